This is an optimization exercise on Yosys and OpenROAD, whose aim is small area, a short achievable clock period and few clock cycles, not a production implementation.
Where RTL was checked, it was by simulation tests only, not by an equivalence proof against the original.
Runs are listed by start time; runs that overlapped did not see each other's results, and the first one shown may already differ from the original design.
Some runs may be left out. An edit can pass the tests and still lose a function that they never use.
Only the layout flow was run in run 4; the RTL was not checked for function there.
Power is estimated from default activity; no workload was simulated.

$ cat flow/run.sh
#!/bin/bash
# synth_recipe.tcl (not shown) runs the flow's synth.tcl, then flattens the netlist and writes it again
# the make line also repeats each setting of config.mk as NAME=value (left out here)
make -C /OpenROAD-flow-scripts/flow DESIGN_CONFIG=/design/flow/config.mk WORK_HOME=/design/flow/orfs CLKGATE_MAP_FILE= SYNTH_SCRIPT=/design/flow/synth_recipe.tcl finish
$ cat flow/config.mk
export PLATFORM = sky130hd
export DESIGN_NAME = qbc
export DESIGN_NICKNAME = qbc
export VERILOG_FILES = /design/flow/design.v
export SDC_FILE = /design/flow/constraint.sdc
export NUM_CORES = 4
export LEC_CHECK = 0
export CAP_MARGIN = 20
export CORE_MARGIN = 2
export CORE_UTILIZATION = 40
export SLEW_MARGIN = 20
$ cat flow/constraint.sdc
create_clock -name core_clock -period 5.0 [get_ports {clk}]
set_input_delay 1.0000 -clock core_clock [delete_from_list [all_inputs] [get_ports {clk}]]
set_output_delay 1.0000 -clock core_clock [all_outputs]
set_load 0.01 [all_outputs]
$ cat flow/design.v
module qbc (
    input  wire        clk,
    input  wire        rst_n,
    input  wire        req_valid,
    output wire        req_ready,
    input  wire        req_write,
    input  wire [7:0]  req_addr,
    input  wire [31:0] req_wdata,
    output wire        rsp_valid,
    output wire [31:0] rsp_rdata,
    output wire        rsp_err
);
    localparam [63:0] FOOTER    = 64'h000F_FFFF_FFFF_FFFF;
    localparam [63:0] HEADER    = 64'h4000_0000_0000_0000;
    localparam [63:0] MODE_CELL = 64'h0800_0000_0000_0000;
    localparam [63:0] RES_MASK  = 64'h01F0_0000_0000_0000;
    localparam [31:0] ID_VALUE  = 32'h5142_0701;
    localparam [3:0] OP_NOP       = 4'h0;
    localparam [3:0] OP_PACK      = 4'h1;
    localparam [3:0] OP_UNPACK    = 4'h2;
    localparam [3:0] OP_CHECK     = 4'h3;
    localparam [3:0] OP_GETRES    = 4'h4;
    localparam [3:0] OP_PARENT    = 4'h5;
    localparam [3:0] OP_CHILDREN  = 4'h6;
    localparam [3:0] OP_NEXTCHILD = 4'h7;
    localparam [3:0] OP_MENC      = 4'h8;
    localparam [3:0] OP_MDEC      = 4'h9;
    localparam [3:0] E_NONE    = 4'd0;
    localparam [3:0] E_INVRES  = 4'd1;
    localparam [3:0] E_ILLEGAL = 4'd2;
    localparam [3:0] E_RANGE   = 4'd3;
    localparam [3:0] E_NOITER  = 4'd4;
    reg [63:0] idx_in;
    reg [31:0] x_in, y_in;
    reg [63:0] res;
    reg [31:0] x_out, y_out, f_out;
    reg [31:0] cmd;
    reg        st_vi, st_vc, st_can, st_cha, st_err, st_errs;
    reg [3:0]  st_ecode;
    reg [63:0] ch_base, ch_k, ch_n;
    reg        running;       
    reg        rsp_pending;
    reg [31:0] rsp_data_q;
    reg        rsp_err_q;
    assign req_ready = running & rst_n;
    assign rsp_valid = rsp_pending & rst_n;
    assign rsp_rdata = rsp_data_q;
    assign rsp_err   = rsp_err_q;
    wire accept    = req_valid & req_ready;
    wire aligned   = (req_addr[1:0] == 2'b00);
    wire do_write  = accept & req_write & aligned;
    wire do_cmd    = do_write & (req_addr == 8'h00);
    wire [31:0] status = {20'd0, st_ecode, 2'b00, st_errs, st_err,
                          st_cha, st_can, st_vc, st_vi};
    wire [31:0] w  = req_wdata;
    wire [3:0]  op = w[3:0];
    wire [4:0]  r  = w[12:8];
    wire uses_r  = (op == OP_PACK) || (op == OP_PARENT) || (op == OP_CHILDREN);
    wire illegal = (w[31:13] != 19'd0) || (w[7:4] != 4'd0) ||
                   (op >= 4'hA) || (!uses_r && (r != 5'd0));
    wire [4:0] z_idx = idx_in[56:52];
    reg [63:0] menc_code;
    integer i;
    always @* begin
        for (i = 0; i < 32; i = i + 1) begin
            menc_code[2*i]     = x_in[i];
            menc_code[2*i + 1] = y_in[i];
        end
    end
    reg [31:0] mdec_x, mdec_y;
    always @* begin
        for (i = 0; i < 32; i = i + 1) begin
            mdec_x[i] = idx_in[2*i];
            mdec_y[i] = idx_in[2*i + 1];
        end
    end
    wire [63:0] unp_q = (idx_in & FOOTER) << 12;
    reg  [31:0] unp_xs, unp_ys;
    always @* begin
        for (i = 0; i < 32; i = i + 1) begin
            unp_xs[i] = unp_q[2*i];
            unp_ys[i] = unp_q[2*i + 1];
        end
    end
    wire [5:0]  unp_sh = 6'd32 - {1'b0, z_idx};
    wire [31:0] unp_x  = unp_xs >> unp_sh;
    wire [31:0] unp_y  = unp_ys >> unp_sh;
    wire [31:0] fields = {14'd0, idx_in[63], idx_in[62], 2'b00, idx_in[58:57],
                          1'b0, idx_in[61:59], 3'b000, idx_in[56:52]};
    wire [63:0] chk_footer = FOOTER >> {z_idx, 1'b0};
    wire chk_vi  = (idx_in[63] == 1'b0) && (idx_in[62] == 1'b1) &&
                   (idx_in[61:59] != 3'd7) && (z_idx <= 5'd26) &&
                   ((idx_in & chk_footer) == chk_footer);
    wire chk_vc  = chk_vi && (idx_in[61:59] == 3'd1);
    wire chk_can = chk_vc && (idx_in[58:57] == 2'd0);
    wire [5:0]  pk_sh  = 6'd32 - {1'b0, r};
    wire [63:0] pk_xa  = {32'd0, x_in} << pk_sh;
    wire [63:0] pk_ya  = {32'd0, y_in} << pk_sh;
    reg  [63:0] pk_m;
    always @* begin
        for (i = 0; i < 32; i = i + 1) begin
            pk_m[2*i]     = pk_xa[i];
            pk_m[2*i + 1] = pk_ya[i];
        end
    end
    wire pk_range = ((x_in >> r) != 32'd0) || ((y_in >> r) != 32'd0);
    wire [63:0] pk_res = HEADER | MODE_CELL | ({59'd0, r} << 52) |
                         (pk_m >> 12) | (FOOTER >> {r, 1'b0});
    wire [63:0] par_res = (idx_in & ~RES_MASK) | ({59'd0, r} << 52) |
                          (FOOTER >> {r, 1'b0});
    wire [4:0]  chl_d     = r - z_idx;
    wire [63:0] chl_n     = 64'd1 << {chl_d, 1'b0};
    wire [5:0]  chl_shift = 6'd52 - {r, 1'b0};
    wire [63:0] chl_base  = ((idx_in & ~RES_MASK) | ({59'd0, r} << 52)) &
                            ~((chl_n - 64'd1) << chl_shift);
    wire [5:0]  nc_shift = 6'd52 - {ch_base[56:52], 1'b0};
    wire [63:0] nc_res   = ch_base | (ch_k << nc_shift);
    wire [63:0] nc_k1    = ch_k + 64'd1;
    reg [3:0] cmd_err;
    always @* begin
        cmd_err = E_NONE;
        if (illegal)
            cmd_err = E_ILLEGAL;
        else case (op)
            OP_PACK:      if (r > 5'd26) cmd_err = E_INVRES;
                          else if (pk_range) cmd_err = E_RANGE;
            OP_PARENT:    if (r > 5'd26 || r > z_idx) cmd_err = E_INVRES;
            OP_CHILDREN:  if (r > 5'd26 || r <= z_idx) cmd_err = E_INVRES;
            OP_NEXTCHILD: if (!st_cha) cmd_err = E_NOITER;
            default:      cmd_err = E_NONE;
        endcase
    end
    wire cmd_ok = (cmd_err == E_NONE);
    reg [31:0] rd_data;
    always @* begin
        case (req_addr)
            8'h00: rd_data = cmd;
            8'h04: rd_data = status;
            8'h08: rd_data = ID_VALUE;
            8'h10: rd_data = idx_in[31:0];
            8'h14: rd_data = idx_in[63:32];
            8'h18: rd_data = x_in;
            8'h1C: rd_data = y_in;
            8'h20: rd_data = res[31:0];
            8'h24: rd_data = res[63:32];
            8'h28: rd_data = x_out;
            8'h2C: rd_data = y_out;
            8'h30: rd_data = f_out;
            8'h38: rd_data = ch_base[31:0];
            8'h3C: rd_data = ch_base[63:32];
            8'h40: rd_data = ch_k[31:0];
            8'h44: rd_data = ch_k[63:32];
            8'h48: rd_data = ch_n[31:0];
            8'h4C: rd_data = ch_n[63:32];
            default: rd_data = 32'd0;
        endcase
    end
    always @(posedge clk) begin
        if (!rst_n) begin
            running     <= 1'b0;
            rsp_pending <= 1'b0;
            rsp_data_q  <= 32'd0;
            rsp_err_q   <= 1'b0;
            idx_in   <= 64'd0;
            x_in     <= 32'd0;
            y_in     <= 32'd0;
            res      <= 64'd0;
            x_out    <= 32'd0;
            y_out    <= 32'd0;
            f_out    <= 32'd0;
            cmd      <= 32'd0;
            st_vi    <= 1'b0;
            st_vc    <= 1'b0;
            st_can   <= 1'b0;
            st_cha   <= 1'b0;
            st_err   <= 1'b0;
            st_errs  <= 1'b0;
            st_ecode <= 4'd0;
            ch_base  <= 64'd0;
            ch_k     <= 64'd0;
            ch_n     <= 64'd0;
        end else begin
            running     <= 1'b1;
            rsp_pending <= accept;
            if (accept) begin
                rsp_err_q  <= !aligned;
                rsp_data_q <= (!aligned || req_write) ? 32'd0 : rd_data;
            end
            if (do_write) begin
                case (req_addr)
                    8'h04: if (req_wdata[5]) st_errs <= 1'b0;
                    8'h10: idx_in[31:0]  <= req_wdata;
                    8'h14: idx_in[63:32] <= req_wdata;
                    8'h18: x_in <= req_wdata;
                    8'h1C: y_in <= req_wdata;
                    default: ;
                endcase
            end
            if (do_cmd) begin
                cmd      <= req_wdata;
                st_err   <= !cmd_ok;
                st_ecode <= cmd_err;
                if (!cmd_ok)
                    st_errs <= 1'b1;
                if (cmd_ok) begin
                    case (op)
                        OP_PACK:   res <= pk_res;
                        OP_UNPACK: begin
                            x_out <= unp_x;
                            y_out <= unp_y;
                            f_out <= fields;
                        end
                        OP_CHECK: begin
                            st_vi  <= chk_vi;
                            st_vc  <= chk_vc;
                            st_can <= chk_can;
                            f_out  <= fields;
                        end
                        OP_GETRES: f_out <= fields;
                        OP_PARENT: res <= par_res;
                        OP_CHILDREN: begin
                            ch_base <= chl_base;
                            ch_k    <= 64'd0;
                            ch_n    <= chl_n;
                            st_cha  <= 1'b1;
                        end
                        OP_NEXTCHILD: begin
                            res  <= nc_res;
                            ch_k <= nc_k1;
                            if (nc_k1 == ch_n)
                                st_cha <= 1'b0;
                        end
                        OP_MENC: res <= menc_code;
                        OP_MDEC: begin
                            x_out <= mdec_x;
                            y_out <= mdec_y;
                        end
                        default: ;
                    endcase
                end
            end
        end
    end
endmodule
==> metrics.cfg, run 1 <==
[detailed_routing]
route.vias.total=54300
drcViolationCount=0
drt_iter0_markers=9544
post_drt_via_cell_ratio=7.11
drt_wl_total_um=293000
wl_per_cell_um=38.3
drt_pre_antenna_iters=7
ant_nets=0

[sta]
setup_viol=0
slew_viol_final=0
final.min_clock_period_ns=4.50
finalHoldViolations=0
worstMarginPinSlew_ns=1.34
grt_setup_unrepaired=no
timing.slew.headroom_pct=10.9
fin_crit_sh_pct=89.9
clock-skew-final_ns=0.0361
worst_slack_ns=0.503
max_clock_freq_mhz=222

[grt]
grt_pass1_wl_um=398000
first_global_vias=48700
antenna_found_initial=46
grt.overflow.total=0
grt_start_max_net_pins=228
grt_usage_pct=51.0

[placed_design]
globalplace.congestion=1.14
dpl_worst_slack_ns=-0.0962
place_area_um2=49500
dpl.hpwl_um=222000
port_buffers=78

[logic_synthesis]
post-synth-top-area-cell=sky130_fd_sc_hd__dfxtp_1
synth_edf_count=0
synth_area_um2=42800
post_synthesis_sequential_area_ratio_pct=23.6
postSynthRegisterBits=504
yosysTopAreaCellShare_pct=23.6
postSynthCellCount=5925
syn_nets=5992
synth_flop_cell=sky130_fd_sc_hd__dfxtp_1
post_synth_num_cell_types=99
ys_async_sr_fraction_pct=0
synth.area.top_cells=sky130_fd_sc_hd__dfxtp_1, sky130_fd_sc_hd__nand2_1, sky130_fd_sc_hd__mux2i_1, sky130_fd_sc_hd__clkbuf_1, sky130_fd_sc_hd__o21ai_0
yosysWarnings=1
avgSynthCellArea_um2=7.23

[clock_network]
h-tree-depth=2
cts_max_path_buffers=3
tritoncts=built
clkLatencyLatePin_ns=0.73
post_cts_hold_buffer_count=0
number_of_buffers_created_by_cts=61
post_cts_resize_count=0
clk_pin_slew_ns=0.06
post_cts_buffers=0
cts.sink_count=504
ctsRootBufferMaster=sky130_fd_sc_hd__clkbuf_16

[job]
cap_violations=0

[power]
worst_ir_drop_vdd_uv=290
cellPowerDensity_nw_per_um2=222
p_total_mw=11.5
leakage_power_of_the_design_nw=18.9

[worst_hold_path]
worstHoldEndpoint=idx_in[0]$_SDFFE_PN0P_
min_path_cells=2
worst_hold_check_path_type=flop to flop
hold_path_startpoint=idx_in[0]$_SDFFE_PN0P_

[critical_path]
setup.reg_to_reg.worst_slack_ns=0.53
critPathRequiredTime_ns=5.58
crit_top_cell=sky130_fd_sc_hd__buf_4
worst_reg2reg_path_startpoint=idx_in[56]$_SDFFE_PN0P_
reg2reg_to=ch_base[49]$_SDFFE_PN0P_
cp_cell_sequence=clkbuf_8 -> buf_4 -> buf_12 -> mux2i_1 -> a32oi_1 -> a21oi_1 -> buf_4 -> a22oi_1 -> a22oi_1 -> buf_4 -> nand3_1 -> a31oi_1 -> nor3b_2 -> buf_12 -> buf_4 -> nand2_1 -> o211a_1
worst_path_largest_cell_delay_ns=0.42
worstSetupStartpointType=input pin
worst_setup_end_kind=flop
critical_path.max_fanout=106
critical_path_start_end_classification=input pin to flop
r2r.worst_path.cells=20
crit_arrival_ns=5.08
crit_path_top_delay_cell=sky130_fd_sc_hd__a31oi_1

[layout]
layout.nets=6218
layout.core_utilization_pct=48.5
flow.area_growth_from_synthesis_pct=20.8
drive_above_1_share_pct=17.9
finish.instance_area_um2=51700

[floorplanning]
core_area_um2=107000
die_area_um2=110000
floorplan.die.width_um=331
dieHeight_um=331
starting_density_pct=40.2
number_of_top_level_pins=79
fp-row-count=120

[run_status]
status=finished clean

## worst max path at each step
stage | slack, ns | to | startpoint | depth (start not counted)
after floorplan | -0.56 | ch_base[58]$_SDFFE_PN0P_ | req_wdata[8] | 27
after global placement | -0.08 | x_out[17]$_SDFFE_PN0P_ | req_wdata[8] | 16
after detailed placement | -0.1 | y_out[18]$_SDFFE_PN0P_ | req_wdata[8] | 16
after CTS | 0.60 | y_out[18]$_SDFFE_PN0P_ | req_wdata[8] | 16
after global routing | 0.34 | y_out[18]$_SDFFE_PN0P_ | req_wdata[8] | 16
final | 0.50 | y_out[18]$_SDFFE_PN0P_ | req_wdata[8] | 17
## power breakdown
part | internal (mW) | switching, mW
Combinational | 0.933 | 1.62
Sequential | 4.02 | 0.00126
Clock | 2.77 | 2.13
Total | 7.72 | 3.75
## metal layers
metal,wire length [um],global-route usage (%),vias up
met5,184,0,-
li1,-,-,22300
met1,111000,65.3,26200
met4,26100,38.4,20
met3,40900,17.6,1093
met2,114000,70.0,4683
## flip-flops by register name, summed over array words and instances (netlist names), 64 cells and up
name and cells:
res 64, idx_in 64, ch_base 64, ch_k 64
## cell families (layout without fill, tap and decap cells)
family          Yosys count  in the layout  synth area share (%)
compound gates         1956           1956                  31.6
xor+xnor                100            100                  2.06
fa+ha+maj                23             23                 0.689
buf+inv                 701            978                  6.44
flops                   504            504                  23.6
mux                     403            403                  12.0
other cells               0             37                     0
simple gates           2238           2238                  23.6
## Yosys cell counts, drive strengths merged (45+ instances only)
cell	number
a211oi	92
a21boi	251
a21oi	336
a221oi	101
a22o	47
a22oi	111
a31oi	90
and2	45
buf	120
clkbuf	539
dfxtp	504
mux2	46
mux2i	273
mux4	84
nand2	1102
nand3	204
nand4	59
nor2	331
nor2b	155
nor3	138
nor4	45
o211a	78
o211ai	103
o21ai	399
xnor2	74
## layout by cell type (no fill, tap or decap), drive strengths merged, types with 20 or more instances in the layout
| master | count |
|---|---|
| nor4 | 45 |
| or3 | 29 |
| diode | 37 |
| a31oi | 90 |
| dfxtp | 504 |
| inv | 41 |
| nand3 | 204 |
| o211ai | 103 |
| a22o | 47 |
| mux2 | 46 |
| nand3b | 20 |
| clkdlybuf4s50 | 71 |
| clkbuf | 81 |
| a22oi | 111 |
| and2 | 45 |
| nor2b | 155 |
| a221oi | 101 |
| o211a | 78 |
| nor2 | 331 |
| o2111ai | 34 |
| o31ai | 21 |
| a21oi | 336 |
| buf | 751 |
| a211oi | 92 |
| nor3 | 138 |
| o221ai | 25 |
| xnor2 | 74 |
| nand4 | 59 |
| nand2 | 1102 |
| nand2b | 21 |
| xor2 | 26 |
| mux4 | 84 |
| o22ai | 37 |
| and3 | 36 |
| o21ai | 399 |
| a21boi | 251 |
| mux2i | 273 |
| ha | 22 |
## worst max-delay path, delay by kind of cell
kind / cells / cell delay (ns)
compound gates: 6 / 1.48
buf+inv: 7 / 1.59
mux: 1 / 0.25
simple gates: 3 / 0.60
## area by class of cell
class | count | area, um2
clock buffer | 80 | 1700
sequential | 504 | 10100
clock inverter | 34 | 437
inverter | 41 | 166
tap | 1403 | 1760
fill | 10800 | 54900
timing repair buffer | 823 | 7000
multi-input combinational | 4720 | 30500
antenna | 37 | 92.6
## metrics by stage
stage | hold slack [ns] | std cells | setup TNS (ns)
detailed placement | 0.454 | 7489 | -0.593
CTS | 0.464 | 7603 | 0
global placement | 0.441 | 7489 | -0.557
finish | 0.469 | 7642 | 0
floorplan | 0.430 | 5925 | -5.26
global route | 0.504 | 7607 | 0
Testbench counts, summed over its fixed seeds: cycles 39,357.
==> inputs of run 2 (changes only) <==
==> flow/design.v (replaced) <==
module qbc (
    input  wire        clk,
    input  wire        rst_n,
    input  wire        req_valid,
    output wire        req_ready,
    input  wire        req_write,
    input  wire [7:0]  req_addr,
    input  wire [31:0] req_wdata,
    output wire        rsp_valid,
    output wire [31:0] rsp_rdata,
    output wire        rsp_err
);
    localparam [51:0] FOOT52   = {52{1'b1}};
    localparam [31:0] ID_VALUE = 32'h5142_0701;
    reg [63:0] idx_in;
    reg [31:0] x_in, y_in;
    reg [63:0] res;
    reg [31:0] x_out, y_out;
    reg [11:0] f_q;           
    reg [31:0] cmd;
    reg        st_vi, st_vc, st_can, st_cha, st_errs;
    reg [2:0]  st_ecode;      
    reg [63:0] ch_base;
    reg [52:0] ch_k;          
    reg [4:0]  ch_d;          
    reg        running;
    reg        rsp_pending;
    reg [31:0] rsp_data_q;
    reg        rsp_err_q;
    assign req_ready = running & rst_n;
    assign rsp_valid = rsp_pending & rst_n;
    assign rsp_rdata = rsp_data_q;
    assign rsp_err   = rsp_err_q;
    wire accept   = req_valid & req_ready;
    wire aligned  = (req_addr[1:0] == 2'b00);
    wire do_write = accept & req_write & aligned;
    wire do_cmd   = do_write & (req_addr[7:2] == 6'h00);
    wire rst      = ~rst_n;
    wire [31:0] wd = req_wdata & {32{rst_n}};
    wire [3:0] op = req_wdata[3:0];
    wire [4:0] r  = req_wdata[12:8];
    wire uses_r   = (op == 4'h1) | (op == 4'h5) | (op == 4'h6);
    wire illegal  = (|req_wdata[31:13]) | (|req_wdata[7:4]) | (op >= 4'hA) |
                    (~uses_r & (|r));
    wire op_pack  = ~illegal & (op == 4'h1);
    wire op_unp   = ~illegal & (op == 4'h2);
    wire op_chk   = ~illegal & (op == 4'h3);
    wire op_gres  = ~illegal & (op == 4'h4);
    wire op_par   = ~illegal & (op == 4'h5);
    wire op_chl   = ~illegal & (op == 4'h6);
    wire op_nc    = ~illegal & (op == 4'h7);
    wire op_menc  = ~illegal & (op == 4'h8);
    wire op_mdec  = ~illegal & (op == 4'h9);
    wire [4:0]  z      = idx_in[56:52];
    wire [51:0] v52    = idx_in[51:0];
    wire        r_big  = (r > 5'd26);
    wire [51:0] foot_r = FOOT52 >> {r, 1'b0};
    wire [51:0] foot_z = FOOT52 >> {z, 1'b0};
    reg [63:0] menc;
    reg [31:0] dex, dey;
    integer i;
    always @* begin
        for (i = 0; i < 32; i = i + 1) begin
            menc[2*i]     = x_in[i];
            menc[2*i + 1] = y_in[i];
            dex[i]        = idx_in[2*i];
            dey[i]        = idx_in[2*i + 1];
        end
    end
    wire [31:0] xy_or    = x_in | y_in;
    wire        pk_range = |(xy_or & ({32{1'b1}} << r));
    wire [51:0] pk_pos   = menc[51:0] << (6'd52 - {r, 1'b0});
    wire [63:0] pk_res   = {7'b0100100, r, pk_pos | foot_r};
    wire [31:0] ux = {1'b0, dex[25:0], 5'b0} >> (~z);
    wire [31:0] uy = {1'b0, dey[25:0], 5'b0} >> (~z);
    wire chk_vi  = ~idx_in[63] & idx_in[62] & (idx_in[61:59] != 3'd7) &
                   (z <= 5'd26) & (&(v52 | ~foot_z));
    wire chk_vc  = chk_vi & (idx_in[61:59] == 3'd1);
    wire chk_can = chk_vc & (idx_in[58:57] == 2'd0);
    wire [63:0] par_res = {idx_in[63:57], r, v52 | foot_r};
    wire [63:0] chl_base = {idx_in[63:57], r, v52 & ~(foot_z & ~foot_r)};
    wire [4:0]  chl_d    = r - z;
    wire [4:0]  cb_r    = ch_base[56:52];
    wire [51:0] nc_pos  = ch_k[51:0] << (6'd52 - {cb_r, 1'b0});
    wire [63:0] nc_res  = ch_base | {12'd0, nc_pos};
    wire [52:0] nc_k1   = ch_k + 53'd1;
    wire [51:0] lowd    = ~(FOOT52 << {ch_d, 1'b0});
    wire        nc_last = &(ch_k[51:0] | ~lowd);
    wire e_inv = (op_pack & r_big) |
                 (op_par & (r_big | (r > z))) |
                 (op_chl & (r_big | (r <= z)));
    wire e_rng = op_pack & ~r_big & pk_range;
    wire e_noi = op_nc & ~st_cha;
    wire [2:0] ecode = illegal ? 3'd2 : e_inv ? 3'd1 : e_rng ? 3'd3 :
                       e_noi ? 3'd4 : 3'd0;
    wire fail = illegal | e_inv | e_rng | e_noi;
    wire ok   = do_cmd & ~fail;
    wire [31:0] status = {20'd0, 1'b0, st_ecode, 2'b00, st_errs, |st_ecode,
                          st_cha, st_can, st_vc, st_vi};
    wire [31:0] f_out  = {14'd0, f_q[11], f_q[10], 2'b00, f_q[6:5], 1'b0,
                          f_q[9:7], 3'b000, f_q[4:0]};
    wire [63:0] ch_n   = (ch_d == 5'd0) ? 64'd0 : (64'd1 << {ch_d, 1'b0});
    reg [31:0] rd_data;
    always @* begin
        case (req_addr[7:2])
            6'h00: rd_data = cmd;
            6'h01: rd_data = status;
            6'h02: rd_data = ID_VALUE;
            6'h04: rd_data = idx_in[31:0];
            6'h05: rd_data = idx_in[63:32];
            6'h06: rd_data = x_in;
            6'h07: rd_data = y_in;
            6'h08: rd_data = res[31:0];
            6'h09: rd_data = res[63:32];
            6'h0A: rd_data = x_out;
            6'h0B: rd_data = y_out;
            6'h0C: rd_data = f_out;
            6'h0E: rd_data = ch_base[31:0];
            6'h0F: rd_data = ch_base[63:32];
            6'h10: rd_data = ch_k[31:0];
            6'h11: rd_data = {11'd0, ch_k[52:32]};
            6'h12: rd_data = ch_n[31:0];
            6'h13: rd_data = ch_n[63:32];
            default: rd_data = 32'd0;
        endcase
    end
    wire we_idx_lo = rst | (do_write & (req_addr[7:2] == 6'h04));
    wire we_idx_hi = rst | (do_write & (req_addr[7:2] == 6'h05));
    wire we_x      = rst | (do_write & (req_addr[7:2] == 6'h06));
    wire we_y      = rst | (do_write & (req_addr[7:2] == 6'h07));
    wire we_cmd    = rst | do_cmd;
    wire s_pack = ok & op_pack;
    wire s_par  = ok & op_par;
    wire s_nc   = ok & op_nc;
    wire s_menc = ok & op_menc;
    wire we_res = rst | s_pack | s_par | s_nc | s_menc;
    wire [63:0] res_nx = ({64{s_pack}} & pk_res) | ({64{s_par}} & par_res) |
                         ({64{s_nc}} & nc_res) | ({64{s_menc}} & menc);
    wire s_unp  = ok & op_unp;
    wire s_mdec = ok & op_mdec;
    wire we_xo  = rst | s_unp | s_mdec;
    wire [31:0] xo_nx = ({32{s_unp}} & ux) | ({32{s_mdec}} & dex);
    wire [31:0] yo_nx = ({32{s_unp}} & uy) | ({32{s_mdec}} & dey);
    wire we_f   = rst | (ok & (op_unp | op_chk | op_gres));
    wire we_chk = rst | (ok & op_chk);
    wire s_chl  = ok & op_chl;
    wire we_chb = rst | s_chl;
    wire we_chk_k = rst | s_chl | s_nc;
    always @(posedge clk) begin
        running     <= rst_n;
        rsp_pending <= accept;
        rsp_err_q   <= ~aligned;
        rsp_data_q  <= (req_write | ~aligned) ? 32'd0 : rd_data;
        if (we_idx_lo) idx_in[31:0]  <= wd;
        if (we_idx_hi) idx_in[63:32] <= wd;
        if (we_x)      x_in <= wd;
        if (we_y)      y_in <= wd;
        if (we_cmd)    cmd  <= wd;
        if (we_res) res <= res_nx;
        if (we_xo) begin
            x_out <= xo_nx;
            y_out <= yo_nx;
        end
        if (we_f) f_q <= idx_in[63:52] & {12{rst_n}};
        if (we_chk) begin
            st_vi  <= chk_vi & rst_n;
            st_vc  <= chk_vc & rst_n;
            st_can <= chk_can & rst_n;
        end
        if (we_chb) begin
            ch_base <= chl_base & {64{rst_n}};
            ch_d    <= chl_d & {5{rst_n}};
        end
        if (we_chk_k)
            ch_k <= s_nc ? nc_k1 : 53'd0;
        if (rst) begin
            st_cha   <= 1'b0;
            st_errs  <= 1'b0;
            st_ecode <= 3'd0;
        end else begin
            if (s_chl)
                st_cha <= 1'b1;
            else if (s_nc & nc_last)
                st_cha <= 1'b0;
            if (do_cmd) begin
                st_ecode <= ecode;
                if (fail) st_errs <= 1'b1;
            end else if (do_write & (req_addr[7:2] == 6'h01) & req_wdata[5])
                st_errs <= 1'b0;
        end
    end
endmodule
==> run 2 against run 1 <==
Critical path type is now flop to flop; utilization is 1.4 points lower; clock power is 15% lower; synthesized cell count fell by 51%; hold slack better by 0.075 ns; largest cell class unchanged; register-to-register slack worse by 0.08 ns; critical endpoint is now res[30]$_DFFE_PP_; first-iteration DRC count is 28% lower; still clean on timing, DRC and antenna; via count decreased by 43%.
==> metrics.cfg, run 2 <==
[layout]
nFillCells=6831
biggestRegsByFlops=ch_base x64, idx_in x64, res x64
drive_above_1_share_pct=17.5
finish.instance_area_um2=35100
layout.core_utilization_pct=47.2
top_library_cells_by_usage_in_the_layout_fill_and_taps_aside=sky130_fd_sc_hd__edfxtp_1, sky130_fd_sc_hd__nand2_1, sky130_fd_sc_hd__buf_4, sky130_fd_sc_hd__o21ai_0, sky130_fd_sc_hd__nor2_1
final_common_cell=sky130_fd_sc_hd__edfxtp_1
layout.nets=3060
flow.area_growth_from_synthesis_pct=16.9

[floorplanning]
floorplan.die.width_um=278
die_area_um2=77300
fp-row-count=100
number_of_top_level_pins=79
core_area_um2=74400
dieHeight_um=278
starting_density_pct=40.4

[sta]
fin_worst_hold_slack_ns=0.544
worstMarginPinSlew_ns=1.20
clock-skew-final_ns=0.0412
timing.slew.headroom_pct=19.1
slew_viol_final=0
fin_setup_tns_ns=0
grt_setup_unrepaired=no
max_clock_freq_mhz=220
setup_viol=0
fin_crit_sh_pct=91.0
final.min_clock_period_ns=4.55
finalHoldViolations=0

[placed_design]
place_area_um2=33300
dpl.hpwl_um=142000
port_buffers=78
globalplace.congestion=1.10

[clock_network]
clk_pin_slew_ns=0.06
post_cts_resize_count=0
tritoncts=built
h-tree-depth=2
number_of_buffers_created_by_cts=55
cts_max_path_buffers=3
post_cts_hold_buffer_count=0
ctsRootBufferMaster=sky130_fd_sc_hd__clkbuf_16
post_cts_buffers=0
clkLatencyLatePin_ns=0.67
cts.sink_count=465

[logic_synthesis]
ys_async_sr_fraction_pct=0
post_synth_num_cell_types=83
synth_area_um2=30000
syn_nets=2975
yosys-top-cells-count=sky130_fd_sc_hd__edfxtp_1, sky130_fd_sc_hd__nand2_1, sky130_fd_sc_hd__clkbuf_1
postSynthRegisterBits=465
avgSynthCellArea_um2=10.3
synth_flop_cell=sky130_fd_sc_hd__edfxtp_1
synth_edf_count=425
yosysMostFrequentCell=sky130_fd_sc_hd__edfxtp_1
post-synth-top-area-cell=sky130_fd_sc_hd__edfxtp_1
postSynthCellCount=2918
yosysTopAreaCellShare_pct=42.5
post_synthesis_sequential_area_ratio_pct=45.1
yosysWarnings=1
synth.area.top_cells=sky130_fd_sc_hd__edfxtp_1, sky130_fd_sc_hd__mux4_2, sky130_fd_sc_hd__nand2_1, sky130_fd_sc_hd__mux2i_1, sky130_fd_sc_hd__o21ai_0

[grt]
antenna_found_initial=36
grt.overflow.total=0
grt_usage_pct=48.4
grt_start_max_net_pins=83
grt_pass1_wl_um=253000
first_global_vias=28500

[critical_path]
critical_path_start_end_classification=flop to flop
worst_setup_end_kind=flop
worst_path_largest_cell_delay_ns=0.87
cp_cell_sequence=ha_2 -> mux2i_1 -> mux2i_1 -> mux2i_1 -> nand2_1 -> a31oi_1 -> o21ai_0 -> a221o_1
crit_path_top_delay_cell=sky130_fd_sc_hd__ha_2
critical_path_buffers_and_inverters=0
critical_path.max_fanout=27
cpLargestDelayFamily=multiplexers
crit_top_cell=sky130_fd_sc_hd__mux2i_1
worstSetupStartpointType=flop
crit_arrival_ns=4.95
critPathRequiredTime_ns=5.40

[detailed_routing]
dr.max_layer_used=met5
wl_met2_um=77700
ant_nets=0
wl_per_cell_um=47.5
post_drt_via_cell_ratio=7.67
route.met3.wl_um=28700
route.vias.total=30900
drt_wl_total_um=192000
drt_iter0_markers=6867
route.layer.met1.wl_um=68400
drt_pre_antenna_iters=9
drcViolationCount=0

[run_status]
status=finished clean

[power]
p_total_mw=11.9
cellPowerDensity_nw_per_um2=340
leakage_power_of_the_design_nw=12.4
worst_ir_drop_vdd_uv=325

[job]
cap_violations=0

[worst_hold_path]
worst_hold_check_path_type=flop to flop

## run 2: changes by cell type after synthesis, moves of 142 or more
cell and delta:
sky130_fd_sc_hd__dfxtp_1 -464, sky130_fd_sc_hd__clkbuf_1 -327, sky130_fd_sc_hd__nand2_1 -735, sky130_fd_sc_hd__o21ai_0 -193
sky130_fd_sc_hd__a21boi_0 -226, sky130_fd_sc_hd__a21oi_1 -218, sky130_fd_sc_hd__edfxtp_1 +425, sky130_fd_sc_hd__mux2i_1 -169
sky130_fd_sc_hd__nor2b_1 -142
## run 2: report_power, final
part	internal [mW]	switching [mW]	total, mW
Combinational	0.904	1.79	2.70
Clock	2.36	1.81	4.18
Sequential	4.47	0.584	5.06
Total	7.74	4.19	11.9
## run 2: logic make-up after synthesis
| group | after synthesis | synth area share (%) |
|---|---|---|
| compound gates | 873 | 20.5 |
| xor+xnor | 62 | 1.81 |
| fa+ha+maj | 16 | 0.666 |
| buf+inv | 338 | 4.36 |
| flops | 465 | 45.1 |
| mux | 246 | 13.1 |
| simple gates | 918 | 14.4 |
## run 2: metal layers
| layer | up-vias | global-route usage, % |
|---|---|---|
| met5 | - | 2.31 |
| li1 | 11600 | - |
| met2 | 3260 | 68.0 |
| met3 | 793 | 19.0 |
| met1 | 15200 | 60.6 |
| met4 | 24 | 33.7 |
## run 2: area by class of cell
cell class	instances	area [um2]	share of cell area, %
multi-input combinational	2115	15400	43.9
inverter	56	210	0.599
sequential	465	13600	38.6
timing repair buffer	310	2850	8.12
tap	969	1210	3.45
antenna	20	50.0	0.143
clock buffer	71	1530	4.35
clock inverter	27	280	0.798
## run 2: through the flow
stage	setup slack, ns	instances
4_1_cts	0.644	4013
3_3_place_gp	0.268	3915
2_1_floorplan	0.117	2918
3_5_place_dp	0.225	3915
6_report	0.450	4033
5_1_grt	0.532	4014
## run 2: worst paths after layout
path / slack (ns) / to / startpoint / depth (start not counted)
worst max-delay path: 0.45 / res[30]$_DFFE_PP_ / ch_base[53]$_DFFE_PP_ / 8
worst min-delay path: 0.54 / st_errs$_SDFFE_PN0P_ / st_errs$_SDFFE_PN0P_ / 2
worst max register to register: 0.45 / res[30]$_DFFE_PP_ / ch_base[53]$_DFFE_PP_ / 8
worst min register to register: 0.54 / st_errs$_SDFFE_PN0P_ / st_errs$_SDFFE_PN0P_ / 2
## run 2: worst min-delay path, delay by kind of cell, from the launching register on
family	cells	cell delay (ns)
AO/OA/AOI/OAI	2	0.17
flip-flops	1	0.33
Testbench counts for the RTL of run 2, summed over its fixed seeds: cycles 39,357.
==> inputs of run 3 (changes only) <==
--- a/flow/config.mk
+++ b/flow/config.mk
@@ -7,5 +7,7 @@
 export LEC_CHECK = 0
+export ABC_CLOCK_PERIOD_IN_PS = 2600
 export CAP_MARGIN = 20
 export CORE_MARGIN = 2
-export CORE_UTILIZATION = 40
+export CORE_UTILIZATION = 55
+export SETUP_SLACK_MARGIN = 2.4
 export SLEW_MARGIN = 20
==> run 3 against run 2 <==
The flow now stops in 5_1_grt; synthesized area unchanged; synthesized cell count is the same.
==> metrics.cfg, run 3 <==
[logic_synthesis]
avgSynthCellArea_um2=10.3
yosysMostFrequentCell=sky130_fd_sc_hd__edfxtp_1
post-synth-top-area-cell=sky130_fd_sc_hd__edfxtp_1
yosysWarnings=1
synth.area.top_cells=sky130_fd_sc_hd__edfxtp_1, sky130_fd_sc_hd__mux4_2, sky130_fd_sc_hd__nand2_1, sky130_fd_sc_hd__mux2i_1, sky130_fd_sc_hd__o21ai_0
synth_area_um2=30000
yosysTopAreaCellShare_pct=42.5
post_synthesis_sequential_area_ratio_pct=45.1
postSynthRegisterBits=465
synth_flop_cell=sky130_fd_sc_hd__edfxtp_1
syn_nets=2975
yosys-top-cells-count=sky130_fd_sc_hd__edfxtp_1, sky130_fd_sc_hd__nand2_1, sky130_fd_sc_hd__clkbuf_1
ys_async_sr_fraction_pct=0
post_synth_num_cell_types=83
postSynthCellCount=2918
synth_edf_count=425

[placed_design]
place_inst=3596
port_buffers=78
globalplace.congestion=1.20
dpl.hpwl_um=125000

[grt]
grt_start_max_net_pins=75
grt_usage_pct=72.8
grt.overflow.total=2

[floorplanning]
fp-row-count=85
starting_density_pct=55.7
number_of_top_level_pins=79
dieHeight_um=238
floorplan.die.width_um=238

[run_status]
stop_stage=5_1_grt
error=[ERROR GRT-0232] Routing congestion too high. Check the congestion heatmap in the GUI.
status=stopped before the end

[clock_network]
number_of_buffers_created_by_cts=49
ctsRootBufferMaster=sky130_fd_sc_hd__clkbuf_16
post_cts_hold_buffer_count=0
cts.sink_count=465
h-tree-depth=2
cts_max_path_buffers=3

-- run 3: through the flow --
step | area (um2) | worst slack, ns | utilization (%) | power [mW]
after floorplan | 30400 | 1.01 | - | 6.20
after global placement | 32600 | 0.0983 | 60.4 | 7.40
after detailed placement | 32600 | 0.0474 | 60.4 | 7.42
after CTS | 39500 | 1.65 | 73.2 | 11.5
-- run 3: how the worst max path moves through the flow --
stage	from	end	slack, ns
after CTS	req_wdata[29]	res[37]$_DFFE_PP_	1.65
after detailed placement	req_wdata[25]	y_out[26]$_DFFE_PP_	0.05
after global placement	req_wdata[25]	y_out[26]$_DFFE_PP_	0.1
after floorplan	req_wdata[8]	res[0]$_DFFE_PP_	1.01
-- run 3: power groups by stage --
stage | combinational, mW | sequential [mW] | clock (mW)
floorplan | 1.53 | 4.67 | 0
global placement | 2.37 | 5.04 | 0
detailed placement | 2.39 | 5.04 | 0
CTS | 2.80 | 4.91 | 3.78
-- run 3: kinds of logic after synthesis --
logic type,Yosys count,synth area share [%]
xor gates and xnor gates,62,1.81
and+or+nand+nor,918,14.4
adders and majority gates,16,0.666
muxes,246,13.1
buffers and inverters,338,4.36
AOI/OAI and AO/OA,873,20.5
DFF,465,45.1
-- run 3: timing repair --
item | in CTS
setup buffers | 220
gates cloned | 59
endpoints found under the setup margin | 662
hold endpoints to repair | 0
pin swaps | 118
gates resized for setup | 666
-- run 3: routing by layer --
layer,global-route usage (%),overflow
met1,76.0,0
met2,85.6,1
met3,59.1,0
met4,66.8,1
met5,42.5,0
==> inputs of run 4 (changes only) <==
--- a/flow/design.v
+++ b/flow/design.v
@@ -29,3 +29,3 @@
     reg        rsp_err_q;
-    assign req_ready = running & rst_n;
+    assign req_ready = running & rst_n & ~busy;
     assign rsp_valid = rsp_pending & rst_n;
@@ -69,8 +69,31 @@
     end
+    reg        m_pack, m_unp, m_nc;     
+    reg        busy;                    
+    reg        p_pack, p_unp, p_nc;     
+    wire [4:0]  r_eff  = busy ? cmd[12:8] : r;
+    wire [51:0] foot_e = FOOT52 >> {r_eff, 1'b0};
+    wire [4:0]  cb_r   = ch_base[56:52];
+    wire [4:0]  sh_a   = m_pack ? ~r_eff : m_nc ? ~cb_r : ~z;
+    reg [63:0] sh_in;
+    always @* begin
+        sh_in = 64'd0;
+        for (i = 0; i < 26; i = i + 1) begin
+            sh_in[2*i+2] = (m_pack & x_in[i]) | (m_nc & ch_k[2*i]) |
+                           (m_unp & idx_in[2*(25-i)]);
+            sh_in[2*i+3] = (m_pack & y_in[i]) | (m_nc & ch_k[2*i+1]) |
+                           (m_unp & idx_in[2*(25-i)+1]);
+        end
+    end
+    wire [63:0] sh_q = sh_in << {sh_a, 1'b0};
+    wire [63:0] sh_res = m_pack ? {7'b0100100, r_eff, sh_q[63:12] | foot_e}
+                                : {ch_base[63:52], ch_base[51:0] | sh_q[63:12]};
+    reg  [31:0] sh_x, sh_y;
+    always @* begin
+        for (i = 0; i < 32; i = i + 1) begin
+            sh_x[i] = sh_q[2*(31-i)];
+            sh_y[i] = sh_q[2*(31-i)+1];
+        end
+    end
     wire [31:0] xy_or    = x_in | y_in;
     wire        pk_range = |(xy_or & ({32{1'b1}} << r));
-    wire [51:0] pk_pos   = menc[51:0] << (6'd52 - {r, 1'b0});
-    wire [63:0] pk_res   = {7'b0100100, r, pk_pos | foot_r};
-    wire [31:0] ux = {1'b0, dex[25:0], 5'b0} >> (~z);
-    wire [31:0] uy = {1'b0, dey[25:0], 5'b0} >> (~z);
     wire chk_vi  = ~idx_in[63] & idx_in[62] & (idx_in[61:59] != 3'd7) &
@@ -82,5 +105,2 @@
     wire [4:0]  chl_d    = r - z;
-    wire [4:0]  cb_r    = ch_base[56:52];
-    wire [51:0] nc_pos  = ch_k[51:0] << (6'd52 - {cb_r, 1'b0});
-    wire [63:0] nc_res  = ch_base | {12'd0, nc_pos};
     wire [52:0] nc_k1   = ch_k + 53'd1;
@@ -131,24 +151,40 @@
     wire we_cmd    = rst | do_cmd;
-    wire s_pack = ok & op_pack;
     wire s_par  = ok & op_par;
-    wire s_nc   = ok & op_nc;
     wire s_menc = ok & op_menc;
-    wire we_res = rst | s_pack | s_par | s_nc | s_menc;
-    wire [63:0] res_nx = ({64{s_pack}} & pk_res) | ({64{s_par}} & par_res) |
-                         ({64{s_nc}} & nc_res) | ({64{s_menc}} & menc);
-    wire s_unp  = ok & op_unp;
     wire s_mdec = ok & op_mdec;
-    wire we_xo  = rst | s_unp | s_mdec;
-    wire [31:0] xo_nx = ({32{s_unp}} & ux) | ({32{s_mdec}} & dex);
-    wire [31:0] yo_nx = ({32{s_unp}} & uy) | ({32{s_mdec}} & dey);
+    wire s_chl  = ok & op_chl;
+    wire s_pack = ok & op_pack & m_pack;
+    wire s_unp  = ok & op_unp & m_unp;
+    wire s_nc   = ok & op_nc & m_nc;
+    wire defer  = ok & ((op_pack & ~m_pack) | (op_unp & ~m_unp) |
+                        (op_nc & ~m_nc));
+    wire f_res  = s_pack | s_nc | p_pack | p_nc;    
+    wire f_unp  = s_unp | p_unp;
+    wire f_nc   = s_nc | p_nc;
+    wire we_res = rst | s_par | s_menc | f_res;
+    wire [63:0] res_nx = ({64{s_par}} & par_res) | ({64{s_menc}} & menc) |
+                         ({64{f_res & rst_n}} & sh_res);
+    wire we_xo  = rst | s_mdec | f_unp;
+    wire [31:0] xo_nx = ({32{s_mdec}} & dex) | ({32{f_unp & rst_n}} & sh_x);
+    wire [31:0] yo_nx = ({32{s_mdec}} & dey) | ({32{f_unp & rst_n}} & sh_y);
     wire we_f   = rst | (ok & (op_unp | op_chk | op_gres));
     wire we_chk = rst | (ok & op_chk);
-    wire s_chl  = ok & op_chl;
     wire we_chb = rst | s_chl;
-    wire we_chk_k = rst | s_chl | s_nc;
+    wire we_chk_k = rst | s_chl | f_nc;
+    wire wr_xy  = do_write & ((req_addr[7:2] == 6'h06) | (req_addr[7:2] == 6'h07));
+    wire wr_idx = do_write & ((req_addr[7:2] == 6'h04) | (req_addr[7:2] == 6'h05));
     always @(posedge clk) begin
         running     <= rst_n;
-        rsp_pending <= accept;
-        rsp_err_q   <= ~aligned;
-        rsp_data_q  <= (req_write | ~aligned) ? 32'd0 : rd_data;
+        rsp_pending <= (accept & ~defer) | (busy & rst_n);
+        rsp_err_q   <= ~aligned & ~busy;
+        rsp_data_q  <= (req_write | ~aligned | busy) ? 32'd0 : rd_data;
+        busy        <= defer;
+        p_pack      <= defer & op_pack;
+        p_unp       <= defer & op_unp;
+        p_nc        <= defer & op_nc;
+        if (defer | wr_xy | wr_idx | s_chl) begin
+            m_pack <= defer ? op_pack : wr_xy;
+            m_unp  <= defer ? op_unp  : wr_idx;
+            m_nc   <= defer ? op_nc   : s_chl;
+        end
         if (we_idx_lo) idx_in[31:0]  <= wd;
@@ -174,3 +210,3 @@
         if (we_chk_k)
-            ch_k <= s_nc ? nc_k1 : 53'd0;
+            ch_k <= (f_nc & rst_n) ? nc_k1 : 53'd0;
         if (rst) begin
@@ -182,3 +218,3 @@
                 st_cha <= 1'b1;
-            else if (s_nc & nc_last)
+            else if (f_nc & nc_last)
                 st_cha <= 1'b0;
--- a/flow/config.mk
+++ b/flow/config.mk
@@ -7,7 +7,6 @@
 export LEC_CHECK = 0
-export ABC_CLOCK_PERIOD_IN_PS = 2600
 export CAP_MARGIN = 20
 export CORE_MARGIN = 2
-export CORE_UTILIZATION = 55
-export SETUP_SLACK_MARGIN = 2.4
+export CORE_UTILIZATION = 40
+export SETUP_SLACK_MARGIN = 2.0
 export SLEW_MARGIN = 20
==> run 4 against run 3 <==
The run now finishes clean; synthesized area is 10% lower; synthesized cell count down 9.9%.
==> metrics.cfg, run 4 <==
[floorplanning]
die_area_um2=69700
starting_density_pct=40.3
floorplan.die.width_um=264
dieHeight_um=264
number_of_top_level_pins=79
fp-row-count=95
core_area_um2=67000

[power]
p_total_mw=10.9
worst_ir_drop_vdd_uv=379
cellPowerDensity_nw_per_um2=271
leakage_power_of_the_design_nw=14.6

[sta]
max_clock_freq_mhz=282
fin_setup_tns_ns=0
final.min_clock_period_ns=3.55
finalHoldViolations=0
clock-skew-final_ns=0.0744
grt_setup_unrepaired=yes
slew_viol_final=0
setup_viol=0
fin_worst_hold_slack_ns=0.557
timing.slew.headroom_pct=10.6
fin_crit_sh_pct=71.0
worstMarginPinSlew_ns=1.34

[grt]
grt_start_max_net_pins=59
grt.overflow.total=0
first_global_vias=28400
grt_pass1_wl_um=246000
antenna_found_initial=17
grt_usage_pct=52.0

[placed_design]
dpl.hpwl_um=134000
globalplace.congestion=1.11
port_buffers=78

[critical_path]
worst_setup_end_kind=flop
critical_path_start_end_classification=flop to flop
critical_path.max_fanout=7
crit_path_top_delay_cell=sky130_fd_sc_hd__edfxtp_1
crit_top_cell=sky130_fd_sc_hd__buf_12
worst_path_largest_cell_delay_ns=0.42
cp_cell_sequence=buf_6 -> buf_12 -> buf_12 -> inv_16 -> mux2i_4 -> buf_12 -> buf_12 -> buf_12 -> mux2i_4 -> a22oi_1 -> a21boi_4 -> mux2i_2 -> o211ai_1 -> buf_12 -> o21ai_1
critPathRequiredTime_ns=5.49
worstSetupStartpointType=flop
crit_arrival_ns=4.04

[logic_synthesis]
yosysMostFrequentCell=sky130_fd_sc_hd__edfxtp_1
post_synthesis_sequential_area_ratio_pct=50.8
postSynthRegisterBits=472
postSynthCellCount=2630
synth.area.top_cells=sky130_fd_sc_hd__edfxtp_1, sky130_fd_sc_hd__nor2_1, sky130_fd_sc_hd__dfxtp_1, sky130_fd_sc_hd__nand2_1, sky130_fd_sc_hd__o21ai_0
syn_nets=2681
post_synth_num_cell_types=90
ys_async_sr_fraction_pct=0
yosysWarnings=1
avgSynthCellArea_um2=10.3
post-synth-top-area-cell=sky130_fd_sc_hd__edfxtp_1
yosys-top-cells-count=sky130_fd_sc_hd__edfxtp_1, sky130_fd_sc_hd__nor2_1, sky130_fd_sc_hd__nand2_1
synth_flop_cell=sky130_fd_sc_hd__edfxtp_1
synth_area_um2=27000
yosysTopAreaCellShare_pct=47.6
synth_edf_count=428

[clock_network]
post_cts_hold_buffer_count=0
cts_max_path_buffers=3
h-tree-depth=2
tritoncts=built
ctsRootBufferMaster=sky130_fd_sc_hd__clkbuf_16
cts.sink_count=472
clk_pin_slew_ns=0.07
number_of_buffers_created_by_cts=53
clkLatencyLatePin_ns=0.70

[detailed_routing]
drt_pre_antenna_iters=13
wl_per_cell_um=46.0
drt_iter0_markers=6727
post_drt_via_cell_ratio=7.56
ant_nets=0
drcViolationCount=0
drt_wl_total_um=193000
route.vias.total=31800

[layout]
drive_above_1_share_pct=38.0
biggestRegsByFlops=ch_base x64, idx_in x64, res x64
layout.nets=3318
flow.area_growth_from_synthesis_pct=49.2
top_library_cells_by_usage_in_the_layout_fill_and_taps_aside=sky130_fd_sc_hd__buf_4, sky130_fd_sc_hd__edfxtp_1, sky130_fd_sc_hd__nand2_1, sky130_fd_sc_hd__nor2_1, sky130_fd_sc_hd__o21ai_0
final_common_cell=sky130_fd_sc_hd__buf_4

[run_status]
status=finished clean

[worst_hold_path]
worst_hold_check_path_type=flop to flop

[job]
cap_violations=0

[run 4: cells by family after synthesis]
kind of cell | Yosys count | synth area share (%)
AO/OA/AOI/OAI | 940 | 24.8
adder cells (fa/ha/maj) | 8 | 0.389
flip-flops | 472 | 50.8
XOR/XNOR | 47 | 1.52
multiplexers | 109 | 4.57
buffers and inverters | 276 | 4.25
AND/OR/NAND/NOR | 778 | 13.6
[run 4: path summary, 6_finish.rpt]
path | from | endpoint | slack [ns] | depth (start not counted)
max | m_pack$_DFFE_PP_ | x_out[2]$_DFFE_PP_ | 1.45 | 15
min | x_out[31]$_DFFE_PP_ | rsp_data_q[31]$_SDFF_PP0_ | 0.56 | 2
max reg2reg | m_pack$_DFFE_PP_ | x_out[2]$_DFFE_PP_ | 1.45 | 15
min reg2reg | x_out[31]$_DFFE_PP_ | rsp_data_q[31]$_SDFF_PP0_ | 0.56 | 2
[run 4: repair_timing]
action,4_1_cts,5_1_grt
pin swaps,128,158
endpoints found under the setup margin,513,440
setup buffers,222,129
gates resized for setup,500,331
cloned,16,25
hold endpoints to repair,0,0
[run 4: area by class of cell]
class	count	area, um2
Sequential cell	472	13700
Multi-Input combinational cell	1883	15000
Clock inverter	34	350
Tap cell	873	1090
Fill cell	5481	26700
Inverter	76	309
Timing Repair Buffer	781	8350
Antenna cell	15	37.5
Clock buffer	64	1470
[run 4: power breakdown]
group | internal, mW | switching [mW] | leakage [nW]
combinational | 0.644 | 1.13 | 9.07
clock | 2.33 | 1.87 | 0.901
sequential | 4.54 | 0.436 | 4.64
total | 7.51 | 3.43 | 14.6
[run 4: worst max-delay path, delay by kind of cell, from the launching register on]
family	cells	cell delay, ns
mux	3	0.92
flops	1	0.42
buf+inv	8	1.22
compound gates	4	0.77
[run 4: routing by layer]
layer	part of all wire, %	global-route usage (%)
met1	33	62.0
met2	39	71.4
met3	18	27.5
met4	11	36.7
met5	0.17	0.832
[run 4: per-stage QoR]
| stage | instance area (um2) | cells | setup slack (ns) | util [%] |
|---|---|---|---|---|
| global route | 40300 | 4184 | 1.54 | 60.1 |
| CTS | 37300 | 4028 | 1.62 | 55.6 |
| detailed placement | 31100 | 3692 | 0.196 | 46.4 |
| floorplan | 27400 | 2630 | 0.356 | - |
| finish | 40300 | 4198 | 1.45 | 60.1 |
| global placement | 31100 | 3692 | 0.0877 | 46.4 |
==> inputs of run 5 (changes only) <==
--- a/flow/design.v
+++ b/flow/design.v
@@ -75,3 +75,5 @@
     wire [4:0]  cb_r   = ch_base[56:52];
-    wire [4:0]  sh_a   = m_pack ? ~r_eff : m_nc ? ~cb_r : ~z;
+    reg  [4:0]  sh_aq;
+    reg         a_bus;
+    wire [4:0]  sh_a   = a_bus ? ~r : sh_aq;
     reg [63:0] sh_in;
@@ -87,4 +89,5 @@
     wire [63:0] sh_q = sh_in << {sh_a, 1'b0};
-    wire [63:0] sh_res = m_pack ? {7'b0100100, r_eff, sh_q[63:12] | foot_e}
-                                : {ch_base[63:52], ch_base[51:0] | sh_q[63:12]};
+    wire [51:0] sh_or  = m_pack ? foot_e : ch_base[51:0];
+    wire [11:0] sh_top = m_pack ? {7'b0100100, r_eff} : ch_base[63:52];
+    wire [63:0] sh_res = {sh_top, sh_q[63:12] | sh_or};
     reg  [31:0] sh_x, sh_y;
@@ -96,4 +99,10 @@
     end
-    wire [31:0] xy_or    = x_in | y_in;
-    wire        pk_range = |(xy_or & ({32{1'b1}} << r));
+    wire [31:0] xy_or = x_in | y_in;
+    reg  [31:0] xy_hi;                  
+    always @* begin
+        xy_hi[31] = xy_or[31];
+        for (i = 30; i >= 0; i = i - 1)
+            xy_hi[i] = xy_hi[i+1] | xy_or[i];
+    end
+    wire        pk_range = xy_hi[r];
     wire chk_vi  = ~idx_in[63] & idx_in[62] & (idx_in[61:59] != 3'd7) &
@@ -104,3 +113,3 @@
     wire [63:0] chl_base = {idx_in[63:57], r, v52 & ~(foot_z & ~foot_r)};
-    wire [4:0]  chl_d    = r - z;
+    wire [4:0]  chl_d    = r + ~z + 5'd1;
     wire [52:0] nc_k1   = ch_k + 53'd1;
@@ -108,10 +117,22 @@
     wire        nc_last = &(ch_k[51:0] | ~lowd);
-    wire e_inv = (op_pack & r_big) |
-                 (op_par & (r_big | (r > z))) |
-                 (op_chl & (r_big | (r <= z)));
-    wire e_rng = op_pack & ~r_big & pk_range;
-    wire e_noi = op_nc & ~st_cha;
-    wire [2:0] ecode = illegal ? 3'd2 : e_inv ? 3'd1 : e_rng ? 3'd3 :
-                       e_noi ? 3'd4 : 3'd0;
-    wire fail = illegal | e_inv | e_rng | e_noi;
+    wire fmt_ok = ~(|req_wdata[31:13]) & ~(|req_wdata[7:4]);
+    wire r_zero = (r == 5'd0);
+    wire r_gt_z = (r > z);
+    wire k_pack = fmt_ok & (op == 4'h1) & ~r_big & ~pk_range;
+    wire k_unp  = fmt_ok & (op == 4'h2) & r_zero;
+    wire k_chk  = fmt_ok & (op == 4'h3) & r_zero;
+    wire k_gres = fmt_ok & (op == 4'h4) & r_zero;
+    wire k_par  = fmt_ok & (op == 4'h5) & ~r_big & ~r_gt_z;
+    wire k_chl  = fmt_ok & (op == 4'h6) & ~r_big & r_gt_z;
+    wire k_nc   = fmt_ok & (op == 4'h7) & r_zero & st_cha;
+    wire k_menc = fmt_ok & (op == 4'h8) & r_zero;
+    wire k_mdec = fmt_ok & (op == 4'h9) & r_zero;
+    wire k_nop  = fmt_ok & (op == 4'h0) & r_zero;
+    wire fail   = ~(k_pack | k_unp | k_chk | k_gres | k_par | k_chl | k_nc |
+                    k_menc | k_mdec | k_nop);
+    wire e_inv  = (op_pack & r_big) | (op_par & (r_big | r_gt_z)) |
+                  (op_chl & (r_big | ~r_gt_z));
+    wire e_rng  = op_pack & ~r_big & pk_range;
+    wire [2:0] ecode = ~fail ? 3'd0 : illegal ? 3'd2 : e_inv ? 3'd1 :
+                       e_rng ? 3'd3 : 3'd4;
     wire ok   = do_cmd & ~fail;
@@ -151,11 +172,11 @@
     wire we_cmd    = rst | do_cmd;
-    wire s_par  = ok & op_par;
-    wire s_menc = ok & op_menc;
-    wire s_mdec = ok & op_mdec;
-    wire s_chl  = ok & op_chl;
-    wire s_pack = ok & op_pack & m_pack;
-    wire s_unp  = ok & op_unp & m_unp;
-    wire s_nc   = ok & op_nc & m_nc;
-    wire defer  = ok & ((op_pack & ~m_pack) | (op_unp & ~m_unp) |
-                        (op_nc & ~m_nc));
+    wire s_par  = do_cmd & k_par;
+    wire s_menc = do_cmd & k_menc;
+    wire s_mdec = do_cmd & k_mdec;
+    wire s_chl  = do_cmd & k_chl;
+    wire s_pack = do_cmd & k_pack & m_pack;
+    wire s_unp  = do_cmd & k_unp & m_unp;
+    wire s_nc   = do_cmd & k_nc & m_nc;
+    wire defer  = do_cmd & ((k_pack & ~m_pack) | (k_unp & ~m_unp) |
+                            (k_nc & ~m_nc));
     wire f_res  = s_pack | s_nc | p_pack | p_nc;    
@@ -169,4 +190,4 @@
     wire [31:0] yo_nx = ({32{s_mdec}} & dey) | ({32{f_unp & rst_n}} & sh_y);
-    wire we_f   = rst | (ok & (op_unp | op_chk | op_gres));
-    wire we_chk = rst | (ok & op_chk);
+    wire we_f   = rst | (do_cmd & (k_unp | k_chk | k_gres));
+    wire we_chk = rst | (do_cmd & k_chk);
     wire we_chb = rst | s_chl;
@@ -175,2 +196,8 @@
     wire wr_idx = do_write & ((req_addr[7:2] == 6'h04) | (req_addr[7:2] == 6'h05));
+    wire mode_upd = defer | wr_xy | wr_idx | s_chl;
+    wire mp_n = mode_upd ? (defer ? op_pack : wr_xy)  : m_pack;
+    wire mu_n = mode_upd ? (defer ? op_unp  : wr_idx) : m_unp;
+    wire mn_n = mode_upd ? (defer ? op_nc   : s_chl)  : m_nc;
+    wire [4:0] z_n  = we_idx_hi ? wd[24:20] : z;
+    wire [4:0] cb_n = s_chl ? r : cb_r;
     always @(posedge clk) begin
@@ -184,7 +211,8 @@
         p_nc        <= defer & op_nc;
-        if (defer | wr_xy | wr_idx | s_chl) begin
-            m_pack <= defer ? op_pack : wr_xy;
-            m_unp  <= defer ? op_unp  : wr_idx;
-            m_nc   <= defer ? op_nc   : s_chl;
-        end
+        m_pack <= mp_n | rst;
+        m_unp  <= mu_n & rst_n;
+        m_nc   <= mn_n & rst_n;
+        a_bus  <= (mp_n & ~defer) | rst;
+        sh_aq  <= defer ? (op_pack ? ~r : op_nc ? ~cb_r : ~z)
+                        : (mn_n ? ~cb_n : ~z_n);
         if (we_idx_lo) idx_in[31:0]  <= wd;
--- a/flow/config.mk
+++ b/flow/config.mk
@@ -10,3 +10,4 @@
 export CORE_UTILIZATION = 40
-export SETUP_SLACK_MARGIN = 2.0
+export SETUP_SLACK_MARGIN = 2.2
 export SLEW_MARGIN = 20
+export TNS_END_PERCENT = 5
==> run 5 against run 4 <==
Synthesized cell count is 8.5% higher; critical path type is now input pin to flop; power grew 8.2%; maximum frequency increased by 3.0%; clock-buffer cell count rose by 9.
==> metrics.cfg, run 5 <==
[clock_network]
post_cts_hold_buffer_count=0
cts_max_path_buffers=3
ctsRootBufferMaster=sky130_fd_sc_hd__clkbuf_16
number_of_buffers_created_by_cts=54
h-tree-depth=2
clk_pin_slew_ns=0.06
clkLatencyLatePin_ns=0.66
tritoncts=built
cts.sink_count=478

[logic_synthesis]
yosys.area_share.xor_xnor_pct=1.53
post_synthesis_sequential_area_ratio_pct=49.3
synth_fa_ha_area_share_pct=0.375
post-synth-top-area-cell=sky130_fd_sc_hd__edfxtp_1
synth_comb_area_leader=compound AO/OA/AOI/OAI gates
post_synth_num_cell_types=97
synth-compound-area-share_pct=24.9
synth_edf_count=425
yosysWarnings=1
yosysMostFrequentCell=sky130_fd_sc_hd__edfxtp_1
postSynthRegisterBits=478
synth_area_um2=28000
synth.area.top_cells=sky130_fd_sc_hd__edfxtp_1, sky130_fd_sc_hd__nand2_1, sky130_fd_sc_hd__o21ai_0, sky130_fd_sc_hd__dfxtp_1, sky130_fd_sc_hd__nor2_1
yosys.area_share.simple_pct=15.7
syn_nets=2904
yosysTopAreaCellShare_pct=45.5
avgSynthCellArea_um2=9.83
yosys-top-cells-count=sky130_fd_sc_hd__edfxtp_1, sky130_fd_sc_hd__nand2_1, sky130_fd_sc_hd__nor2_1
postSynthCellCount=2853
ys_async_sr_fraction_pct=0
fraction_of_synthesized_area_in_multiplexers_pct=4.02
synth_flop_cell=sky130_fd_sc_hd__edfxtp_1

[detailed_routing]
ant_nets=0
drcViolationCount=0
drt_iter0_markers=8002
drt_pre_antenna_iters=13
post_drt_via_cell_ratio=7.71
drt_wl_total_um=201000
wl_per_cell_um=46.7
route.vias.total=33200

[critical_path]
critical_path_start_end_classification=input pin to flop
cpLargestDelayFamily=simple AND/OR/NAND/NOR gates
critical_path_buffers_and_inverters=2
worstSetupStartpointType=input pin
crit_path_start=req_addr[7]
critical_path.max_fanout=19
crit_path_end=rsp_data_q[20]$_SDFF_PP0_
worst_setup_end_kind=flop
worst_reg2reg_path_startpoint=idx_in[36]$_DFFE_PN_
crit_arrival_ns=3.91
timing.critical_path.depth=7
r2r.worst_path.cells=9
worst_path_largest_cell_delay_ns=0.74
reg2reg_to=res[24]$_DFFE_PP_
critPathRequiredTime_ns=5.47
setup.reg_to_reg.worst_slack_ns=1.66
cp_cell_sequence=clkdlybuf4s15_2 -> nor3_2 -> nand2_1 -> nor2_4 -> buf_4 -> a221oi_1 -> a31oi_1
crit_path_top_delay_cell=sky130_fd_sc_hd__a31oi_1

[layout]
biggestRegsByFlops=ch_base x64, idx_in x64, res x64
area_of_the_multi_input_gates_um2=14200
top_library_cells_by_usage_in_the_layout_fill_and_taps_aside=sky130_fd_sc_hd__edfxtp_1, sky130_fd_sc_hd__buf_4, sky130_fd_sc_hd__nand2_1, sky130_fd_sc_hd__nor2_1, sky130_fd_sc_hd__o21ai_0
drive_above_1_share_pct=26.5
area.sequential_um2=13800
flow.area_growth_from_synthesis_pct=33.6
layout.nets=3348
nFillCells=6186
final_common_cell=sky130_fd_sc_hd__edfxtp_1

[run_status]
status=finished clean

[sta]
fin_crit_sh_pct=68.9
setup_viol=0
worstMarginPinSlew_ns=1.28
final.min_clock_period_ns=3.44
fin_setup_tns_ns=0
clock-skew-final_ns=0.0299
finalHoldViolations=0
slew_viol_final=0
timing.slew.headroom_pct=13.8
max_clock_freq_mhz=290
grt_setup_unrepaired=yes
worst_slack_ns=1.56

[power]
share_clk_of_total_power_pct=37.9
worst_ir_drop_vdd_uv=407
comb_power_share_pct=20.1
power_dissipated_by_switching_net_loads_mw=3.82
switching_share_pct=32.3
cellPowerDensity_nw_per_um2=316
leakage_power_of_the_design_nw=14.0
power_frac_seq_pct=42.0
internal-power_mw=8.02

[worst_hold_path]
worst_hold_check_path_type=flop to flop
hold_path_startpoint=st_errs$_SDFFE_PN0P_
min_path_cells=2

[grt]
antenna_found_initial=33
grt_pass1_wl_um=265000
globalRouteMet2Util_pct=70.2
grt_met3_use_pct=32.7
first_global_vias=30100
met1_usage_pct=64.2
grt_usage_pct=54.6
grt.overflow.total=0
grt_start_max_net_pins=73
gr-max-usage-layer=met2

[job]
cap_violations=0

[floorplanning]
dieHeight_um=269
number_of_top_level_pins=79
fp-row-count=97
core_area_um2=69800
die_area_um2=72300
starting_density_pct=40.2
floorplan.die.width_um=269

[placed_design]
dpl.hpwl_um=141000
port_buffers=78
dpl_worst_slack_ns=0.429
globalplace.congestion=1.18

run 5: through the flow:
stage	power [mW]	hold WS [ns]	util, %	cells	area [um2]
2_1_floorplan	5.60	0.444	-	2853	28200
3_3_place_gp	6.83	0.476	45.8	3956	31900
3_5_place_dp	6.83	0.488	45.8	3962	32000
4_1_cts	11.5	0.495	52.9	4247	36900
5_1_grt	11.9	0.525	53.6	4286	37400
6_report	11.8	0.504	53.7	4301	37500
run 5: repair_timing:
action | in CTS | in global routing
setup buffers | 162 | 34
setup endpoints to repair | 645 | 549
cloned | 22 | 1
gates resized for setup | 299 | 52
pin swaps | 72 | 33
run 5: kinds of logic after synthesis:
family | count (synthesis)
DFF | 478
AOI/OAI and AO/OA | 981
muxes | 105
buffers and inverters | 287
adders and majority gates | 8
xor gates and xnor gates | 49
and+or+nand+nor | 945
run 5: worst min path at each step:
stage                                    end  slack, ns
finish                  st_errs$_SDFFE_PN0P_       0.50
global route        st_ecode[2]$_SDFFE_PN0P_       0.53
CTS                     st_errs$_SDFFE_PN0P_       0.50
detailed placement      st_errs$_SDFFE_PN0P_       0.49
global placement        st_errs$_SDFFE_PN0P_       0.48
floorplan               st_errs$_SDFFE_PN0P_       0.44
run 5: area by class of cell:
cell class | count | share of cell area (%)
timing repair buffer | 605 | 16.0
clock buffer | 73 | 4.24
multi-input combinational | 2088 | 37.8
antenna | 19 | 0.127
tap | 940 | 3.14
clock inverter | 28 | 1.00
inverter | 70 | 0.728
sequential | 478 | 36.9
run 5: power groups by stage:
stage	registers (mW)	logic, mW	clock network (mW)
6_report	4.97	2.38	4.48
2_1_floorplan	4.78	0.814	0
4_1_cts	4.92	2.11	4.44
3_3_place_gp	5.05	1.79	0
3_5_place_dp	5.04	1.78	0
5_1_grt	4.94	2.33	4.59
run 5: layer usage:
layer  wire [um]  part of all wire, %
met3       37200                   19
met4       22200                   11
met2       73500                   37
met1       67100                   33
met5         776                 0.39
run 5: worst min-delay path, cell delays in order, from the launching register on:
cell and delay, ns:
sky130_fd_sc_hd__dfxtp_1 0.33, sky130_fd_sc_hd__nand3_1 0.06, sky130_fd_sc_hd__o21ai_0 0.06
Testbench counts for the RTL of run 5, summed over its fixed seeds: cycles 39,357.
==> inputs of run 6 (changes only) <==
--- a/flow/config.mk
+++ b/flow/config.mk
@@ -8,5 +8,7 @@
 export CAP_MARGIN = 20
+export CELL_PAD_IN_SITES_DETAIL_PLACEMENT = 1
 export CORE_MARGIN = 2
-export CORE_UTILIZATION = 40
-export SETUP_SLACK_MARGIN = 2.2
+export CORE_UTILIZATION = 50
+export CTS_BUF_LIST = sky130_fd_sc_hd__clkbuf_8
+export SETUP_SLACK_MARGIN = 2.3
 export SLEW_MARGIN = 20
==> run 6 against run 5 <==
The run now fails in 5_1_grt; synthesized area stayed put; synthesized cell count stayed put.
==> metrics.cfg, run 6 <==
[logic_synthesis]
post_synthesis_sequential_area_ratio_pct=49.3
synth_edf_count=425
postSynthCellCount=2853
postSynthRegisterBits=478
post_synth_num_cell_types=97
yosysTopAreaCellShare_pct=45.5
synth.area.top_cells=sky130_fd_sc_hd__edfxtp_1, sky130_fd_sc_hd__nand2_1, sky130_fd_sc_hd__o21ai_0, sky130_fd_sc_hd__dfxtp_1, sky130_fd_sc_hd__nor2_1
yosysMostFrequentCell=sky130_fd_sc_hd__edfxtp_1
yosys-top-cells-count=sky130_fd_sc_hd__edfxtp_1, sky130_fd_sc_hd__nand2_1, sky130_fd_sc_hd__nor2_1
ys_async_sr_fraction_pct=0
synth_flop_cell=sky130_fd_sc_hd__edfxtp_1
syn_nets=2904
yosysWarnings=1
post-synth-top-area-cell=sky130_fd_sc_hd__edfxtp_1
synth_area_um2=28000
avgSynthCellArea_um2=9.83

[run_status]
status=stopped before the end
error=[ERROR GRT-0116] Global routing finished with congestion. Check the congestion regions in the DRC Viewer.
stop_stage=5_1_grt

[grt]
grt.overflow.total=773
grt_usage_pct=86.1
first_global_vias=41400
grt_start_max_net_pins=54
grt_pass1_wl_um=355000

[clock_network]
number_of_buffers_created_by_cts=83
h-tree-depth=3
ctsRootBufferMaster=sky130_fd_sc_hd__clkbuf_8
cts.sink_count=478
cts_max_path_buffers=3
post_cts_hold_buffer_count=0

[floorplanning]
floorplan.die.width_um=241
number_of_top_level_pins=79
fp-row-count=86
starting_density_pct=50.7
dieHeight_um=241

[placed_design]
globalplace.congestion=1.17
dpl.hpwl_um=136000
place_area_um2=31300
port_buffers=78

[run 6: cell counts after synthesis]
Identical to the previous run, type by type.
[run 6: worst max-delay path by stage]
stage / start / endpoint / slack (ns) / cells after the start
2_1_floorplan: req_wdata[8] / res[0]$_DFFE_PP_ / 1.54 / 10
3_3_place_gp: req_wdata[9] / y_out[20]$_DFFE_PP_ / 0.25 / 12
3_5_place_dp: req_wdata[9] / y_out[20]$_DFFE_PP_ / 0.09 / 12
4_1_cts: x_in[25]$_DFFE_PP_ / res[46]$_DFFE_PP_ / 1.90 / 12
[run 6: logic make-up after synthesis]
kind of cell / count (synthesis) / share of synthesized area, %
AO/OA/AOI/OAI: 981 / 24.9
AND/OR/NAND/NOR: 945 / 15.7
flip-flops: 478 / 49.3
buffers and inverters: 287 / 4.24
multiplexers: 105 / 4.02
XOR/XNOR: 49 / 1.53
adder cells (fa/ha/maj): 8 / 0.375
[run 6: per-layer routing]
layer,GRT overflow,track usage [%]
met3,67,76.4
met1,41,87.1
met4,290,84.9
met5,9,53.5
met2,366,96.4
[run 6: timing repair]
action / in CTS
gates cloned: 21
endpoints found under the setup margin: 668
gates resized for setup: 450
setup buffers: 208
pin swaps: 124
[run 6: through the flow]
stage / util [%] / setup slack [ns] / hold slack, ns / instances
2_1_floorplan: - / 1.54 / 0.444 / 2853
3_5_place_dp: 56.7 / 0.0904 / 0.535 / 3720
4_1_cts: 66.7 / 1.90 / 0.519 / 4105
3_3_place_gp: 56.6 / 0.255 / 0.507 / 3713
[run 6: power groups by stage]
stage	registers [mW]	logic (mW)	clock network (mW)
4_1_cts	4.89	2.04	3.71
3_5_place_dp	5.01	1.67	0
3_3_place_gp	5.00	1.62	0
2_1_floorplan	4.78	0.814	0
==> inputs of run 7 (changes only) <==
--- a/flow/config.mk
+++ b/flow/config.mk
@@ -12,3 +12,3 @@
 export CTS_BUF_LIST = sky130_fd_sc_hd__clkbuf_8
-export SETUP_SLACK_MARGIN = 2.3
+export SETUP_SLACK_MARGIN = 1.9
 export SLEW_MARGIN = 20
==> run 7 against run 6 <==
Synthesized cell count did not move; the run again fails in 5_1_grt; synthesized area unchanged.
==> metrics.cfg, run 7 <==
[grt]
first_global_vias=35800
grt_start_max_net_pins=65
grt_usage_pct=72.3
grt.overflow.total=2
grt_pass1_wl_um=290000

[logic_synthesis]
post-synth-top-area-cell=sky130_fd_sc_hd__edfxtp_1
synth-compound-area-share_pct=24.9
post_synth_num_cell_types=97
yosys.area_share.xor_xnor_pct=1.53
synth_flop_cell=sky130_fd_sc_hd__edfxtp_1
yosys.area_share.simple_pct=15.7
yosysTopAreaCellShare_pct=45.5
syn_nets=2904
fraction_of_synthesized_area_in_multiplexers_pct=4.02
yosysWarnings=1
synth_fa_ha_area_share_pct=0.375
synth_comb_area_leader=compound AO/OA/AOI/OAI gates
post_synthesis_sequential_area_ratio_pct=49.3
synth_area_um2=28000
synth_edf_count=425
yosysMostFrequentCell=sky130_fd_sc_hd__edfxtp_1
ys_async_sr_fraction_pct=0
synth.area.top_cells=sky130_fd_sc_hd__edfxtp_1, sky130_fd_sc_hd__nand2_1, sky130_fd_sc_hd__o21ai_0, sky130_fd_sc_hd__dfxtp_1, sky130_fd_sc_hd__nor2_1
avgSynthCellArea_um2=9.83
postSynthCellCount=2853
yosys-top-cells-count=sky130_fd_sc_hd__edfxtp_1, sky130_fd_sc_hd__nand2_1, sky130_fd_sc_hd__nor2_1
postSynthRegisterBits=478

[floorplanning]
fp-row-count=86
floorplan.die.width_um=241
starting_density_pct=50.7
dieHeight_um=241
number_of_top_level_pins=79

[clock_network]
post_cts_hold_buffer_count=0
h-tree-depth=3
cts.sink_count=478
ctsRootBufferMaster=sky130_fd_sc_hd__clkbuf_8
cts_max_path_buffers=3
number_of_buffers_created_by_cts=83

[placed_design]
place_inst=3734
dpl.hpwl_um=135000
port_buffers=78
dpl_worst_slack_ns=0.194
globalplace.congestion=1.15

[run_status]
stop_stage=5_1_grt
status=stopped before the end
error=[ERROR GRT-0116] Global routing finished with congestion. Check the congestion regions in the DRC Viewer.

[run 7: worst max-delay path by stage]
stage                  startpoint                  to  slack [ns]  cells after the start
CTS                 req_wdata[12]   res[28]$_DFFE_PP_        1.83                     10
detailed placement   req_wdata[9]    sh_aq[0]$_DFF_P_        0.19                     10
global placement    req_wdata[11]    sh_aq[0]$_DFF_P_        0.21                      9
floorplan             req_addr[3]  x_out[0]$_DFFE_PP_        1.49                      8
[run 7: repair_timing]
item,CTS
gates resized for setup,146
endpoints found under the setup margin,554
setup buffers,105
pin swaps,46
cloned,7
endpoints found under the hold margin,0
[run 7: cell families after synthesis]
logic type	count (synthesis)
AND/OR/NAND/NOR	945
adder cells (fa/ha/maj)	8
XOR/XNOR	49
multiplexers	105
AO/OA/AOI/OAI	981
buffers and inverters	287
flip-flops	478
[run 7: power groups by stage]
stage / logic, mW / clock network [mW] / registers (mW)
after floorplan: 0.812 / 0 / 4.78
after global placement: 1.65 / 0 / 5.01
after detailed placement: 1.70 / 0 / 5.01
after CTS: 1.89 / 3.74 / 4.91
[run 7: routing by layer]
| layer | GRT overflow | global-route usage, % |
|---|---|---|
| met3 | 0 | 59.2 |
| met2 | 1 | 85.6 |
| met1 | 0 | 76.6 |
| met5 | 0 | 29.8 |
| met4 | 1 | 64.3 |
[run 7: metrics by stage]
stage	hold slack (ns)	utilization, %	cell area [um2]
floorplan	0.444	-	28200
CTS	0.548	62.8	34700
detailed placement	0.541	56.8	31400
global placement	0.525	56.7	31400

[separate check: timing with driven ports]
The results above use ideal ports. As a check the final layouts listed here were re-extracted and re-timed, cells and wires unchanged.
Step 1 (the two cells are an assumption about what drives the block):
set clk [get_ports {clk}]
set_driving_cell -lib_cell sky130_fd_sc_hd__clkbuf_16 $clk
set_driving_cell -lib_cell sky130_fd_sc_hd__buf_2 [delete_from_list [all_inputs] $clk]
Step 2, shift: input delay + t, output delay - t, t = (earliest + latest rising clock arrival at the registers) / 2. This alone moves slack from input paths to output paths.
Three values: ideal, step 1, step 2; two values: the first two.
run	t (ns)	slack for setup (ns)	hold slack, ns	worst setup path after step 2	worst register clock-pin slew, ns
run 1	0.782	0.503 / 0.530 / -0.252	0.469 / 0.469 / 0.469	input to register	0.08 / 0.08
run 2	0.716	0.450 / 0.450 / 0.049	0.544 / 0.544 / 0.544	input to register	0.08 / 0.08
run 4	0.735	1.452 / 1.452 / 1.028	0.557 / 0.557 / 0.557	input to register	0.07 / 0.07
run 5	0.718	1.556 / 1.604 / 0.886	0.504 / 0.504 / 0.504	input to register	0.07 / 0.07
With both steps, setup timing fails in run 1, where it was met with ideal ports. For run 1, which loses most, drivers alone change the setup slack by +0.027 ns; drivers and shift together by -0.755 ns.
